From an optimization exercise on the open Yosys and OpenROAD flow, aimed at small area, a short achievable clock period and few clock cycles; shortcuts taken in it are not production practice. In this exercise RTL edits were held to simulation tests only and were not proved equivalent to the original. Order is by start time. A run may have started before the one above it ended, and the first run may already hold edits. The series may have gaps, and a smaller design here may also do less where the tests do not look.

===== design/flow/run.sh =====
#!/bin/bash
# synth_recipe.tcl (not shown) runs the flow's synth.tcl, then flattens the netlist and writes it again
# the make line also repeats each setting of config.mk as NAME=value (left out here)
make -C /OpenROAD-flow-scripts/flow DESIGN_CONFIG=/design/flow/config.mk WORK_HOME=/design/flow/orfs CLKGATE_MAP_FILE= SYNTH_SCRIPT=/design/flow/synth_recipe.tcl finish

===== design/flow/config.mk =====
export PLATFORM = sky130hd
export DESIGN_NAME = hpd_decoder
export DESIGN_NICKNAME = hpd_decoder
export VERILOG_FILES = /design/flow/design.v
export SDC_FILE = /design/flow/constraint.sdc
export NUM_CORES = 4
export LEC_CHECK = 0
export CAP_MARGIN = 20
export CORE_MARGIN = 2
export CORE_UTILIZATION = 40
export PLACE_DENSITY = 0.6
export SLEW_MARGIN = 20

===== design/flow/constraint.sdc =====
create_clock -name core_clock -period 8.0 [get_ports {clk}]
set_input_delay 1.6000 -clock core_clock [delete_from_list [all_inputs] [get_ports {clk}]]
set_output_delay 1.6000 -clock core_clock [all_outputs]
set_load 0.01 [all_outputs]

===== design/flow/design.v =====
module hpd_decoder (
    input  wire        clk,
    input  wire        rst,
    input  wire        tbl_we,
    input  wire [4:0]  tbl_addr,
    input  wire [15:0] tbl_code,
    input  wire [4:0]  tbl_len,
    input  wire [7:0]  tbl_op,
    input  wire        start,
    input  wire [15:0] total_bits,
    input  wire [4:0]  est_bits,
    input  wire [13:0] bail_terms,
    input  wire [13:0] bail_ops,
    output wire        idle,
    output reg         done,
    input  wire        in_valid,
    input  wire [7:0]  in_data,
    output wire        in_ready,
    output wire        op_valid,
    output wire [7:0]  op_data,
    input  wire        op_ready
);
    localparam NCODES  = 32;
    localparam OPB_CAP = 14'd8192;
    localparam TERM    = 8'hFF;
    localparam S_IDLE  = 2'd0;
    localparam S_CHECK = 2'd1;    
    localparam S_BIT   = 2'd2;    
    localparam S_OUT   = 2'd3;    
    reg [15:0] t_code [0:NCODES-1];
    reg [4:0]  t_len  [0:NCODES-1];
    reg [7:0]  t_op   [0:NCODES-1];
    always @(posedge clk) begin
        if (tbl_we && idle) begin
            t_code[tbl_addr] <= tbl_code;
            t_len[tbl_addr]  <= tbl_len;
            t_op[tbl_addr]   <= tbl_op;
        end
    end
    reg [1:0]  state;
    reg [15:0] p_total;
    reg [4:0]  p_est;
    reg [13:0] p_bail_terms;
    reg [13:0] p_bail_ops;
    reg [13:0] op_count;
    reg [16:0] est_consumed;
    reg [13:0] term_count;
    reg [7:0]  br_buf;
    reg [3:0]  br_cnt;
    reg [15:0] pfx;
    reg [4:0]  plen;
    reg [7:0]  op_reg;
    assign idle     = (state == S_IDLE);
    assign op_valid = (state == S_OUT);
    assign op_data  = op_reg;
    wire need_byte = (br_cnt == 4'd0);
    assign in_ready = (state == S_BIT) && need_byte;
    wire       bit_avail = !need_byte || in_valid;
    wire [7:0] cur_byte  = need_byte ? in_data : br_buf;
    wire       cur_bit   = cur_byte[7];
    wire [15:0] next_pfx  = {pfx[14:0], cur_bit};
    wire [4:0]  next_plen = plen + 5'd1;
    reg        hit;
    reg [7:0]  hit_op;
    integer    i;
    always @(*) begin
        hit    = 1'b0;
        hit_op = 8'h00;
        for (i = NCODES - 1; i >= 0; i = i - 1) begin
            if (t_len[i] == next_plen && t_code[i] == next_pfx) begin
                hit    = 1'b1;
                hit_op = t_op[i];
            end
        end
    end
    wire [13:0] op_count_n   = op_count + 14'd1;
    wire [13:0] term_count_n = term_count + ((op_reg == TERM) ? 14'd1 : 14'd0);
    wire        bail         = (term_count_n >= p_bail_terms) && (op_count_n > p_bail_ops);
    always @(posedge clk) begin
        if (rst) begin
            state        <= S_IDLE;
            done         <= 1'b0;
            p_total      <= 16'd0;
            p_est        <= 5'd0;
            p_bail_terms <= 14'd0;
            p_bail_ops   <= 14'd0;
            op_count     <= 14'd0;
            est_consumed <= 17'd0;
            term_count   <= 14'd0;
            br_buf       <= 8'd0;
            br_cnt       <= 4'd0;
            pfx          <= 16'd0;
            plen         <= 5'd0;
            op_reg       <= 8'd0;
        end else begin
            done <= 1'b0;
            case (state)
                S_IDLE: begin
                    if (start) begin
                        p_total      <= total_bits;
                        p_est        <= est_bits;
                        p_bail_terms <= bail_terms;
                        p_bail_ops   <= bail_ops;
                        op_count     <= 14'd0;
                        est_consumed <= 17'd0;
                        term_count   <= 14'd0;
                        br_buf       <= 8'd0;
                        br_cnt       <= 4'd0;
                        state        <= S_CHECK;
                    end
                end
                S_CHECK: begin
                    if (est_consumed < {1'b0, p_total} && op_count < OPB_CAP) begin
                        pfx   <= 16'd0;
                        plen  <= 5'd0;
                        state <= S_BIT;
                    end else begin
                        done  <= 1'b1;
                        state <= S_IDLE;
                    end
                end
                S_BIT: begin
                    if (bit_avail) begin
                        br_buf <= {cur_byte[6:0], 1'b0};
                        br_cnt <= (need_byte ? 4'd8 : br_cnt) - 4'd1;
                        pfx    <= next_pfx;
                        plen   <= next_plen;
                        if (hit) begin
                            op_reg <= hit_op;
                            state  <= S_OUT;
                        end else if (next_plen == 5'd16) begin
                            op_reg <= TERM;
                            state  <= S_OUT;
                        end
                    end
                end
                S_OUT: begin
                    if (op_ready) begin
                        op_count     <= op_count_n;
                        est_consumed <= est_consumed + {12'd0, p_est};
                        term_count   <= term_count_n;
                        if (bail) begin
                            done  <= 1'b1;
                            state <= S_IDLE;
                        end else begin
                            state <= S_CHECK;
                        end
                    end
                end
            endcase
        end
    end
endmodule

==> results of run 1 <==
-- kinds of logic (layout without fill, tap and decap cells) --
family	count (synthesis)	in the layout	synth area share
xor+xnor	731	731	0.1497
other cells	0	1	0
buf+inv	230	514	0.01981
fa+ha+maj	59	59	0.01527
flops	1064	1064	0.6266
simple gates	1149	1149	0.1279
compound gates	408	408	0.05508
mux	25	25	0.005664
-- worst max path at each step --
stage | start | cells past startpoint | slack, ns | end
5_1_grt | plen[0] | 14 | 2.18 | op_reg[5]
2_1_floorplan | in_data[7] | 10 | 3.52 | op_reg[7]
3_3_place_gp | in_data[7] | 12 | 1.89 | op_reg[5]
6_report | plen[0] | 14 | 2.47 | op_reg[5]
3_5_place_dp | in_data[7] | 12 | 1.81 | op_reg[5]
4_1_cts | plen[0] | 14 | 2.44 | op_reg[5]
-- synthesized netlist by cell type, drive strengths merged, types with 11 or more instances --
cell,n
and3,33
nor3b,13
a21o,17
dfxtp,136
nand4,98
or3b,16
xnor3,61
nor2,195
xor2,442
a21oi,138
nand2,274
o211ai,12
buf,82
nand3b,24
clkbuf,66
nand3,68
a2111oi,11
a22oi,34
or2,14
inv,82
o221ai,14
a22o,15
nor2b,29
nor4,200
edfxtp,928
or4,21
o21ai,69
mux2i,14
xnor2,228
and2,14
nand2b,27
mux2,11
nor4b,25
nor3,62
ha,58
-- worst max-delay path, cell delays in order (launching register included) --
cell and delay [ns]:
dfxtp_4 0.54, ha_1 0.47, xor2_4 0.16, buf_4 0.53, buf_4 0.45, xnor2_1 0.19
nand4_1 0.20, nor4_1 0.84, nor3_1 0.24, nand4_1 0.18, nor4b_2 0.09, a31oi_1 0.83
nor2_1 0.14, or4_1 0.53, nand2_1 0.07
-- cells in the final DEF (no fill, tap or decap), types with 57 or more instances in the layout --
cell and instances:
clkbuf_16 115, nand2_1 274, xnor2_1 222, edfxtp_1 928, clkdlybuf4s50_1 82, o21ai_0 68
a21oi_1 138, xor2_1 441, nor2_1 163, xnor3_1 61, buf_4 115, nor3_1 60
nand3_1 68, nor4_1 173, nand4_1 98, ha_1 57, dfxtp_1 118, inv_1 82
-- through the flow --
step                      hold WS (ns)  utilization  instances  setup WS, ns  instance area [µm²]
final                           0.4519       0.4605       5576         2.474                55900
after global routing            0.4749       0.4604       5575         2.180                55890
after CTS                       0.4547       0.4598       5572         2.435                55820
after detailed placement        0.4465       0.4304       5366         1.807                52240
after global placement          0.4377       0.4303       5365         1.892                52240
after floorplan                 0.4294            -       3666         3.517                48820
-- metal layers --
layer  routed length, µm  part of all wire
met5                  22           0.00015
met4                4041             0.027
met3               14860              0.10
met2               66750              0.45
met1               63450              0.43
-- final cells by class --
type / count / area, µm² / area share
tap: 1625 / 2033 / 0.03637
multi-input combinational: 2372 / 17510 / 0.3133
timing repair buffer: 226 / 1849 / 0.03308
clock buffer: 151 / 3063 / 0.05480
inverter: 82 / 307.8 / 0.005506
sequential: 1064 / 30610 / 0.5477
clock inverter: 55 / 515.5 / 0.009222
antenna: 1 / 2.502 / 0.00004477
==> results.sh, run 1 <==
export IMPL_met1_usage=0.3284
export IMPL_worst_pin_slew_ns=1.177
export IMPL_drt_total_wl_mm=149.1
export IMPL_dieArea_um2=124900
export IMPL_die_w_um=353.4
export IMPL_reg_largest_list="t_code: 512 flops, t_op: 256 flops, t_len: 160 flops"
export IMPL_layout_drive_gt1_share=0.1119
export IMPL_finalHoldViolations=0
export IMPL_synth_edf_count=928
export IMPL_setup_viol=0
export IMPL_yosysWarningCount=1
export IMPL_synth_ff_type="edfxtp_1"
export IMPL_yosys_area_top_type="edfxtp_1"
export IMPL_start_util=0.4022
export IMPL_min_to="br_buf[2]"
export IMPL_top_register="t_code"
export IMPL_cts_resized=0
export IMPL_viasPerCell=5.646
export IMPL_cap_violations=0
export IMPL_end_kind="flop"
export IMPL_routabilityCongestion=0.9030
export IMPL_wl_per_cell_um=26.74
export IMPL_clock_sinks=1064
export IMPL_met2_usage=0.3618
export IMPL_synth_top_area_share=0.5708
export IMPL_status="no timing/DRC/antenna violations"
export IMPL_grt_pass1_wl_mm=212.3
export IMPL_postCtsHoldBufs=0
export IMPL_io_pins=109
export IMPL_grt_antenna_before_repair=9
export IMPL_clkTransAtPathRegs_ns=0.06
export IMPL_synth_cell_type_count=81
export IMPL_grt_pass1_vias=30490
export IMPL_n_fill_cell=10950
export IMPL_area_growth_pct=14.50
export IMPL_r2r_start="plen[0]"
export IMPL_cp_arrival_ns=6.18
export IMPL_rows=128
export IMPL_vias=31480
export IMPL_finalNetCount=4014
export IMPL_grt_total_usage=0.2342
export IMPL_crit_fanout=21
export IMPL_die_h_um=353.4
export IMPL_min_from="br_buf[2]"
export IMPL_reg2reg_to="op_reg[5]"
export IMPL_dp_hpwl_mm=93.94
export IMPL_yosysSeqAreaShare=0.6266
export IMPL_slew_headroom=0.2154
export IMPL_drt_iter0_drc=3698
export IMPL_hold_depth=2
export IMPL_fin_skew_ns=0.04271
export IMPL_io_buffers=108
export IMPL_r2r_cells=14
export IMPL_syn_avg_cell_area_um2=13.32
export IMPL_fmax_mhz=181.0
export IMPL_rsz0062_at_grt="no"
export IMPL_drt_pass1_iter_count=6
export IMPL_core_um2=121400
export IMPL_hold_class="flop to flop"
export IMPL_synthArstFlopShare=0
export IMPL_drc=0
export IMPL_drv_slew=0
export IMPL_numCtsBuffers=112
export IMPL_required_ns=8.65
export IMPL_r2r_slack_ns=2.47
export IMPL_post_cts_buffers=0
export IMPL_crit_type="flop to flop"
export IMPL_synthesis_area_um2=48820
export IMPL_synth_seq_cells=1064
export IMPL_busiest_layer="met2"
export IMPL_ant_nets=0
export IMPL_grt_ovfl_total=0
export IMPL_largest_register_ff_count=512
export IMPL_htreeDepth=3
export IMPL_syn_num_nets=3822
export IMPL_start_kind="flop"
export IMPL_setup_tns_ns=0
export IMPL_cts_buffer_depth=3
export IMPL_worstSkewPairLatency_ns=0.71
export IMPL_synth_cells=3666
export IMPL_grt_use_met3=0.05907
export IMPL_period_minus_slack_ns=5.526
export IMPL_min_period_over_period=0.6908
export IMPL_netlist_top_cells_area="edfxtp_1 57%, xor2_1 7.9%, dfxtp_1 5.6%"
export IMPL_cts_tree="done"
export IMPL_grt_max_degree=95
export IMPL_cts_root_buf="clkbuf_16"
Testbench counts, summed over its fixed seeds: cycles 677,899.
Power of run 1 is not shown: the default activity estimate is doubtful for this run.
==> run 2, diff against run 1 <==
==> design/flow/design.v (replaced) <==
module hpd_decoder (
    input  wire        clk,
    input  wire        rst,
    input  wire        tbl_we,
    input  wire [4:0]  tbl_addr,
    input  wire [15:0] tbl_code,
    input  wire [4:0]  tbl_len,
    input  wire [7:0]  tbl_op,
    input  wire        start,
    input  wire [15:0] total_bits,
    input  wire [4:0]  est_bits,
    input  wire [13:0] bail_terms,
    input  wire [13:0] bail_ops,
    output wire        idle,
    output reg         done,
    input  wire        in_valid,
    input  wire [7:0]  in_data,
    output wire        in_ready,
    output reg         op_valid,
    output wire [7:0]  op_data,
    input  wire        op_ready
);
    localparam NCODES = 32;
    reg [16:0] t_v  [0:NCODES-1];
    reg [7:0]  t_op [0:NCODES-1];
    reg run;
    assign idle = !run;
    wire        w_ok = (tbl_len != 5'd0) && (tbl_len <= 5'd16) &&
                       ((tbl_code >> tbl_len) == 16'd0);
    wire [16:0] w_sh = {tbl_code, 1'b1} << (5'd16 - tbl_len);
    wire [16:0] w_v  = w_ok ? w_sh : 17'd0;
    always @(posedge clk) begin
        if (tbl_we && idle) begin
            t_v[tbl_addr]  <= w_v;
            t_op[tbl_addr] <= tbl_op;
        end
    end
    reg [31:0] bb;           
    reg [5:0]  bcnt;         
    reg [15:0] mk;           
    reg        slow;         
    wire [15:0] win = bb[31:16];
    wire [15:0] w1  = win & mk;
    wire [15:0] w0  = ~win & mk;
    wire [NCODES-1:0] match;
    wire [15:0]       emask [0:NCODES-1];
    genvar gi, gb;
    generate
        for (gi = 0; gi < NCODES; gi = gi + 1) begin : g_ent
            wire [16:0] v = t_v[gi];
            wire [15:0] m;
            assign m[0] = v[0];
            for (gb = 1; gb < 16; gb = gb + 1) begin : g_pfx
                assign m[gb] = m[gb-1] | v[gb];
            end
            wire [15:0] ok = ~m | (v[16:1] & w1) | (~v[16:1] & w0);
            assign match[gi] = m[15] & (&ok);
            assign emask[gi] = m;
        end
    endgenerate
    reg [15:0] mmin;
    integer i;
    always @(*) begin
        mmin = 16'hFFFF;
        for (i = 0; i < NCODES; i = i + 1)
            mmin = mmin & (emask[i] | {16{~match[i]}});
    end
    wire [7:0] lv_op  [0:62];
    wire       lv_any [0:62];
    wire       lv_two [0:62];
    generate
        for (gi = 0; gi < NCODES; gi = gi + 1) begin : g_leaf
            assign lv_op[31 + gi]  = t_op[gi];
            assign lv_any[31 + gi] = match[gi];
            assign lv_two[31 + gi] = 1'b0;
        end
        for (gi = 30; gi >= 0; gi = gi - 1) begin : g_node
            wire a0 = lv_any[2*gi+1];
            wire a1 = lv_any[2*gi+2];
            assign lv_any[gi] = a0 | a1;
            assign lv_two[gi] = lv_two[2*gi+1] | lv_two[2*gi+2] | (a0 & a1);
            assign lv_op[gi]  = a0 ? lv_op[2*gi+1] : lv_op[2*gi+2];
        end
    endgenerate
    wire       any_m    = lv_any[0];
    wire       conflict = lv_two[0];
    wire [7:0] dec_op   = any_m ? lv_op[0] : 8'hFF;
    wire       dec_ff   = &dec_op;
    reg [16:0] rem;          
    reg [4:0]  p_est;
    reg [13:0] nops;
    reg [13:0] tleft;        
    reg [13:0] oleft;        
    reg        opass;        
    reg        stop;         
    reg [7:0]  op_reg;
    assign op_data = op_reg;
    wire out_free = !op_valid || op_ready;
    wire can_dec  = run && !stop && (bcnt >= 6'd16) && out_free;
    wire fire     = can_dec && (slow || !conflict);
    wire to_slow  = can_dec && !slow && conflict;
    assign in_ready = run && (bcnt <= 6'd24);
    wire take = in_ready && in_valid;
    wire [16:0] oh;
    assign oh[0] = !fire;
    generate
        for (gi = 1; gi < 16; gi = gi + 1) begin : g_oh
            assign oh[gi] = fire && mmin[16-gi] && !mmin[15-gi];
        end
    endgenerate
    assign oh[16] = fire && mmin[0];
    reg [4:0] sh;
    integer k;
    always @(*) begin
        sh = 5'd0;
        for (k = 1; k < 17; k = k + 1)
            if (oh[k]) sh = sh | k[4:0];
    end
    wire [31:0] bfill  = take ? (bb | ({in_data, 24'd0} >> bcnt)) : bb;
    reg  [31:0] bnext;
    integer j;
    always @(*) begin
        bnext = 32'd0;
        for (k = 0; k < 17; k = k + 1)
            for (j = 0; j < 32; j = j + 1)
                if (j >= k) bnext[j] = bnext[j] | (oh[k] & bfill[j-k]);
    end
    wire [5:0]  cnext = bcnt + (take ? 6'd8 : 6'd0) - {1'b0, sh};
    wire [16:0] rem_n   = rem - {12'd0, p_est};
    wire        bud_end = rem_n[16] || (rem_n == 17'd0);
    wire [13:0] nops_n  = nops + 14'd1;
    wire        t_zero  = (tleft == 14'd0);
    wire        t_one   = (tleft == 14'd1);
    wire        opass_n = opass || (oleft == 14'd0);
    wire        bail_n  = opass_n && (t_zero || (t_one && dec_ff));
    always @(posedge clk) begin
        if (rst) begin
            run      <= 1'b0;
            done     <= 1'b0;
            op_valid <= 1'b0;
            slow     <= 1'b0;
            mk       <= 16'hFFFF;
        end else begin
            done <= 1'b0;
            if (op_valid && op_ready) op_valid <= 1'b0;
            if (!run) begin
                if (start) begin
                    run   <= 1'b1;
                    slow  <= 1'b0;
                    mk    <= 16'hFFFF;
                end
            end else begin
                if (fire) begin
                    op_valid <= 1'b1;
                    slow     <= 1'b0;
                    mk       <= 16'hFFFF;
                end else if (to_slow) begin
                    slow     <= 1'b1;
                    mk       <= mmin;
                end
                if (stop && !op_valid) begin
                    run  <= 1'b0;
                    done <= 1'b1;
                end else if (stop && op_valid && op_ready) begin
                    run  <= 1'b0;
                    done <= 1'b1;
                end
            end
        end
    end
    always @(posedge clk) begin
        if (!run) begin
            if (start) begin
                rem   <= {1'b0, total_bits};
                p_est <= est_bits;
                nops  <= 14'd0;
                tleft <= bail_terms;
                oleft <= bail_ops;
                opass <= 1'b0;
                stop  <= (total_bits == 16'd0);
                bb    <= 32'd0;
                bcnt  <= 6'd0;
            end
        end else begin
            bb   <= bnext;
            bcnt <= cnext;
            if (fire) begin
                op_reg <= dec_op;
                rem    <= rem_n;
                nops   <= nops_n;
                if (dec_ff && !t_zero) tleft <= tleft - 14'd1;
                if (oleft != 14'd0) oleft <= oleft - 14'd1;
                opass  <= opass_n;
                stop   <= bud_end || nops_n[13] || bail_n;
            end
        end
    end
endmodule
==> results.sh, run 2 <==
export IMPL_synth_cell_type_count=130
export IMPL_io_buffers=108
export IMPL_grt_pass1_vias=48060
export IMPL_clkTransAtPathRegs_ns=0.06
export IMPL_min_from="op_valid"
export IMPL_reg_largest_list="t_v: 544 flops, t_op: 256 flops, bb: 32 flops"
export IMPL_area_growth_pct=15.43
export IMPL_required_ns=8.54
export IMPL_worst_slack_ns=0.2490
export IMPL_die_h_um=376.4
export IMPL_synth_top_area_share=0.4937
export IMPL_finalNetCount=5648
export IMPL_grt_total_usage=0.3958
export IMPL_syn_avg_cell_area_um2=10.51
export IMPL_yosys_area_top_type="edfxtp_1"
export IMPL_postCtsHoldBufs=0
export IMPL_synthesis_area_um2=55470
export IMPL_vias=52760
export IMPL_drt_pass1_iter_count=10
export IMPL_layout_drive_gt1_share=0.1307
export IMPL_drc=0
export IMPL_numCtsBuffers=106
export IMPL_dieArea_um2=141700
export IMPL_synth_compound_area_frac=0.1725
export IMPL_synthMuxAreaShare=0.01588
export IMPL_synth_cells=5280
export IMPL_yosysWarningCount=1
export IMPL_grt_ovfl_total=0
export IMPL_hold_class="flop to flop"
export IMPL_slew_headroom=0.1254
export IMPL_synth_edf_count=912
export IMPL_synth_comb_area_leader="simple AND/OR/NAND/NOR gates"
export IMPL_viasPerCell=7.095
export IMPL_finish_utilization=0.4657
export IMPL_grt_antenna_before_repair=31
export IMPL_start_util=0.4035
export IMPL_dp_hpwl_mm=205.5
export IMPL_status="no timing/DRC/antenna violations"
export IMPL_grt_max_degree=61
export IMPL_synth_seq_cells=932
export IMPL_synthAdderAreaFrac=0.005909
export IMPL_yosys_area_share_simple=0.1862
export IMPL_routabilityCongestion=1.140
export IMPL_die_w_um=376.4
export IMPL_r2r_start="bb[30]"
export IMPL_layout_common_cells="912 x edfxtp_1, 431 x xnor2_1, 429 x nand2_1"
export IMPL_finalHoldViolations=0
export IMPL_synthXorXnorAreaFrac=0.08431
export IMPL_syn_num_nets=5399
export IMPL_synthArstFlopShare=0
export IMPL_setup_tns_ns=0
export IMPL_cts_root_buf="clkbuf_16"
export IMPL_place_ws_ns=0.7402
export IMPL_period_minus_slack_ns=7.751
export IMPL_min_period_over_period=0.9689
export IMPL_synth_ff_type="edfxtp_1"
export IMPL_netlist_top_cells_area="edfxtp_1 49%, xnor2_1 6.8%, nand2_1 2.9%"
export IMPL_fmax_mhz=129.0
export IMPL_fin_skew_ns=0.07234
export IMPL_io_pins=109
export IMPL_largest_register_ff_count=544
export IMPL_rsz0062_at_grt="no"
export IMPL_crit_fanout=10
export IMPL_drt_total_wl_mm=287.9
export IMPL_core_um2=137500
export IMPL_rows=136
export IMPL_grt_pass1_wl_mm=389.9
export IMPL_crit_type="flop to flop"
export IMPL_hold_slack_ns=0.5835
export IMPL_htreeDepth=3
export IMPL_cp_arrival_ns=8.29
export IMPL_cap_violations=0
export IMPL_ant_nets=0
export IMPL_layout_commonest_cell="edfxtp_1"
export IMPL_wl_per_cell_um=38.72
export IMPL_end_kind="flop"
export IMPL_start_kind="flop"
export IMPL_clock_sinks=932
export IMPL_cts_resized=0
export IMPL_worst_pin_slew_ns=1.302
export IMPL_setup_viol=0
export IMPL_worstSkewPairLatency_ns=0.81
export IMPL_cts_buffer_depth=3
export IMPL_crit_start="bb[30]"
export IMPL_post_cts_buffers=0
export IMPL_drt_iter0_drc=10100
export IMPL_synth_most_common_cell="edfxtp_1"
export IMPL_cts_tree="done"
export IMPL_yosysSeqAreaShare=0.5009
export IMPL_drv_slew=0
export IMPL_synthTopCellsByCount="912 x edfxtp_1, 431 x xnor2_1, 429 x nand2_1"
export IMPL_top_register="t_v"
## run 2: layout make-up
| cell class | instances | area, µm² |
|---|---|---|
| Fill cell | 12810 | 73460 |
| Sequential cell | 932 | 27800 |
| Multi-Input combinational cell | 3928 | 26220 |
| Timing Repair Buffer | 425 | 3606 |
| Clock buffer | 126 | 2748 |
| Tap cell | 1794 | 2245 |
| Clock inverter | 69 | 828.3 |
| Inverter | 136 | 513.0 |
| Antenna cell | 26 | 65.06 |
## run 2: path summary, 6_finish.rpt
path | endpoint | slack [ns] | depth (start not counted)
hold / removal | op_valid | 0.58 | 2
hold reg to reg | op_valid | 0.58 | 2
setup / recovery | bcnt[5] | 0.25 | 19
setup reg to reg | bcnt[5] | 0.25 | 19
## run 2: cells by family (layout without fill, tap and decap cells)
group / after synthesis / in the layout
AOI/OAI and AO/OA: 1343 / 1343
xor gates and xnor gates: 534 / 534
adders and majority gates: 25 / 25
buffers and inverters: 420 / 756
DFF: 932 / 932
muxes: 83 / 83
other: 0 / 26
and+or+nand+nor: 1943 / 1943
## run 2: metrics by stage
stage,cells,instance area [µm²]
after floorplan,5280,55470
after global placement,7214,60340
after detailed placement,7215,60370
after CTS,7410,63940
after global routing,7410,63970
final,7436,64030
## run 2: worst max-delay path: stages, from the launching register on
cell and delay, ns:
edfxtp_1 0.82, nand2b_1 0.91, nor2_1 0.08, o21a_1 0.15, a211oi_2 0.45, nor3_4 0.19, a32oi_1 0.81, o2111ai_1 0.78
a2111oi_1 0.82, buf_4 0.26, a211oi_2 0.10, nor4_1 0.41, a41oi_1 0.24, fa_1 0.54, inv_1 0.05, ha_1 0.29
a21o_1 0.18, a21oi_1 0.17, xnor2_1 0.15, nor2_1 0.05
## run 2: routing by layer
| layer | GRT usage | vias to the layer above | wire length, µm |
|---|---|---|---|
| li1 | - | 21130 | - |
| met1 | 0.5108 | 25620 | 104400 |
| met2 | 0.5563 | 4690 | 115800 |
| met3 | 0.1301 | 1290 | 41480 |
| met4 | 0.2799 | 24 | 25800 |
| met5 | 0 | - | 410 |
Testbench counts for the RTL of run 2, summed over its fixed seeds: cycles 124,523.
Power of run 2 is not shown: the default activity estimate is doubtful for this run.
==> run 3, diff against run 2 <==
==> design/flow/design.v (replaced) <==
module hpd_decoder (
    input  wire        clk,
    input  wire        rst,
    input  wire        tbl_we,
    input  wire [4:0]  tbl_addr,
    input  wire [15:0] tbl_code,
    input  wire [4:0]  tbl_len,
    input  wire [7:0]  tbl_op,
    input  wire        start,
    input  wire [15:0] total_bits,
    input  wire [4:0]  est_bits,
    input  wire [13:0] bail_terms,
    input  wire [13:0] bail_ops,
    output wire        idle,
    output reg         done,
    input  wire        in_valid,
    input  wire [7:0]  in_data,
    output wire        in_ready,
    output reg         op_valid,
    output wire [7:0]  op_data,
    input  wire        op_ready
);
    localparam NCODES = 32;
    integer i, j, k;
    genvar  gi, gb;
    reg [16:0] t_v  [0:NCODES-1];
    reg [7:0]  t_op [0:NCODES-1];
    reg run;
    assign idle = !run;
    wire        w_ok = (tbl_len != 5'd0) && (tbl_len <= 5'd16) &&
                       ((tbl_code >> tbl_len) == 16'd0);
    wire [16:0] w_sh = {tbl_code, 1'b1} << (5'd16 - tbl_len);
    wire [16:0] w_v  = w_ok ? w_sh : 17'd0;
    always @(posedge clk) begin
        if (tbl_we && idle) begin
            t_v[tbl_addr]  <= w_v;
            t_op[tbl_addr] <= tbl_op;
        end
    end
    reg [31:0] bb;           
    reg [5:0]  bcnt;         
    reg        slow;         
    reg [15:0] pw1, pw0;     
    wire [15:0] win = bb[31:16];
    wire [15:0] w1  = slow ? pw1 : win;
    wire [15:0] w0  = slow ? pw0 : ~win;
    wire [NCODES-1:0] match;
    wire [15:0]       emask [0:NCODES-1];
    generate
        for (gi = 0; gi < NCODES; gi = gi + 1) begin : g_ent
            wire [16:0] v = t_v[gi];
            wire [15:0] m;
            assign m[0] = v[0];
            for (gb = 1; gb < 16; gb = gb + 1) begin : g_pfx
                assign m[gb] = m[gb-1] | v[gb];
            end
            wire [15:0] ok = ~m | (v[16:1] & w1) | (~v[16:1] & w0);
            assign match[gi] = m[15] & (&ok);
            assign emask[gi] = m;
        end
    endgenerate
    reg [15:0] mmin;
    always @(*) begin
        mmin = 16'hFFFF;
        for (i = 0; i < NCODES; i = i + 1)
            mmin = mmin & (emask[i] | {16{~match[i]}});
    end
    reg [NCODES:0] lower;
    always @(*) begin
        lower[0] = 1'b0;
        for (i = 0; i < NCODES; i = i + 1)
            lower[i+1] = lower[i] | match[i];
    end
    wire [NCODES-1:0] sel = match & ~lower[NCODES-1:0];
    reg  [7:0] sel_op;
    always @(*) begin
        sel_op = 8'd0;
        for (i = 0; i < NCODES; i = i + 1)
            sel_op = sel_op | ({8{sel[i]}} & t_op[i]);
    end
    wire       any_m    = lower[NCODES];
    wire       conflict = |(match & lower[NCODES-1:0]);
    wire [7:0] dec_op   = any_m ? sel_op : 8'hFF;
    wire       dec_ff   = &dec_op;
    reg [16:0] rem;          
    reg [4:0]  p_est;
    reg [13:0] nops;
    reg [13:0] tleft;        
    reg [13:0] oleft;        
    reg        opass;        
    reg        stop_a;       
    reg        evd;          
    reg        ffd;          
    reg [7:0]  op_reg;
    assign op_data = op_reg;
    wire t_hit = (tleft == 14'd0) || (tleft == 14'd1 && evd && ffd);
    wire bail  = opass && t_hit;
    wire stop  = stop_a || bail;
    wire out_free = !op_valid || op_ready;
    wire fire     = run && !stop && !slow && (bcnt >= 6'd16) && out_free;
    wire settle   = (fire && !conflict) || slow;
    assign in_ready = run && (bcnt <= 6'd24);
    wire take = in_ready && in_valid;
    wire [16:1] oh;
    generate
        for (gi = 1; gi < 16; gi = gi + 1) begin : g_oh
            assign oh[gi] = mmin[16-gi] && !mmin[15-gi];
        end
    endgenerate
    assign oh[16] = mmin[0];
    wire [31:0] bfill = take ? (bb | ({in_data, 24'd0} >> bcnt)) : bb;
    wire [5:0]  cfill = take ? bcnt + 6'd8 : bcnt;
    reg  [31:0] bshift;
    reg  [5:0]  cshift;
    always @(*) begin
        bshift = 32'd0;
        cshift = 6'd0;
        for (k = 1; k < 17; k = k + 1) begin
            for (j = 0; j < 32; j = j + 1)
                if (j >= k) bshift[j] = bshift[j] | (oh[k] & bfill[j-k]);
            cshift = cshift | ({6{oh[k]}} & (cfill - k[5:0]));
        end
    end
    wire [16:0] rem_n   = rem - {12'd0, p_est};
    wire        bud_end = rem_n[16] || (rem_n == 17'd0);
    wire [13:0] nops_n  = nops + 14'd1;
    always @(posedge clk) begin
        if (rst) begin
            run      <= 1'b0;
            done     <= 1'b0;
            op_valid <= 1'b0;
            slow     <= 1'b0;
            evd      <= 1'b0;
        end else begin
            done <= 1'b0;
            slow <= fire && conflict;
            evd  <= settle;
            if (settle)
                op_valid <= 1'b1;
            else if (op_ready)
                op_valid <= 1'b0;
            if (!run) begin
                if (start) run <= 1'b1;
            end else if (stop && !slow && (!op_valid || op_ready)) begin
                run  <= 1'b0;
                done <= 1'b1;
            end
        end
    end
    always @(posedge clk) begin
        ffd <= dec_ff;
        pw1 <= win & mmin;
        pw0 <= ~win & mmin;
        if (fire || slow) op_reg <= dec_op;
        if (!run) begin
            bb   <= 32'd0;
            bcnt <= 6'd0;
        end else begin
            bb   <= fire ? bshift : bfill;
            bcnt <= fire ? cshift : cfill;
        end
        if (!run) begin
            if (start) begin
                rem    <= {1'b0, total_bits};
                p_est  <= est_bits;
                nops   <= 14'd0;
                tleft  <= bail_terms;
                oleft  <= bail_ops;
                opass  <= 1'b0;
                stop_a <= (total_bits == 16'd0);
            end
        end else begin
            if (evd && ffd && tleft != 14'd0) tleft <= tleft - 14'd1;
            if (fire) begin
                rem    <= rem_n;
                nops   <= nops_n;
                if (oleft != 14'd0) oleft <= oleft - 14'd1;
                opass  <= opass || (oleft == 14'd0);
                stop_a <= bud_end || nops_n[13];
            end
        end
    end
endmodule
--- a/design/flow/config.mk
+++ b/design/flow/config.mk
@@ -7,6 +7,7 @@
 export LEC_CHECK = 0
 export CAP_MARGIN = 20
 export CORE_MARGIN = 2
-export CORE_UTILIZATION = 40
-export PLACE_DENSITY = 0.6
+export CORE_UTILIZATION = 30
+export PLACE_DENSITY = 0.45
+export SETUP_SLACK_MARGIN = 2.5
 export SLEW_MARGIN = 20
==> results.sh, run 3 <==
export IMPL_grt_antenna_before_repair=75
export IMPL_die_w_um=471.3
export IMPL_synth_ff_type="edfxtp_1"
export IMPL_path_cells="buf_12 > buf_12 > mux2i_4 > buf_12 > buf_4 > buf_4 > o311ai_2 > o311ai_4 > nor2_1 > buf_4 > a21oi_1 > buf_4 > o2111ai_2 > or4_4 > and2_4 > buf_4 > o21a_1 > o311ai_2 > o211ai_1 > a2111oi_2 > a211oi_1"
export IMPL_place_ws_ns=0.9974
export IMPL_clkTransAtPathRegs_ns=0.06
export IMPL_wl_per_cell_um=46.87
export IMPL_cts_tree="done"
export IMPL_reg_largest_list="t_v: 544 flops, t_op: 256 flops, bb: 32 flops"
export IMPL_setup_tns_ns=0
export IMPL_required_ns=8.68
export IMPL_finalNetCount=7408
export IMPL_io_buffers=108
export IMPL_finalHoldViolations=0
export IMPL_min_to="op_valid"
export IMPL_core_um2=217200
export IMPL_worst_pin_slew_ns=1.278
export IMPL_drt_iter0_drc=11670
export IMPL_synthArstFlopShare=0
export IMPL_io_pins=109
export IMPL_synth_most_common_cell="edfxtp_1"
export IMPL_htreeDepth=4
export IMPL_r2r_cells=21
export IMPL_yosys_area_top_type="edfxtp_1"
export IMPL_layout_drive_gt1_share=0.2537
export IMPL_drt_pass1_iter_count=8
export IMPL_ant_nets=0
export IMPL_n_fill_cell=21500
export IMPL_path_buf_inv=8
export IMPL_r2r_start="slow"
export IMPL_area_growth_pct=27.73
export IMPL_slew_headroom=0.1435
export IMPL_vias=69410
export IMPL_rows=171
export IMPL_syn_avg_cell_area_um2=9.836
export IMPL_synth_top_area_share=0.4006
export IMPL_fin_skew_ns=0.03896
export IMPL_min_period_over_period=0.7151
export IMPL_grt_ovfl_total=0
export IMPL_worst_slack_ns=2.279
export IMPL_die_h_um=471.3
export IMPL_crit_path_top_delay_cell="or4_4"
export IMPL_yosysSeqAreaShare=0.4239
export IMPL_layout_commonest_cell="edfxtp_1"
export IMPL_reg2reg_to="bcnt[4]"
export IMPL_drt_total_wl_mm=482.1
export IMPL_drv_slew=0
export IMPL_crit_type="flop to flop"
export IMPL_period_minus_slack_ns=5.721
export IMPL_grt_max_degree=79
export IMPL_numCtsBuffers=132
export IMPL_fmax_mhz=174.8
export IMPL_status="no timing/DRC/antenna violations"
export IMPL_clock_sinks=950
export IMPL_min_from="op_valid"
export IMPL_synth_seq_cells=950
export IMPL_r2r_slack_ns=2.28
export IMPL_end_kind="flop"
export IMPL_dp_hpwl_mm=345.9
export IMPL_synth_cells=6660
export IMPL_syn_num_nets=6783
export IMPL_cts_buffer_depth=3
export IMPL_grt_pass1_vias=63600
export IMPL_synth_cell_type_count=110
export IMPL_dieArea_um2=222100
export IMPL_synth_edf_count=874
export IMPL_synthesis_area_um2=65510
export IMPL_start_kind="flop"
export IMPL_cp_arrival_ns=6.40
export IMPL_start_util=0.3017
export IMPL_finish_utilization=0.3853
export IMPL_yosysWarningCount=1
export IMPL_viasPerCell=6.749
export IMPL_layout_common_cells="874 x edfxtp_1, 719 x buf_4, 506 x nand2_1"
export IMPL_crit_fanout=13
export IMPL_cts_root_buf="clkbuf_16"
export IMPL_worstSkewPairLatency_ns=0.83
export IMPL_top_register="t_v"
export IMPL_hold_class="flop to flop"
export IMPL_grt_total_usage=0.4145
export IMPL_critical_path_top_delay_family="compound AO/OA/AOI/OAI gates"
export IMPL_cpMostUsedCell="buf_4"
export IMPL_largest_register_ff_count=544
export IMPL_rsz0062_at_grt="yes"
export IMPL_routabilityCongestion=1.078
export IMPL_synthTopCellsByCount="874 x edfxtp_1, 576 x nor2_1, 517 x nand2_1"
export IMPL_setup_viol=0
export IMPL_cap_violations=0
export IMPL_drc=0
export IMPL_hold_depth=2
export IMPL_cpPeakStageDelay_ns=0.53
export IMPL_netlist_top_cells_area="edfxtp_1 40%, mux2i_1 6.1%, xnor2_1 4.1%"
export IMPL_grt_pass1_wl_mm=618.8
[run 3: worst reg2reg max path: stages, from the launching register on]
cell	delay [ns]
dfxtp_4	0.46
buf_12	0.15
buf_12	0.16
mux2i_4	0.30
buf_12	0.21
buf_4	0.21
buf_4	0.16
o311ai_2	0.13
o311ai_4	0.20
nor2_1	0.39
buf_4	0.27
a21oi_1	0.47
buf_4	0.25
o2111ai_2	0.24
or4_4	0.53
and2_4	0.19
buf_4	0.17
o21a_1	0.21
o311ai_2	0.28
o211ai_1	0.18
a2111oi_2	0.37
a211oi_1	0.08
[run 3: cells by family after synthesis]
group,share of synthesized area
and+or+nand+nor,0.1888
AOI/OAI and AO/OA,0.1755
DFF,0.4239
muxes,0.1031
buffers and inverters,0.04059
xor gates and xnor gates,0.06284
adders and majority gates,0.005386
[run 3: repair_timing]
action / 4_1_cts / 5_1_grt
hold endpoints to repair: 0 / 0
cloned: 13 / 5
gates resized for setup: 377 / 207
pin swaps: 54 / 54
endpoints found under the setup margin: 59 / 192
hold buffers: 0 / 0
setup buffers: 181 / 119
[run 3: metrics by stage]
step | hold slack (ns) | cell area (µm²) | instances
6_report | 0.5394 | 83680 | 10290
2_1_floorplan | 0.4763 | 65520 | 6660
4_1_cts | 0.5404 | 81480 | 10120
5_1_grt | 0.6007 | 83590 | 10250
3_3_place_gp | 0.5355 | 73130 | 9682
3_5_place_dp | 0.5285 | 73190 | 9686
[run 3: layer usage]
| metal | vias up | part of all wire | global-route usage |
|---|---|---|---|
| li1 | 27230 | - | - |
| met4 | 34 | 0.088 | 0.2875 |
| met2 | 5561 | 0.41 | 0.6076 |
| met1 | 34950 | 0.38 | 0.5252 |
| met3 | 1639 | 0.12 | 0.1171 |
| met5 | - | 0.00073 | 0 |
[run 3: layout make-up]
class	instances	area, µm²	area share
multi-input cells	5129	38080	0.4551
flip-flops and latches	950	27910	0.3335
repair buffers	962	9045	0.1081
well taps	2854	3571	0.04267
clock buffers	161	3475	0.04152
clock inverters	82	1028	0.01229
inverters	107	429.2	0.005129
diodes	37	92.59	0.001106
repair inverters	3	47.55	0.0005682
[run 3: how the worst max path moves through the flow]
stage / start / depth (start not counted) / slack (ns) / endpoint
floorplan: t_v[0][0] / 19 / 2.54 / bcnt[4]
global placement: slow / 15 / 0.79 / slow
detailed placement: slow / 18 / 1.0 / op_valid
CTS: t_v[14][9] / 18 / 2.47 / bb[25]
global route: pw0[11] / 18 / 2.29 / bcnt[4]
finish: slow / 21 / 2.28 / bcnt[4]
Testbench counts for the RTL of run 3, summed over its fixed seeds: cycles 124,523.
Power of run 3 is not shown: the default activity estimate is doubtful for this run.
==> run 4, diff against run 3 <==
--- a/design/flow/config.mk
+++ b/design/flow/config.mk
@@ -9,5 +9,5 @@
 export CORE_MARGIN = 2
 export CORE_UTILIZATION = 30
 export PLACE_DENSITY = 0.45
-export SETUP_SLACK_MARGIN = 2.5
+export SETUP_SLACK_MARGIN = 4.0
 export SLEW_MARGIN = 20
==> results.sh, run 4 <==
export IMPL_cp_arrival_ns=6.51
export IMPL_path_cells="buf_12 > buf_16 > buf_16 > nor2_4 > or2_2 > a21oi_1 > o32ai_1 > a21oi_1 > buf_4 > nor3_1 > a222oi_1 > o2111ai_2 > nor4_4 > buf_4 > buf_6 > o32a_1 > o221ai_2 > nor3_2 > o211ai_1 > buf_4 > o31ai_1 > a211oi_1"
export IMPL_grt_ovfl_total=0
export IMPL_synthTopCellsByCount="874 x edfxtp_1, 576 x nor2_1, 517 x nand2_1"
export IMPL_synth_edf_count=874
export IMPL_synth_cell_type_count=110
export IMPL_yosysWarningCount=1
export IMPL_largest_register_ff_count=544
export IMPL_fmax_mhz=172.2
export IMPL_area_growth_pct=35.33
export IMPL_viasPerCell=6.772
export IMPL_finalHoldViolations=0
export IMPL_reg_largest_list="t_v: 544 flops, t_op: 256 flops, bb: 32 flops"
export IMPL_drv_slew=0
export IMPL_numCtsBuffers=118
export IMPL_io_buffers=108
export IMPL_setup_tns_ns=0
export IMPL_clock_sinks=950
export IMPL_cts_tree="done"
export IMPL_cts_root_buf="clkbuf_16"
export IMPL_min_to="op_reg[0]"
export IMPL_cap_violations=0
export IMPL_drc=0
export IMPL_syn_num_nets=6783
export IMPL_end_kind="flop"
export IMPL_core_um2=217200
export IMPL_clkTransAtPathRegs_ns=0.07
export IMPL_layout_common_cells="874 x edfxtp_1, 839 x buf_4, 491 x nand2_1"
export IMPL_synth_seq_cells=950
export IMPL_netlist_top_cells_area="edfxtp_1 40%, mux2i_1 6.1%, xnor2_1 4.1%"
export IMPL_layout_drive_gt1_share=0.3136
export IMPL_grt_total_usage=0.4371
export IMPL_wl_per_cell_um=47.86
export IMPL_fin_skew_ns=0.06348
export IMPL_drt_total_wl_mm=504.9
export IMPL_drt_iter0_drc=11450
export IMPL_crit_path_top_delay_cell="a222oi_1"
export IMPL_yosys_area_top_type="edfxtp_1"
export IMPL_vias=71440
export IMPL_r2r_slack_ns=2.19
export IMPL_grt_pass1_wl_mm=646.9
export IMPL_dieArea_um2=222100
export IMPL_hold_depth=2
export IMPL_syn_avg_cell_area_um2=9.836
export IMPL_synth_most_common_cell="edfxtp_1"
export IMPL_htreeDepth=3
export IMPL_grt_pass1_vias=65450
export IMPL_min_period_over_period=0.7258
export IMPL_drt_pass1_iter_count=14
export IMPL_crit_fanout=10
export IMPL_rows=171
export IMPL_synthArstFlopShare=0
export IMPL_reg2reg_to="bcnt[4]"
export IMPL_worst_pin_slew_ns=1.216
export IMPL_worstSkewPairLatency_ns=0.87
export IMPL_routabilityCongestion=1.084
export IMPL_status="no timing/DRC/antenna violations"
export IMPL_rsz0062_at_grt="yes"
export IMPL_slew_headroom=0.1830
export IMPL_r2r_start="slow"
export IMPL_ant_nets=0
export IMPL_die_w_um=471.3
export IMPL_path_buf_inv=7
export IMPL_r2r_cells=22
export IMPL_min_from="t_op[25][0]"
export IMPL_period_minus_slack_ns=5.806
export IMPL_finalNetCount=7658
export IMPL_top_register="t_v"
export IMPL_io_pins=109
export IMPL_crit_type="flop to flop"
export IMPL_cts_buffer_depth=3
export IMPL_synth_top_area_share=0.4006
export IMPL_die_h_um=471.3
export IMPL_synthesis_area_um2=65510
export IMPL_cpPeakStageDelay_ns=1.03
export IMPL_layout_commonest_cell="edfxtp_1"
export IMPL_hold_class="flop to flop"
export IMPL_setup_viol=0
export IMPL_start_util=0.3017
export IMPL_cpMostUsedCell="buf_4"
export IMPL_synth_ff_type="edfxtp_1"
export IMPL_grt_antenna_before_repair=85
export IMPL_synth_cells=6660
export IMPL_required_ns=8.71
export IMPL_start_kind="flop"
export IMPL_postCtsHoldBufs=0
export IMPL_critical_path_top_delay_family="compound AO/OA/AOI/OAI gates"
export IMPL_dp_hpwl_mm=361.7
export IMPL_yosysSeqAreaShare=0.4239
export IMPL_grt_max_degree=56
==> run 4: cell counts after synthesis <==
No cell type changed its count.
==> run 4: kinds of logic (layout without fill, tap and decap cells) <==
logic type / Yosys count / in the layout / share of synthesized area
AO/OA/AOI/OAI: 1583 / 1583 / 0.1755
AND/OR/NAND/NOR: 2405 / 2409 / 0.1888
flip-flops: 950 / 950 / 0.4239
adder cells (fa/ha/maj): 28 / 28 / 0.005386
multiplexers: 640 / 640 / 0.1031
other: 0 / 62 / 0
buffers and inverters: 584 / 1554 / 0.04059
XOR/XNOR: 470 / 470 / 0.06284
==> run 4: final cells by class <==
type                            count  area, µm²
Tap cell                         2854       3571
Multi-Input combinational cell   5130      40310
Inverter                          107      431.7
Clock buffer                      143       3097
Clock inverter                     76      923.4
Antenna cell                       62      155.1
Fill cell                       21030     128500
Timing Repair inverter              4      72.57
Sequential cell                   950      27920
Timing Repair Buffer             1224      12170
==> run 4: worst max-delay path by stage <==
stage,from,depth (start not counted),to,slack [ns]
floorplan,t_v[0][1],19,bcnt[4],2.92
global placement,t_v[14][1],17,slow,0.02
detailed placement,slow,16,op_reg[6],1.25
CTS,t_v[26][3],17,bb[28],2.57
global route,slow,19,bcnt[4],2.39
finish,slow,22,bcnt[4],2.19
==> run 4: routing by layer <==
layer,global-route usage,up-vias,share of wire
met5,0.0002163,-,0.00049
met4,0.3383,38,0.098
met3,0.1312,1860,0.11
met2,0.6401,5843,0.41
met1,0.5360,35930,0.37
li1,-,27770,-
==> run 4: repair_timing <==
item                                    in CTS  in global routing
gates resized for setup                    834                256
endpoints found under the setup margin     625                319
pin swaps                                  158                127
gates cloned                                22                  4
setup buffers                              385                148
==> run 4: tightest hold or removal path, cell delays in order (launching register included) <==
cell,delay [ns]
edfxtp_1,0.32
nand2_1,0.05
nand3_1,0.08
==> run 4: metrics by stage <==
stage               hold slack (ns)  std cells  cell area, µm²  utilization  setup WS (ns)
floorplan                    0.4763       6660           66250            -          2.919
global placement             0.5330       9704           73650       0.3392        0.02179
detailed placement           0.5507       9710           73810       0.3399          1.250
CTS                          0.5560      10340           85930       0.3957          2.568
global route                 0.5970      10500           88520       0.4076          2.394
finish                       0.5594      10550           88660       0.4082          2.194
Power of run 4 is not shown: the default activity estimate is doubtful for this run.
==> run 5, diff against run 4 <==
==> design/flow/design.v (replaced) <==
module hpd_decoder (
    input  wire        clk,
    input  wire        rst,
    input  wire        tbl_we,
    input  wire [4:0]  tbl_addr,
    input  wire [15:0] tbl_code,
    input  wire [4:0]  tbl_len,
    input  wire [7:0]  tbl_op,
    input  wire        start,
    input  wire [15:0] total_bits,
    input  wire [4:0]  est_bits,
    input  wire [13:0] bail_terms,
    input  wire [13:0] bail_ops,
    output wire        idle,
    output reg         done,
    input  wire        in_valid,
    input  wire [7:0]  in_data,
    output wire        in_ready,
    output reg         op_valid,
    output wire [7:0]  op_data,
    input  wire        op_ready
);
    localparam NCODES = 32;
    integer i;
    genvar  gi, gb;
    reg [16:0] t_v  [0:NCODES-1];
    reg [7:0]  t_op [0:NCODES-1];
    reg run;
    assign idle = !run;
    wire        w_ok = (tbl_len != 5'd0) && (tbl_len <= 5'd16) &&
                       ((tbl_code >> tbl_len) == 16'd0);
    wire [16:0] w_sh = {tbl_code, 1'b1} << (5'd16 - tbl_len);
    wire [16:0] w_v  = w_ok ? w_sh : 17'd0;
    always @(posedge clk) begin
        if (tbl_we && idle) begin
            t_v[tbl_addr]  <= w_v;
            t_op[tbl_addr] <= tbl_op;
        end
    end
    reg [31:0] bb;           
    reg [5:0]  cf;           
    reg [4:0]  cs;           
    reg        slow1;        
    reg        slow2;        
    reg [15:0] pw1, pw0;     
    reg [NCODES-1:0] mreg;   
    wire [5:0]  bcnt = cf - {1'b0, cs};
    wire [15:0] win = bb[31:16];
    wire [15:0] w1  = slow1 ? pw1 : win;
    wire [15:0] w0  = slow1 ? pw0 : ~win;
    wire [NCODES-1:0] match;
    wire [15:0]       emask [0:NCODES-1];
    generate
        for (gi = 0; gi < NCODES; gi = gi + 1) begin : g_ent
            wire [16:0] v = t_v[gi];
            wire [15:0] m;
            for (gb = 0; gb < 16; gb = gb + 1) begin : g_pfx
                assign m[gb] = |v[gb:0];
            end
            wire [15:0] ok = ~m | (v[16:1] & w1) | (~v[16:1] & w0);
            assign match[gi] = m[15] & (&ok);
            assign emask[gi] = m;
        end
    endgenerate
    reg [15:0] mmin;
    always @(*) begin
        mmin = 16'hFFFF;
        for (i = 0; i < NCODES; i = i + 1)
            mmin = mmin & (emask[i] | {16{~match[i]}});
    end
    wire nd_any [0:62];
    wire nd_two [0:62];
    generate
        for (gi = 0; gi < NCODES; gi = gi + 1) begin : g_leaf
            assign nd_any[31 + gi] = match[gi];
            assign nd_two[31 + gi] = 1'b0;
        end
        for (gi = 30; gi >= 0; gi = gi - 1) begin : g_node
            assign nd_any[gi] = nd_any[2*gi+1] | nd_any[2*gi+2];
            assign nd_two[gi] = nd_two[2*gi+1] | nd_two[2*gi+2] |
                                (nd_any[2*gi+1] & nd_any[2*gi+2]);
        end
    endgenerate
    wire any_m    = nd_any[0];
    wire conflict = nd_two[0];
    reg [NCODES-1:0] mlow;
    always @(*) begin
        for (i = 0; i < NCODES; i = i + 1)
            mlow[i] = mreg[i] & ~(|(mreg & ((32'd1 << i) - 32'd1)));
    end
    wire [NCODES-1:0] sel = slow2 ? mlow : match;
    reg  [7:0] sel_op;
    always @(*) begin
        sel_op = 8'd0;
        for (i = 0; i < NCODES; i = i + 1)
            sel_op = sel_op | ({8{sel[i]}} & t_op[i]);
    end
    wire [7:0] dec_op = (any_m || slow2) ? sel_op : 8'hFF;
    reg [16:0] rem;          
    reg [4:0]  p_est;
    reg [13:0] nops;
    reg [13:0] tleft;        
    reg [13:0] oleft;        
    reg        opass;        
    reg        stop_a;       
    reg        evd;          
    reg [7:0]  op_reg;
    assign op_data = op_reg;
    wire ffd = &op_reg;
    wire t_hit = (tleft == 14'd0) || (tleft == 14'd1 && evd && ffd);
    wire bail  = opass && t_hit;
    wire stop  = stop_a || bail;
    wire busy     = slow1 || slow2;
    wire out_free = !op_valid || op_ready;
    wire fire     = run && !stop && !busy && (bcnt >= 6'd16) && out_free;
    wire settle   = (fire && !conflict) || slow2;
    assign in_ready = run && (bcnt <= 6'd24);
    wire take = in_ready && in_valid;
    wire [16:1] t;
    generate
        for (gi = 1; gi < 17; gi = gi + 1) begin : g_t
            assign t[gi] = mmin[16-gi];
        end
    endgenerate
    wire [4:0] len;
    assign len[4] = t[16];
    assign len[3] = t[8] & ~t[16];
    assign len[2] = (t[4] & ~t[8]) | (t[12] & ~t[16]);
    assign len[1] = (t[2] & ~t[4]) | (t[6] & ~t[8]) | (t[10] & ~t[12]) | (t[14] & ~t[16]);
    assign len[0] = (t[1] & ~t[2]) | (t[3] & ~t[4]) | (t[5] & ~t[6]) | (t[7] & ~t[8]) |
                    (t[9] & ~t[10]) | (t[11] & ~t[12]) | (t[13] & ~t[14]) | (t[15] & ~t[16]);
    wire [4:0] sh = fire ? len : 5'd0;
    wire [31:0] bfill = take ? (bb | ({in_data, 24'd0} >> bcnt)) : bb;
    wire [5:0]  cfill = take ? bcnt + 6'd8 : bcnt;
    wire [31:0] s4 = sh[4] ? {bfill[15:0], 16'd0} : bfill;
    wire [31:0] s3 = sh[3] ? {s4[23:0], 8'd0} : s4;
    wire [31:0] s2 = sh[2] ? {s3[27:0], 4'd0} : s3;
    wire [31:0] s1 = sh[1] ? {s2[29:0], 2'd0} : s2;
    wire [31:0] s0 = sh[0] ? {s1[30:0], 1'd0} : s1;
    wire [16:0] rem_n   = rem - {12'd0, p_est};
    wire        bud_end = rem_n[16] || (rem_n == 17'd0);
    wire [13:0] nops_n  = nops + 14'd1;
    always @(posedge clk) begin
        if (rst) begin
            run      <= 1'b0;
            done     <= 1'b0;
            op_valid <= 1'b0;
            slow1    <= 1'b0;
            slow2    <= 1'b0;
            evd      <= 1'b0;
        end else begin
            done  <= 1'b0;
            slow1 <= fire && conflict;
            slow2 <= slow1;
            evd   <= settle;
            if (settle)
                op_valid <= 1'b1;
            else if (op_ready)
                op_valid <= 1'b0;
            if (!run) begin
                if (start) run <= 1'b1;
            end else if (stop && !busy && (!op_valid || op_ready)) begin
                run  <= 1'b0;
                done <= 1'b1;
            end
        end
    end
    always @(posedge clk) begin
        mreg <= match;
        pw1  <= win & mmin;
        pw0  <= ~win & mmin;
        if (fire || slow2) op_reg <= dec_op;
        if (!run) begin
            bb <= 32'd0;
            cf <= 6'd0;
            cs <= 5'd0;
        end else begin
            bb <= s0;
            cf <= cfill;
            cs <= sh;
        end
        if (!run) begin
            if (start) begin
                rem    <= {1'b0, total_bits};
                p_est  <= est_bits;
                nops   <= 14'd0;
                tleft  <= bail_terms;
                oleft  <= bail_ops;
                opass  <= 1'b0;
                stop_a <= (total_bits == 16'd0);
            end
        end else begin
            if (evd && ffd && tleft != 14'd0) tleft <= tleft - 14'd1;
            if (fire) begin
                rem    <= rem_n;
                nops   <= nops_n;
                if (oleft != 14'd0) oleft <= oleft - 14'd1;
                opass  <= opass || (oleft == 14'd0);
                stop_a <= bud_end || nops_n[13];
            end
        end
    end
endmodule
==> design/flow/config.mk (replaced) <==
export PLATFORM = sky130hd
export DESIGN_NAME = hpd_decoder
export DESIGN_NICKNAME = hpd_decoder
export VERILOG_FILES = /design/flow/design.v
export SDC_FILE = /design/flow/constraint.sdc
export NUM_CORES = 4
export LEC_CHECK = 0
export ABC_AREA = 1
export CAP_MARGIN = 20
export CORE_MARGIN = 2
export CORE_UTILIZATION = 40
export PLACE_DENSITY = 0.6
export SETUP_SLACK_MARGIN = 3.0
export SLEW_MARGIN = 20
export TNS_END_PERCENT = 0
==> results.sh, run 5 <==
export IMPL_fmax_mhz=190.9
export IMPL_cts_buffer_depth=3
export IMPL_drt_total_wl_mm=288.8
export IMPL_cap_violations=0
export IMPL_min_period_over_period=0.6548
export IMPL_grt_pass1_wl_mm=393.3
export IMPL_cts_tree="done"
export IMPL_r2r_start="slow1"
export IMPL_drt_iter0_drc=8837
export IMPL_viasPerCell=6.039
export IMPL_synth_top_area_share=0.4587
export IMPL_fin_skew_ns=0.04270
export IMPL_path_buf_inv=5
export IMPL_synth_ff_type="edfxtp_1"
export IMPL_clock_sinks=987
export IMPL_crit_start="slow1"
export IMPL_grt_max_degree=68
export IMPL_critical_path_top_delay_family="simple AND/OR/NAND/NOR gates"
export IMPL_drc=0
export IMPL_drv_slew=0
export IMPL_ant_nets=0
export IMPL_cts_root_buf="clkbuf_16"
export IMPL_synthesis_area_um2=57220
export IMPL_crit_path_top_delay_cell="dfxtp_1"
export IMPL_crit_type="flop to flop"
export IMPL_yosysSeqAreaShare=0.4982
export IMPL_n_fill_cell=13920
export IMPL_routabilityCongestion=1.162
export IMPL_yosysWarningCount=1
export IMPL_finalNetCount=7579
export IMPL_reg2reg_to="bb[29]"
export IMPL_io_pins=109
export IMPL_cpPeakStageDelay_ns=0.42
export IMPL_syn_num_nets=7321
export IMPL_reg_largest_list="t_v: 544 flops, t_op: 256 flops"
export IMPL_layout_commonest_cell="nand2_1"
export IMPL_clkTransAtPathRegs_ns=0.06
export IMPL_netlist_top_cells_area="edfxtp_1 46%, nand2_1 14%, nor2_1 6.0%"
export IMPL_synthTopCellsByCount="2066 x nand2_1, 912 x nor2_1, 882 x inv_1"
export IMPL_seqCellArea_um2=28510
export IMPL_cp_arrival_ns=5.95
export IMPL_start_util=0.4036
export IMPL_worstSkewPairLatency_ns=0.80
export IMPL_rows=138
export IMPL_synth_seq_cells=987
export IMPL_largest_register_ff_count=544
export IMPL_dp_hpwl_mm=210.5
export IMPL_synthArstFlopShare=0
export IMPL_crit_fanout=26
export IMPL_yosys_area_top_type="edfxtp_1"
export IMPL_die_h_um=382.2
export IMPL_vias=57130
export IMPL_finalHoldViolations=0
export IMPL_r2r_cells=28
export IMPL_hold_class="flop to flop"
export IMPL_die_w_um=382.2
export IMPL_dieArea_um2=146100
export IMPL_r2r_slack_ns=2.76
export IMPL_multi_input_area_um2=25180
export IMPL_grt_pass1_vias=51420
export IMPL_core_um2=141800
export IMPL_grt_ovfl_total=0
export IMPL_end_kind="flop"
export IMPL_io_buffers=108
export IMPL_numCtsBuffers=114
export IMPL_syn_avg_cell_area_um2=7.942
export IMPL_layout_drive_gt1_share=0.1005
export IMPL_synth_cell_type_count=77
export IMPL_period_minus_slack_ns=5.238
export IMPL_layout_common_cells="2046 x nand2_1, 874 x edfxtp_1, 869 x inv_1"
export IMPL_status="no timing/DRC/antenna violations"
export IMPL_synth_most_common_cell="nand2_1"
export IMPL_wl_per_cell_um=30.53
export IMPL_drt_pass1_iter_count=7
export IMPL_rsz0062_at_grt="yes"
export IMPL_synth_cells=7205
export IMPL_worstSetupEndpoint="bb[29]"
export IMPL_setup_viol=0
export IMPL_hold_slack_ns=0.4148
export IMPL_cpMostUsedCell="nand2_1"
export IMPL_worst_pin_slew_ns=1.270
export IMPL_slew_headroom=0.1523
export IMPL_htreeDepth=3
export IMPL_top_register="t_v"
export IMPL_setup_tns_ns=0
export IMPL_synth_edf_count=874
export IMPL_required_ns=8.71
export IMPL_crit_cells=28
export IMPL_grt_total_usage=0.3827
export IMPL_grt_antenna_before_repair=25
export IMPL_area_growth_pct=16.18
export IMPL_start_kind="flop"
-- run 5: cell count changes in the layout (fill, tap and decap cells not counted), sizes merged, moves of 124 or more --
cell and delta:
nand3 +524, inv +792, nor3 -146, a21oi -173
nand2 +1596, nand4 +146, xor2 -143, mux2 -234
xnor2 -298, buf -908, mux2i -397, nor2 +407
nor4 -124
-- run 5: cell type report --
type,instances,area share
repair inverters,2,0.0001506
diodes,9,0.0003388
multi-input cells,5139,0.3788
flip-flops and latches,987,0.4289
clock inverters,81,0.01391
well taps,1890,0.03557
repair buffers,304,0.04333
clock buffers,133,0.04570
inverters,915,0.05325
-- run 5: cell families (layout without fill, tap and decap cells) --
group / Yosys count / count (layout) / share of synthesized area
AOI/OAI and AO/OA: 763 / 763 / 0.08080
muxes: 5 / 5 / 0.0008747
DFF: 987 / 987 / 0.4982
and+or+nand+nor: 4317 / 4323 / 0.3320
buffers and inverters: 1085 / 1435 / 0.07922
adders and majority gates: 19 / 19 / 0.004417
xor gates and xnor gates: 29 / 29 / 0.004439
other: 0 / 9 / 0
-- run 5: how the worst min path moves through the flow --
| stage | startpoint | endpoint | cells after the start |
|---|---|---|---|
| after floorplan | bb[31] | pw0[15] | 1 |
| after global placement | bb[31] | pw1[15] | 0 |
| after detailed placement | bb[31] | pw1[15] | 0 |
| after CTS | bb[31] | pw1[15] | 0 |
| after global routing | bb[31] | pw1[15] | 0 |
| final | bb[31] | pw1[15] | 0 |
-- run 5: per-layer routing --
metal  routed length, µm  vias up  GRT usage
met5                 140        -          0
met4               23120       22     0.2552
met3               36850      985     0.1046
met2              120300     4199     0.5574
met1              108500    27080     0.4965
li1                    -    24840          -
-- run 5: per-stage QoR --
stage                     instance area, µm²    util  cells  worst slack (ns)
after floorplan                        57220       -   7205             2.818
after global placement                 61020  0.4304   9175             1.508
after detailed placement               61130  0.4313   9179             1.547
after CTS                              65720  0.4636   9430             2.739
after global routing                   66450  0.4688   9451             2.776
final                                  66470  0.4689   9460             2.762
-- run 5: what timing repair did --
item / CTS / global route
endpoints found under the setup margin: 510 / 385
hold buffers: 0 / 0
gates resized for setup: 74 / 129
pin swaps: 13 / 15
setup buffers: 32 / 18
gates cloned: 5 / 3
Testbench counts for the RTL of run 5, summed over its fixed seeds: cycles 124,523.
Power of run 5 is not shown: the default activity estimate is doubtful for this run.
==> run 6, diff against run 5 <==
--- a/design/flow/config.mk
+++ b/design/flow/config.mk
@@ -9,7 +9,8 @@
 export CAP_MARGIN = 20
 export CORE_MARGIN = 2
 export CORE_UTILIZATION = 40
+export GPL_TIMING_DRIVEN = 1
 export PLACE_DENSITY = 0.6
-export SETUP_SLACK_MARGIN = 3.0
+export SETUP_SLACK_MARGIN = 4.0
 export SLEW_MARGIN = 20
 export TNS_END_PERCENT = 0
==> results.sh, run 6 <==
export IMPL_synth_edf_count=874
export IMPL_period_minus_slack_ns=4.889
export IMPL_hold_class="flop to flop"
export IMPL_path_cells="clkinv_8 > nand2_8 > nand2_8 > inv_1 > nor2_1 > nor2_1 > o21ai_0 > nand2_1 > nor2_2 > nand4_4 > clkinvlp_4 > o21ai_2 > inv_1 > a221oi_1 > nand3_1 > nand3b_1 > nor3_1 > nand4_1"
export IMPL_min_from="bb[31]"
export IMPL_synth_seq_cells=987
export IMPL_io_pins=109
export IMPL_dp_hpwl_mm=215.7
export IMPL_synthTopCellsByCount="2066 x nand2_1, 912 x nor2_1, 882 x inv_1"
export IMPL_dieArea_um2=146100
export IMPL_fin_skew_ns=0.05175
export IMPL_synthArstFlopShare=0
export IMPL_clkTransAtPathRegs_ns=0.07
export IMPL_largest_register_ff_count=544
export IMPL_drt_pass1_iter_count=7
export IMPL_rows=138
export IMPL_rsz0062_at_grt="yes"
export IMPL_synth_cells=7205
export IMPL_synth_cell_type_count=77
export IMPL_crit_path_top_delay_cell="dfxtp_4"
export IMPL_layout_common_cells="2040 x nand2_1, 874 x edfxtp_1, 863 x inv_1"
export IMPL_r2r_slack_ns=3.11
export IMPL_cts_tree="done"
export IMPL_drt_iter0_drc=8659
export IMPL_critical_path_top_delay_family="simple AND/OR/NAND/NOR gates"
export IMPL_ant_nets=0
export IMPL_grt_max_degree=69
export IMPL_start_kind="flop"
export IMPL_grt_use_met3=0.1067
export IMPL_crit_type="flop to flop"
export IMPL_drv_slew=0
export IMPL_finalNetCount=7704
export IMPL_grt_antenna_before_repair=20
export IMPL_busiest_layer="met2"
export IMPL_layout_drive_gt1_share=0.1247
export IMPL_min_period_over_period=0.6112
export IMPL_drc=0
export IMPL_routabilityCongestion=1.187
export IMPL_grt_pass1_wl_mm=403.1
export IMPL_cp_arrival_ns=5.37
export IMPL_crit_cells=18
export IMPL_min_to="pw1[15]"
export IMPL_yosysWarningCount=1
export IMPL_htreeDepth=3
export IMPL_drt_total_wl_mm=297.5
export IMPL_synth_top_area_share=0.4587
export IMPL_cap_violations=0
export IMPL_viasPerCell=6.053
export IMPL_status="no timing/DRC/antenna violations"
export IMPL_worst_pin_slew_ns=1.181
export IMPL_die_w_um=382.2
export IMPL_hold_depth=0
export IMPL_clock_sinks=987
export IMPL_syn_avg_cell_area_um2=7.942
export IMPL_area_growth_pct=19.43
export IMPL_layout_commonest_cell="nand2_1"
export IMPL_synth_most_common_cell="nand2_1"
export IMPL_crit_fanout=11
export IMPL_slew_headroom=0.2072
export IMPL_worstSkewPairLatency_ns=0.78
export IMPL_worst_slack_ns=3.111
export IMPL_reg2reg_to="op_reg[3]"
export IMPL_cts_root_buf="clkbuf_16"
export IMPL_numCtsBuffers=112
export IMPL_finalHoldViolations=0
export IMPL_reg_largest_list="t_v: 544 flops, t_op: 256 flops"
export IMPL_start_util=0.4036
export IMPL_synth_ff_type="edfxtp_1"
export IMPL_setup_tns_ns=0
export IMPL_top_register="t_v"
export IMPL_grt_pass1_vias=52380
export IMPL_fmax_mhz=204.5
export IMPL_netlist_top_cells_area="edfxtp_1 46%, nand2_1 14%, nor2_1 6.0%"
export IMPL_io_buffers=108
export IMPL_yosysSeqAreaShare=0.4982
export IMPL_cpPeakStageDelay_ns=0.45
export IMPL_die_h_um=382.2
export IMPL_yosys_area_top_type="edfxtp_1"
export IMPL_n_fill_cell=13720
export IMPL_end_kind="flop"
export IMPL_met2_usage=0.5764
export IMPL_wl_per_cell_um=31.04
export IMPL_core_um2=141800
export IMPL_finish_utilization=0.4821
export IMPL_syn_num_nets=7321
export IMPL_r2r_cells=18
export IMPL_required_ns=8.48
export IMPL_path_buf_inv=4
export IMPL_cts_buffer_depth=3
export IMPL_r2r_start="slow1"
export IMPL_met1_usage=0.5013
export IMPL_synthesis_area_um2=57220
export IMPL_grt_total_usage=0.3934
export IMPL_place_ws_ns=1.736
export IMPL_grt_ovfl_total=0
export IMPL_setup_viol=0
export IMPL_vias=58020
run 6: worst max-delay path by stage:
stage / start / to / slack, ns
6_report: slow1 / op_reg[3] / 3.11
5_1_grt: bb[17] / bb[30] / 3.17
4_1_cts: cs[0] / in_ready / 3.26
3_5_place_dp: tbl_len[0] / t_v[31][9] / 1.74
3_3_place_gp: tbl_len[0] / t_v[31][9] / 1.73
2_1_floorplan: tbl_len[0] / t_v[0][13] / 3.91
run 6: routing by layer:
metal | vias up | wire length, µm
met5 | - | 80
met4 | 10 | 25840
met3 | 1077 | 39350
met2 | 4363 | 123300
met1 | 27460 | 108900
li1 | 25110 | -
run 6: cell type report:
| type | instances | area (µm²) | share of cell area |
|---|---|---|---|
| clock inverter | 75 | 858.3 | 0.01256 |
| timing repair buffer | 426 | 4139 | 0.06057 |
| clock buffer | 136 | 3018 | 0.04416 |
| tap | 1890 | 2365 | 0.03461 |
| multi-input combinational | 5143 | 25850 | 0.3783 |
| antenna | 9 | 22.52 | 0.0003296 |
| timing repair inverter | 3 | 21.27 | 0.0003113 |
| inverter | 915 | 3541 | 0.05182 |
| sequential | 987 | 28520 | 0.4173 |
run 6: stage by stage:
stage,std cells,instance area [µm²],hold WS [ns]
finish,9584,68340,0.4194
global route,9576,68320,0.4267
CTS,9509,67120,0.4004
detailed placement,9192,61180,0.3993
global placement,9191,61150,0.4118
floorplan,7205,57320,0.4070
run 6: repair_timing:
action	in CTS	in global routing
hold buffers	0	0
cloned	10	4
setup endpoints to repair	814	692
setup buffers	96	62
resized for setup	235	139
pin swaps	45	44
run 6: cell families after synthesis:
kind of cell    after synthesis  synth area share
buf+inv                    1085           0.07922
compound gates              763           0.08080
xor+xnor                     29          0.004439
mux                           5         0.0008747
flops                       987            0.4982
fa+ha+maj                    19          0.004417
simple gates               4317            0.3320
run 6: worst register-to-register path: cells and delay by family (launching register included):
kind,cells,cell delay [ns]
AOI/OAI and AO/OA,3,0.84
buffers and inverters,4,1.30
DFF,1,0.45
and+or+nand+nor,11,1.99
Power of run 6 is not shown: the default activity estimate is doubtful for this run.
==> run 7, diff against run 6 <==
--- a/design/flow/design.v
+++ b/design/flow/design.v
@@ -42,12 +42,9 @@
     reg [4:0]  cs;           
     reg        slow1;        
     reg        slow2;        
-    reg [15:0] pw1, pw0;     
+    reg [15:0] w1, w0;       
     reg [NCODES-1:0] mreg;   
     wire [5:0]  bcnt = cf - {1'b0, cs};
-    wire [15:0] win = bb[31:16];
-    wire [15:0] w1  = slow1 ? pw1 : win;
-    wire [15:0] w0  = slow1 ? pw0 : ~win;
     wire [NCODES-1:0] match;
     wire [15:0]       emask [0:NCODES-1];
     generate
@@ -167,17 +164,19 @@
     end
     always @(posedge clk) begin
         mreg <= match;
-        pw1  <= win & mmin;
-        pw0  <= ~win & mmin;
         if (fire || slow2) op_reg <= dec_op;
         if (!run) begin
             bb <= 32'd0;
             cf <= 6'd0;
             cs <= 5'd0;
+            w1 <= 16'd0;
+            w0 <= 16'hFFFF;
         end else begin
             bb <= s0;
             cf <= cfill;
             cs <= sh;
+            w1 <= (fire && conflict) ? (w1 & mmin) : s0[31:16];
+            w0 <= (fire && conflict) ? (w0 & mmin) : ~s0[31:16];
         end
         if (!run) begin
             if (start) begin
==> results.sh, run 7 <==
export IMPL_status="no timing/DRC/antenna violations"
export IMPL_cts_root_buf="clkbuf_16"
export IMPL_worst_pin_slew_ns=1.168
export IMPL_end_kind="flop"
export IMPL_clock_sinks=987
export IMPL_critical_path_top_delay_family="simple AND/OR/NAND/NOR gates"
export IMPL_grt_antenna_before_repair=17
export IMPL_n_fill_cell=14120
export IMPL_layout_commonest_cell="nand2_1"
export IMPL_core_um2=143700
export IMPL_grt_ovfl_total=0
export IMPL_synth_top_area_share=0.4530
export IMPL_synth_cells=7343
export IMPL_numCtsBuffers=113
export IMPL_cpMostUsedCell="nand3_1"
export IMPL_syn_avg_cell_area_um2=7.891
export IMPL_seqCellArea_um2=28550
export IMPL_clkTransAtPathRegs_ns=0.07
export IMPL_die_w_um=384.6
export IMPL_worstSkewPairLatency_ns=0.77
export IMPL_viasPerCell=5.865
export IMPL_layout_common_cells="1930 x nand2_1, 986 x nor2_1, 874 x edfxtp_1"
export IMPL_min_period_over_period=0.5818
export IMPL_setup_viol=0
export IMPL_multi_input_area_um2=26690
export IMPL_synth_most_common_cell="nand2_1"
export IMPL_largest_register_ff_count=544
export IMPL_grt_max_degree=68
export IMPL_io_pins=109
export IMPL_grt_total_usage=0.3578
export IMPL_grt_pass1_vias=51810
export IMPL_yosysWarningCount=1
export IMPL_cap_violations=0
export IMPL_required_ns=8.67
export IMPL_drt_total_wl_mm=272.6
export IMPL_cts_tree="done"
export IMPL_syn_num_nets=7459
export IMPL_crit_path_top_delay_cell="buf_4"
export IMPL_reg_largest_list="t_v: 544 flops, t_op: 256 flops"
export IMPL_synth_cell_type_count=74
export IMPL_finish_utilization=0.4772
export IMPL_io_buffers=108
export IMPL_area_growth_pct=18.32
export IMPL_yosys_area_top_type="edfxtp_1"
export IMPL_setup_tns_ns=0
export IMPL_synth_ff_type="edfxtp_1"
export IMPL_period_minus_slack_ns=4.654
export IMPL_slew_headroom=0.2215
export IMPL_fin_skew_ns=0.05018
export IMPL_dp_hpwl_mm=194.6
export IMPL_wl_per_cell_um=28.04
export IMPL_synth_edf_count=874
export IMPL_synthTopCellsByCount="1949 x nand2_1, 1087 x nor2_1, 874 x edfxtp_1"
export IMPL_yosysSeqAreaShare=0.4920
export IMPL_finalHoldViolations=0
export IMPL_drt_pass1_iter_count=18
export IMPL_ant_nets=0
export IMPL_fmax_mhz=214.9
export IMPL_netlist_top_cells_area="edfxtp_1 45%, nand2_1 13%, nor2_1 7.0%"
export IMPL_top_register="t_v"
export IMPL_start_kind="flop"
export IMPL_crit_type="flop to flop"
export IMPL_crit_fanout=15
export IMPL_hold_class="flop to flop"
export IMPL_finalNetCount=7829
export IMPL_synthesis_area_um2=57940
export IMPL_drt_iter0_drc=8007
export IMPL_start_util=0.4033
export IMPL_drc=0
export IMPL_path_buf_inv=8
export IMPL_htreeDepth=3
export IMPL_routabilityCongestion=1.097
export IMPL_die_h_um=384.6
export IMPL_synthArstFlopShare=0
export IMPL_vias=57020
export IMPL_drv_slew=0
export IMPL_cp_arrival_ns=5.33
export IMPL_dieArea_um2=147900
export IMPL_cts_buffer_depth=3
export IMPL_layout_drive_gt1_share=0.1312
export IMPL_cpPeakStageDelay_ns=0.38
export IMPL_rsz0062_at_grt="yes"
export IMPL_synth_seq_cells=987
export IMPL_hold_slack_ns=0.4258
export IMPL_rows=139
export IMPL_grt_pass1_wl_mm=375.1
run 7: cell types whose count changed in the layout (fill, tap and decap cells not counted), sizes merged, moves of 11 or more:
cell / previous run / this run
or2: 37 / 53
a21oi: 140 / 242
o21ai: 318 / 474
a22oi: 13 / 24
nand2: 2117 / 1981
inv: 906 / 807
clkinv: 47 / 61
nand3b: 69 / 44
o21a: 3 / 16
nand3: 703 / 522
o2111ai: 4 / 17
nor2: 985 / 1183
run 7: per-stage QoR:
stage	instance area (µm²)	setup slack, ns	instances
after floorplan	58100	3.640	7343
after global placement	61960	1.644	9321
after detailed placement	61960	1.704	9321
after CTS	66960	3.344	9614
after global routing	68530	3.243	9713
final	68550	3.346	9722
run 7: kinds of logic after synthesis:
kind of cell / synth area share
DFF: 0.4920
buffers and inverters: 0.06994
adders and majority gates: 0.004362
xor gates and xnor gates: 0.003477
and+or+nand+nor: 0.3200
AOI/OAI and AO/OA: 0.1095
muxes: 0.0006911
run 7: cell type report:
class | instances | share of cell area
flip-flops and latches | 987 | 0.4165
clock buffers | 141 | 0.04439
diodes | 9 | 0.0003285
repair buffers | 431 | 0.05684
inverters | 832 | 0.04815
clock inverters | 71 | 0.009746
multi-input cells | 5347 | 0.3893
well taps | 1903 | 0.03473
repair inverters | 1 | 0.00007301
run 7: what timing repair did:
action | CTS | global route
hold buffers | 0 | 0
setup buffers | 74 | 95
endpoints found under the setup margin | 681 | 624
resized for setup | 162 | 184
cloned | 7 | 4
pin swaps | 24 | 54
run 7: final timing paths:
kind	startpoint	end	slack [ns]	cells past startpoint
max reg2reg	w0[3]	w1[7]	3.35	25
max	w0[3]	w1[7]	3.35	25
min reg2reg	slow1	slow2	0.43	2
min	slow1	slow2	0.43	2
run 7: tightest hold or removal path, delay by kind of cell (launching register included):
kind,cells,cell delay [ns]
DFF,1,0.31
buffers and inverters,1,0.05
and+or+nand+nor,1,0.03
run 7: routing by layer:
metal	GRT usage	wire length, µm	vias to the layer above
li1	-	-	25770
met1	0.4665	105900	27080
met2	0.5363	115900	3398
met3	0.08651	31420	756
met4	0.2182	19390	10
met5	0	63	-
Testbench counts for the RTL of run 7, summed over its fixed seeds: cycles 124,523.
Power of run 7 is not shown: the default activity estimate is doubtful for this run.
==> run 8, diff against run 7 <==
--- a/design/flow/design.v
+++ b/design/flow/design.v
@@ -42,9 +42,12 @@
     reg [4:0]  cs;           
     reg        slow1;        
     reg        slow2;        
-    reg [15:0] w1, w0;       
+    reg [15:0] pw1, pw0;     
     reg [NCODES-1:0] mreg;   
     wire [5:0]  bcnt = cf - {1'b0, cs};
+    wire [15:0] win = bb[31:16];
+    wire [15:0] w1  = slow1 ? pw1 : win;
+    wire [15:0] w0  = slow1 ? pw0 : ~win;
     wire [NCODES-1:0] match;
     wire [15:0]       emask [0:NCODES-1];
     generate
@@ -164,19 +167,17 @@
     end
     always @(posedge clk) begin
         mreg <= match;
+        pw1  <= win & mmin;
+        pw0  <= ~win & mmin;
         if (fire || slow2) op_reg <= dec_op;
         if (!run) begin
             bb <= 32'd0;
             cf <= 6'd0;
             cs <= 5'd0;
-            w1 <= 16'd0;
-            w0 <= 16'hFFFF;
         end else begin
             bb <= s0;
             cf <= cfill;
             cs <= sh;
-            w1 <= (fire && conflict) ? (w1 & mmin) : s0[31:16];
-            w0 <= (fire && conflict) ? (w0 & mmin) : ~s0[31:16];
         end
         if (!run) begin
             if (start) begin
--- a/design/flow/config.mk
+++ b/design/flow/config.mk
@@ -8,9 +8,9 @@
 export ABC_AREA = 1
 export CAP_MARGIN = 20
 export CORE_MARGIN = 2
-export CORE_UTILIZATION = 40
+export CORE_UTILIZATION = 50
 export GPL_TIMING_DRIVEN = 1
-export PLACE_DENSITY = 0.6
+export PLACE_DENSITY = 0.75
 export SETUP_SLACK_MARGIN = 4.0
 export SLEW_MARGIN = 20
 export TNS_END_PERCENT = 0
==> results.sh, run 8 <==
export IMPL_synth_top_area_share=0.4587
export IMPL_grt_antenna_before_repair=35
export IMPL_cts_buffer_depth=3
export IMPL_synthMuxAreaShare=0.0008747
export IMPL_hold_class="flop to flop"
export IMPL_finish_utilization=0.5896
export IMPL_end_kind="flop"
export IMPL_required_ns=8.64
export IMPL_synth_ff_type="edfxtp_1"
export IMPL_routabilityCongestion=1.141
export IMPL_synthAdderAreaFrac=0.004417
export IMPL_min_from="bb[27]"
export IMPL_start_util=0.5025
export IMPL_largest_register_ff_count=544
export IMPL_slew_headroom=0.1433
export IMPL_cts_tree="done"
export IMPL_htreeDepth=3
export IMPL_min_period_over_period=0.6035
export IMPL_synthXorXnorAreaFrac=0.004439
export IMPL_grt_ovfl_total=0
export IMPL_layout_drive_gt1_share=0.1192
export IMPL_die_w_um=342.3
export IMPL_layout_common_cells="2034 x nand2_1, 874 x edfxtp_1, 858 x inv_1"
export IMPL_period_minus_slack_ns=4.828
export IMPL_syn_avg_cell_area_um2=7.942
export IMPL_dp_hpwl_mm=211.2
export IMPL_worst_pin_slew_ns=1.280
export IMPL_top_register="t_v"
export IMPL_setup_viol=0
export IMPL_setup_tns_ns=0
export IMPL_instances_no_fill=9159
export IMPL_rsz0062_at_grt="yes"
export IMPL_grt_pass1_wl_mm=404.1
export IMPL_yosys_area_share_simple=0.3320
export IMPL_drt_pass1_iter_count=7
export IMPL_synth_cells=7205
export IMPL_io_pins=109
export IMPL_netlist_top_cells_area="edfxtp_1 46%, nand2_1 14%, nor2_1 6.0%"
export IMPL_cp_arrival_ns=5.47
export IMPL_cts_root_buf="clkbuf_16"
export IMPL_vias=59300
export IMPL_status="no timing/DRC/antenna violations"
export IMPL_min_to="pw0[11]"
export IMPL_die_h_um=342.3
export IMPL_clkTransAtPathRegs_ns=0.07
export IMPL_area_growth_pct=17.34
export IMPL_fmax_mhz=207.1
export IMPL_synthArstFlopShare=0
export IMPL_synth_seq_cells=987
export IMPL_worstSkewPairLatency_ns=0.79
export IMPL_r2r_start="slow1"
export IMPL_viasPerCell=6.475
export IMPL_fin_skew_ns=0.06382
export IMPL_hold_depth=1
export IMPL_reg_largest_list="t_v: 544 flops, t_op: 256 flops"
export IMPL_finalHoldViolations=0
export IMPL_clock_sinks=987
export IMPL_drc=0
export IMPL_wl_per_cell_um=32.84
export IMPL_yosysSeqAreaShare=0.4982
export IMPL_reg2reg_to="bb[14]"
export IMPL_synth_cell_type_count=77
export IMPL_core_um2=113900
export IMPL_syn_num_nets=7321
export IMPL_drv_slew=0
export IMPL_synth_compound_area_frac=0.08080
export IMPL_synth_comb_area_leader="simple AND/OR/NAND/NOR gates"
export IMPL_drt_iter0_drc=10010
export IMPL_synthesis_area_um2=57220
export IMPL_rows=124
export IMPL_io_buffers=108
export IMPL_layout_commonest_cell="nand2_1"
export IMPL_synthTopCellsByCount="2066 x nand2_1, 912 x nor2_1, 882 x inv_1"
export IMPL_postCtsHoldBufs=0
export IMPL_crit_type="flop to flop"
export IMPL_start_kind="flop"
export IMPL_dieArea_um2=117200
export IMPL_finalNetCount=7649
export IMPL_grt_max_degree=73
export IMPL_grt_total_usage=0.4961
export IMPL_yosys_area_top_type="edfxtp_1"
export IMPL_yosysWarningCount=1
export IMPL_ant_nets=0
export IMPL_synth_edf_count=874
export IMPL_drt_total_wl_mm=300.8
export IMPL_synth_most_common_cell="nand2_1"
export IMPL_grt_pass1_vias=53360
export IMPL_crit_fanout=25
export IMPL_r2r_slack_ns=3.17
export IMPL_place_inst=8797
export IMPL_cap_violations=0
export IMPL_r2r_cells=22
export IMPL_numCtsBuffers=106
[run 8: cell type report]
type                       instances  area [µm²]
timing repair inverter             2       10.01
tap                             1512        1892
antenna                           24       60.06
multi-input combinational       5141       25820
timing repair buffer             380        3755
clock buffer                     123        2716
sequential                       987       28520
clock inverter                    75       813.3
fill                           10090       46740
inverter                         915        3560
[run 8: critical path: stages, from the launching register on]
cell,delay (ns)
dfxtp_4,0.40
buf_12,0.18
nand2_1,0.07
nand2_1,0.07
buf_4,0.22
inv_2,0.66
nand3_1,0.49
nand3_1,0.45
nand2_1,0.11
nor2_1,0.23
nand2_1,0.09
nor2_1,0.41
nand4_1,0.18
nor2_2,0.18
nand2_1,0.07
o21ai_1,0.14
nand2_4,0.21
nand2_1,0.12
nand2_1,0.12
nand2_1,0.08
nand2_1,0.08
nand2_1,0.08
nand2_1,0.05
[run 8: worst max path at each step]
stage,from,endpoint,depth (start not counted)
after floorplan,tbl_len[0],t_v[0][13],11
after global placement,tbl_len[0],t_v[4][8],11
after detailed placement,tbl_len[0],t_v[19][14],11
after CTS,cf[0],in_ready,15
after global routing,slow1,op_reg[6],21
final,slow1,bb[14],22
[run 8: cells by family after synthesis]
family	Yosys count
muxes	5
xor gates and xnor gates	29
buffers and inverters	1085
DFF	987
AOI/OAI and AO/OA	763
and+or+nand+nor	4317
adders and majority gates	19
[run 8: metal layers]
metal  vias up  wire length (µm)  global-route usage
li1      25010                 -                   -
met1     27610            102700              0.6166
met2      5176            122000              0.7139
met3      1483             44850              0.1491
met4        24             31110              0.4024
met5         -               157                   0
[run 8: metrics by stage]
step	setup WS (ns)	hold slack (ns)	cell area [µm²]
after floorplan	3.908	0.4070	57320
after global placement	1.574	0.4454	60530
after detailed placement	1.606	0.4639	60590
after CTS	3.440	0.4838	65860
after global routing	3.214	0.4963	67080
final	3.172	0.4898	67140
[run 8: repair_timing]
action                                  CTS  global route
cloned                                    6             7
endpoints found under the setup margin  952          1243
setup buffers                            68            59
gates resized for setup                 272           146
pin swaps                                48            51
Testbench counts for the RTL of run 8, summed over its fixed seeds: cycles 124,523.
Power of run 8 is not shown: the default activity estimate is doubtful for this run.

==> port drivers added, routing unchanged <==
No port has a modelled driver above. Below, the same layouts with a new extraction and two added sets of constraints. Step 1: set_driving_cell puts a clkbuf_16 on clk and a buf_2 on each other input, an assumption about the parent block. Step 2, shift: input delay + t, output delay - t, t = (earliest + latest rising clock arrival at the registers) / 2. This alone moves slack from input paths to output paths. Slacks: no drivers / after step 1 / after step 2; pairs: no drivers / after step 1.
run | t, ns | slack for setup (ns) | hold WS [ns] | slew at the worst register clock pin (ns)
run 1 | 0.758 | 2.474 / 2.474 / 1.798 | 0.452 / 0.452 / 0.452 | 0.07 / 0.07
run 2 | 0.859 | 0.249 / 0.249 / 0.249 | 0.584 / 0.584 / 0.584 | 0.07 / 0.07
run 3 | 0.909 | 2.279 / 2.279 / 1.580 | 0.539 / 0.539 / 0.539 | 0.07 / 0.07
run 4 | 0.921 | 2.194 / 2.194 / 2.194 | 0.559 / 0.559 / 0.559 | 0.08 / 0.08
run 5 | 0.861 | 2.762 / 2.762 / 2.249 | 0.415 / 0.415 / 0.415 | 0.08 / 0.08
run 6 | 0.845 | 3.111 / 3.111 / 2.777 | 0.419 / 0.419 / 0.419 | 0.08 / 0.08
run 7 | 0.823 | 3.346 / 3.346 / 2.734 | 0.426 / 0.426 / 0.426 | 0.07 / 0.07
run 8 | 0.839 | 3.172 / 3.172 / 2.439 | 0.490 / 0.490 / 0.490 | 0.07 / 0.07
After both steps setup and hold are still met in every run listed. For run 8, which loses most, drivers alone change the setup slack by 0.000 ns; drivers and shift together by -0.733 ns.
